Context: an optimization exercise on an open-source flow, tuned for small area, a short achievable clock period and few clock cycles. The choices shown serve that exercise and are no tape-out recipe. Only simulation tests tie the RTL to the original design; equivalence was not proved. Order is by start time. A run may have started before the one above it ended, and the first run may already hold edits. Not every run is shown, and edits may drop behaviour that the tests do not exercise.

$ cat flow/design.v
module lz77_encoder (
    input  wire       clk,
    input  wire       rst,           
    input  wire       wr_en,
    input  wire [5:0] wr_addr,
    input  wire [7:0] wr_data,
    input  wire       start,
    input  wire [6:0] len,           
    input  wire [6:0] window,        
    output wire       ready,
    output wire       tok_valid,
    output wire [5:0] tok_offset,
    output wire [5:0] tok_length,
    output wire       tok_has_lit,
    output wire [7:0] tok_literal,
    output wire       done
);
    localparam [2:0] S_IDLE  = 3'd0,
                     S_SETUP = 3'd1,
                     S_CMP   = 3'd2,
                     S_EMIT  = 3'd3,
                     S_DONE  = 3'd4;
    reg [7:0] mem [0:63];
    reg [2:0] state;
    reg [6:0] n;           
    reg [6:0] w;           
    reg [6:0] pos;         
    reg [6:0] limit;       
    reg [6:0] i;           
    reg [6:0] run;         
    reg [6:0] best_len;
    reg [6:0] best_off;
    assign ready = (state == S_IDLE);
    always @(posedge clk) begin
        if (wr_en && ready)
            mem[wr_addr] <= wr_data;
    end
    wire [6:0] a_idx = i + run;
    wire [6:0] b_idx = (state == S_EMIT) ? (pos + best_len) : (pos + run);
    wire [7:0] a_byte = mem[a_idx[5:0]];
    wire [7:0] b_byte = mem[b_idx[5:0]];
    wire       in_bound = (pos + run) < limit;
    wire       extend   = in_bound && (a_byte == b_byte);
    wire [6:0] lo        = (pos > w) ? (pos - w) : 7'd0;
    wire [7:0] pos_w     = {1'b0, pos} + {1'b0, w};
    wire [6:0] limit_nxt = (pos_w < {1'b0, n}) ? pos_w[6:0] : n;
    wire       has_lit  = (pos + best_len) < n;
    wire [6:0] pos_next = pos + best_len + {6'd0, has_lit};
    wire       last_tok = (pos_next >= n);
    always @(posedge clk) begin
        if (rst) begin
            state <= S_IDLE;
        end else begin
            case (state)
                S_IDLE: begin
                    if (start) begin
                        n     <= len;
                        w     <= window;
                        pos   <= 7'd0;
                        state <= (len == 7'd0) ? S_DONE : S_SETUP;
                    end
                end
                S_SETUP: begin
                    i        <= lo;
                    run      <= 7'd0;
                    best_len <= 7'd0;
                    best_off <= 7'd0;
                    limit    <= limit_nxt;
                    state    <= S_CMP;
                end
                S_CMP: begin
                    if (i == pos) begin
                        state <= S_EMIT;
                    end else if (extend) begin
                        run <= run + 7'd1;
                    end else begin
                        if (run > best_len) begin
                            best_len <= run;
                            best_off <= pos - i;
                        end
                        i   <= i + 7'd1;
                        run <= 7'd0;
                    end
                end
                S_EMIT: begin
                    if (last_tok) begin
                        state <= S_IDLE;
                    end else begin
                        pos   <= pos_next;
                        state <= S_SETUP;
                    end
                end
                S_DONE: begin
                    state <= S_IDLE;
                end
                default: state <= S_IDLE;
            endcase
        end
    end
    assign tok_valid   = (state == S_EMIT);
    assign tok_offset  = best_off[5:0];
    assign tok_length  = best_len[5:0];
    assign tok_has_lit = has_lit;
    assign tok_literal = b_byte;
    assign done        = ((state == S_EMIT) && last_tok) || (state == S_DONE);
endmodule
$ cat flow/config.mk
export PLATFORM = sky130hd
export DESIGN_NAME = lz77_encoder
export DESIGN_NICKNAME = lz77_encoder
export VERILOG_FILES = /design/flow/design.v
export SDC_FILE = /design/flow/constraint.sdc
export NUM_CORES = 4
export LEC_CHECK = 0
export CAP_MARGIN = 20
export CORE_MARGIN = 2
export CORE_UTILIZATION = 40
export PLACE_DENSITY = 0.6
export SLEW_MARGIN = 20
$ cat flow/run.sh
#!/bin/bash
# synth_recipe.tcl (not shown) runs the flow's synth.tcl, then flattens the netlist and writes it again
# the make line also repeats each setting of config.mk as NAME=value (left out here)
make -C /OpenROAD-flow-scripts/flow DESIGN_CONFIG=/design/flow/config.mk WORK_HOME=/design/flow/orfs CLKGATE_MAP_FILE= SYNTH_SCRIPT=/design/flow/synth_recipe.tcl finish
$ cat flow/constraint.sdc
create_clock -name core_clock -period 10.0 [get_ports {clk}]
set_input_delay 2.0000 -clock core_clock [delete_from_list [all_inputs] [get_ports {clk}]]
set_output_delay 2.0000 -clock core_clock [all_outputs]
set_load 0.01 [all_outputs]
==> results of run 1 <==
[metrics by stage]
step / hold slack [ns] / util, % / cells / worst slack (ns) / cell area (um2)
2_1_floorplan: 0.550 / - / 2184 / 3.44 / 30600
3_3_place_gp: 0.604 / 42.5 / 3188 / 2.20 / 32300
3_5_place_dp: 0.590 / 42.6 / 3192 / 2.12 / 32300
4_1_cts: 0.629 / 45.1 / 3303 / 1.41 / 34200
5_1_grt: 0.651 / 45.1 / 3304 / 1.01 / 34200
6_report: 0.629 / 45.1 / 3304 / 1.43 / 34200
[layer usage]
layer  share of wire (%)  up-vias  track usage, %
li1                    -     8732               -
met1                  38    10500            34.7
met2                  47     1349            42.0
met3                  10      285            5.08
met4                 4.9        2            11.8
met5               0.011        -               0
[placed cells by master, fill, tap and decap left out, types with 14 or more instances in the layout]
cell             instances
a2111oi_0               14
a211oi_1                26
a21oi_1                 71
a32oi_1                 32
buf_4                   71
clkbuf_16               61
clkdlybuf4s50_1         47
clkinv_1                18
edfxtp_1               567
ha_1                    69
inv_1                   56
mux2_2                  31
mux2i_1                139
mux4_2                 193
nand2_1                245
nand2b_1                16
nand3_1                 96
nand4_1                 28
nor2_1                 122
nor2b_1                 22
nor3_1                  28
o211ai_1                16
o21ai_0                 28
o22ai_1                 15
xnor2_1                 27
xor2_1                  19
[final timing paths]
path         startpoint        to  slack (ns)  cells after the start
min                n[4]  limit[4]        0.63                      1
max reg2reg    state[1]      i[3]        3.44                     12
max              pos[1]      done        1.43                     22
min reg2reg        n[4]  limit[4]        0.63                      1
[sequential cells by signal, indices dropped and copies added, names as in the netlist]
name	flops
best_len	7
best_off	6
i	7
limit	7
mem	512
n	7
pos	7
run	7
state	3
w	7
[cell families (layout without fill, tap and decap cells)]
logic type	Yosys count	after routing	synth area share [%]
muxes	365	365	20.0
DFF	570	570	55.8
and+or+nand+nor	613	613	9.13
AOI/OAI and AO/OA	306	306	7.17
buffers and inverters	202	292	3.10
adders and majority gates	78	78	3.33
xor gates and xnor gates	50	50	1.48
[critical path: cells and delay by family (launching register included)]
kind / cells / cell delay [ns]
compound gates: 10 / 1.72
xor+xnor: 1 / 0.61
fa+ha+maj: 5 / 1.65
buf+inv: 2 / 1.02
flops: 1 / 0.62
simple gates: 4 / 0.26
[Yosys cell counts (all sizes together), types with 7 or more instances]
master   instances  area, um2
a2111oi         14        123
a211oi          27        208
a21o            14        113
a21oi           73        377
a32oi           32        280
and2             8       50.1
and3            13       81.3
buf            107        594
clkbuf          38        143
edfxtp         567      17000
ha              72        901
inv             57        214
mux2            31        349
mux2i          141       1440
mux4           193       4350
nand2          245        920
nand2b          16        100
nand3           96        480
nand4           29        188
nor2           131        497
nor2b           22        138
nor3            28        140
nor4             8       50.1
o211ai          16        120
o21a             7       52.6
o21ai           29        156
o21bai           8       60.1
o221ai           9       78.8
o22ai           15       93.8
xnor2           31        287
xor2            19        166
[layout make-up]
class / instances / share of cell area, %
inverter: 57 / 0.625
clock inverter: 40 / 0.968
timing repair buffer: 124 / 3.11
multi-input combinational: 1412 / 37.1
sequential: 570 / 49.9
tap: 1030 / 3.76
clock buffer: 71 / 4.57
==> flow_summary_export.csv, run 1 <==
group,metric,value,unit
sta,setup_violations,0,
sta,finalHoldViolCount,0,
yosys,avgSynthCellArea,14.0,um2
global_route,gr-usage-all-layers,26.2,%
sta,relSlewSlack,18.8,%
critical_path,crit_slowest_cell,"edfxtp_1",
route,drt_iter0_markers,2758,
cells_and_area,final_nets,2336,
critical_path,critPathMaxStageDelay,0.62,ns
placed_design,port_buffers,55,
sta,fin_tns_setup,0,ns
yosys,synthFlopType,"edfxtp_1",
sta,fmax,117,MHz
yosys,syn_inst,2184,
cells_and_area,multi_input_area,12700,um2
route,ant_nets,0,
placed_design,place_congestion,0.899,
yosys,netlist_area,30600,um2
clocking,root_buffer,"clkbuf_16",
global_route,grt_first_pass_wirelength,148000,um
clocking,clk_path_buf_depth,3,
route,vias,20900,
critical_path,path_class,"reg2out",
cells_and_area,antennaDiodeCount,0,
global_route,grt_pass1_vias,20800,
placed_design,hpwl,68400,um
hold_path,hold_class,"reg2reg",
global_route,grt_max_degree,65,
yosys,ys_types,75,
floorplan,die_area,78800,um2
yosys,synth-seq-area-share,55.8,%
clocking,tritoncts,"built",
route,dr.pass1.iters,6,
clocking,holdBufCountCts,0,
flow_run,maxCapViolCount,0,
sta,finalMaxSlewViolations,0,
yosys,async_flop_share,0,%
cells_and_area,synthToLayoutAreaGrowth,11.8,%
critical_path,cp_max_fo,11,
route,wl,104000,um
outcome,outcome,"complete, no violations",
sta,fin_crit_sh,85.7,%
clocking,post_cts_buffers,0,
cells_and_area,nFillCells,6709,
clocking,cts_resized,0,
critical_path,required,8.00,ns
yosys,synth_nets,2294,
critical_path,endpoint_kind,"output port",
route,routedWlPerCell,31.4,um
global_route,grt_overflow_total,0,
yosys,yosys_warnings,1,
critical_path,crit_chain,"fa_2 -> xnor2_2 -> inv_1 -> ha_1 -> a21o_1 -> a21oi_1 -> nor2b_1 -> o21ai_0 -> nand2b_1 -> a21oi_1 -> ha_1 -> ha_1 -> ha_1 -> a21o_1 -> a21o_1 -> a21oi_1 -> nor2b_1 -> o21ai_0 -> nand2b_1 -> a21oi_1 -> o21ai_0 -> clkdlybuf4s50_1",
sta,fin_crit,8.57,ns
global_route,antenna_found_initial,1,
route,drc_errors,0,
clocking,clk_latency,0.68,ns
sta,skew,0.0643,ns
critical_path,crit_path_start_kind,"flop",
clocking,cts_made_buffers,61,
sta,worst_pin_slew,1.21,ns
route,viasPerCell,6.32,
yosys,synth-edff-count,567,
clocking,htreeDepth,2,
floorplan,die_w,281,um
yosys,ys_ff_latch,570,
cells_and_area,regArea,17100,um2
sta,grt_setup_unrepaired,"no",
clocking,cts_sinks,570,
floorplan,placementRows,101,
cells_and_area,drive_above_1_share,18.4,%
floorplan,initial_core_util,40.3,%
critical_path,worstPathArrival,6.57,ns
clocking,path_clk_slew,0.06,ns
floorplan,top_level_ports,56,
floorplan,die_h,281,um
floorplan,core_area,75900,um2
Testbench counts, summed over its fixed seeds: cycles 178,834.
Power of run 1 is not shown: the default activity estimate is doubtful for this run.
==> inputs of run 2 (changes only) <==
==> flow/design.v (replaced) <==
module lz77_encoder (
    input  wire       clk,
    input  wire       rst,           
    input  wire       wr_en,
    input  wire [5:0] wr_addr,
    input  wire [7:0] wr_data,
    input  wire       start,
    input  wire [6:0] len,           
    input  wire [6:0] window,        
    output wire       ready,
    output wire       tok_valid,
    output wire [5:0] tok_offset,
    output wire [5:0] tok_length,
    output wire       tok_has_lit,
    output wire [7:0] tok_literal,
    output wire       done
);
    reg  [511:0] mem;        
    reg          busy;
    reg  [6:0]   n;          
    reg  [6:0]   w;          
    reg  [6:0]   k;          
    reg  [6:0]   ra;         
    reg  [7:0]   cb;         
    reg  [5:0]   run;        
    reg  [63:0]  alive;      
    reg  [63:0]  win;        
    reg          run_lt_w;   
    reg          k_lt_n;     
    reg          k_last;     
    reg          o_valid;
    reg  [5:0]   o_offset;
    reg  [5:0]   o_length;
    reg          o_has_lit;
    reg  [7:0]   o_literal;
    reg          o_done;
    assign ready = ~busy;
    genvar g;
    generate
        for (g = 0; g < 64; g = g + 1) begin : g_mem
            always @(posedge clk) begin
                if (wr_en && ready && wr_addr == g)
                    mem[8*g +: 8] <= wr_data;
            end
        end
    endgenerate
    wire [63:0] eq;
    generate
        for (g = 0; g < 64; g = g + 1) begin : g_cmp
            assign eq[g] = (mem[8*g +: 8] == cb);
        end
    endgenerate
    wire [63:0] hit = alive & eq;
    wire        ext = (|hit) && run_lt_w && k_lt_n;
    reg  [5:0] first;
    integer q;
    always @(*) begin
        first = 6'd0;
        for (q = 63; q >= 0; q = q - 1)
            if (alive[q]) first = q[5:0];
    end
    wire [6:0] k1 = k + 7'd1;
    wire [6:0] k2 = k + 7'd2;
    always @(posedge clk) begin
        cb <= mem[8*ra[5:0] +: 8];
        if (rst) begin
            busy    <= 1'b0;
            o_valid <= 1'b0;
            o_done  <= 1'b0;
            ra      <= 7'd1;
        end else if (!busy) begin
            o_valid   <= start && (len != 7'd0);
            o_done    <= start;
            o_offset  <= 6'd0;
            o_length  <= 6'd0;
            o_has_lit <= 1'b1;
            o_literal <= mem[7:0];
            n         <= len;
            w         <= window;
            k         <= 7'd1;
            ra        <= 7'd1;
            run       <= 6'd0;
            alive     <= {63'd0, (window != 7'd0)};
            win       <= {62'd0, (window != 7'd0), (window > 7'd1)};
            run_lt_w  <= (window != 7'd0);
            k_lt_n    <= (len > 7'd1);
            k_last    <= (len <= 7'd2);
            if (start && len > 7'd1) begin
                busy   <= 1'b1;
                o_done <= 1'b0;
                ra     <= 7'd2;
            end
        end else begin
            k        <= k1;
            ra       <= k2;
            k_lt_n   <= (k1 < n);
            k_last   <= (k2 >= n);
            win      <= {win[62:0], (k2 <= w)};
            o_valid  <= ~ext;
            o_done   <= ~ext && k_last;
            o_length <= run;
            o_offset <= (run == 6'd0) ? 6'd0 : (k[5:0] - first);
            o_has_lit <= k_lt_n;
            o_literal <= cb;
            if (ext) begin
                alive    <= {hit[62:0], 1'b0};
                run      <= run + 6'd1;
                run_lt_w <= ({1'b0, run} + 7'd1 < w);
            end else begin
                alive    <= win;
                run      <= 6'd0;
                run_lt_w <= (w != 7'd0);
                if (k_last) busy <= 1'b0;
            end
        end
    end
    assign tok_valid   = o_valid;
    assign tok_offset  = o_offset;
    assign tok_length  = o_length;
    assign tok_has_lit = o_has_lit;
    assign tok_literal = o_literal;
    assign done        = o_done;
endmodule
==> run 2 against run 1 <==
Against the previous run:
- final cell count grew 12%
- critical path depth shrank 11
- sequential share of layout area grew 3.9 points
- synthesized area grew 15%
- count of clock-buffer cells in the layout grew 31
- cell area grew 15%
- wire length grew 1.9%
- critical path type is now reg2reg
- largest cell class unchanged
==> flow_summary_export.csv, run 2 <==
group,metric,value,unit
yosys,synth-xor-area-share,13.2,%
cells_and_area,mostFrequentLayoutCell,"edfxtp_1",
global_route,grt.met2_usage,35.5,%
clocking,path_clk_slew,0.06,ns
cells_and_area,largest_reg_flops,512,
placed_design,port_buffers,55,
yosys,synthFlopType,"edfxtp_1",
floorplan,placementRows,108,
clocking,cts_sinks,708,
floorplan,initial_core_util,40.5,%
floorplan,die_area,90500,um2
clocking,clk_path_buf_depth,3,
sta,fin_crit_sh,48.6,%
sta,setup_violations,0,
yosys,avgSynthCellArea,14.5,um2
route,vias,21500,
yosys,synth-seq-area-share,59.8,%
sta,relSlewSlack,16.6,%
cells_and_area,reg.largest.list,"mem x512, alive x64, win x64",
outcome,outcome,"complete, no violations",
global_route,grt_pass1_vias,21100,
cells_and_area,most-common-layout-cells,"691 x edfxtp_1, 505 x xnor2_1, 168 x mux4_2, 156 x nor2_1, 114 x nand2_1",
yosys,ys_types,54,
route,routedWlPerCell,28.7,um
cells_and_area,largest-register,"mem",
yosys,async_flop_share,0,%
critical_path,ff2ff_setup_slack,5.14,ns
cells_and_area,drive_above_1_share,13.6,%
route,viasPerCell,5.84,
cells_and_area,final_nets,2532,
yosys,synth_nets,2496,
clocking,cts_made_buffers,79,
critical_path,endpoint_kind,"flop",
clocking,cts_resized,0,
sta,finalHoldViolCount,0,
critical_path,path_class,"reg2reg",
yosys,synth_top_area_share,58.9,%
yosys,yosysMostFrequentCell,"edfxtp_1",
floorplan,top_level_ports,56,
sta,grt_setup_unrepaired,"no",
floorplan,core_area,87000,um2
clocking,root_buffer,"clkbuf_16",
clocking,post_cts_buffers,0,
yosys,synthMuxAreaShare,12.2,%
global_route,antenna_found_initial,3,
yosys,yosys_warnings,1,
yosys,ys_ff_latch,708,
sta,finalMaxSlewViolations,0,
route,dr.pass1.iters,5,
critical_path,required,10.48,ns
route,ant_nets,0,
route,drt_iter0_markers,2745,
yosys,synthTopCellsByCount,"691 x edfxtp_1, 505 x xnor2_1, 168 x mux4_2",
clocking,tritoncts,"built",
clocking,clk_latency,0.66,ns
yosys,synth_comb_area_leader,"XOR/XNOR gates",
hold_path,hold_depth,1,
floorplan,die_w,301,um
route,drc_errors,0,
cells_and_area,nFillCells,7685,
clocking,htreeDepth,3,
global_route,gr-usage-all-layers,23.4,%
critical_path,cp_max_fo,62,
route,wl,106000,um
sta,fin_crit,4.86,ns
critical_path,crit_path_start_kind,"flop",
placed_design,hpwl,72400,um
global_route,grt_max_degree,114,
sta,worst_pin_slew,1.24,ns
yosys,synth_top_area_cell,"edfxtp_1",
sta,fin_tns_setup,0,ns
hold_path,hold_class,"reg2reg",
yosys,synth-edff-count,691,
cells_and_area,synthToLayoutAreaGrowth,11.5,%
placed_design,place_congestion,0.901,
yosys,synthSimpleGateAreaFrac,9.00,%
sta,fmax,206,MHz
global_route,grt_first_pass_wirelength,154000,um
clocking,holdBufCountCts,0,
yosys,synthAdderAreaFrac,1.33,%
global_route,grtUsageMet3,4.74,%
yosys,syn_inst,2427,
global_route,grt_overflow_total,0,
global_route,use_met1,33.8,%
flow_run,maxCapViolCount,0,
critical_path,reg2regPathDepth,11,
critical_path,worstPathArrival,5.34,ns
sta,skew,0.0433,ns
yosys,synth.area.top_cells,"edfxtp_1 59%, xnor2_1 13%, mux4_2 11%",
floorplan,die_h,301,um
yosys,netlist_area,35300,um2
yosys,synth-compound-area-share,1.89,%
global_route,busiest_layer,"met2",
==> run 2: changes by cell type after synthesis, moves of 28 or more <==
cell and change:
ha_1 -36, edfxtp_1 +124, buf_4 +35, nand2_1 -131, a32oi_1 -32, buf_2 -46, and2_1 +43, mux2i_1 -98
xnor2_1 +476, a21oi_1 -44, nand4_1 +42, nor4_1 +39, nor2_1 +28
==> run 2: area by class of cell <==
cell class	count	area [um2]	share of cell area, %
antenna	1	2.50	0.00637
clock buffer	102	2090	5.33
clock inverter	44	403	1.03
inverter	55	211	0.538
multi-input combinational	1535	13300	33.8
sequential	708	21100	53.8
tap	1155	1450	3.68
timing repair buffer	84	728	1.85
==> run 2: cells by family (layout without fill, tap and decap cells) <==
family	after synthesis	count (layout)
and+or+nand+nor	643	643
adders and majority gates	37	37
muxes	217	217
AOI/OAI and AO/OA	108	108
other	0	1
buffers and inverters	184	285
DFF	708	708
xor gates and xnor gates	530	530
==> run 2: metal layers <==
layer  vias up  wire [um]
met2      1154      47400
met4         2       3560
met1     11000      44700
li1       9161          -
met3       180       9980
met5         -         18
==> run 2: critical path: stages, from the launching register on <==
cell and delay (ns):
dfxtp_4 0.71, buf_4 0.71, xnor2_1 0.19, nand3_1 0.20
nor4_1 0.89, nor4_1 0.30, nand3_1 0.21, nor4_2 0.10
a21oi_4 0.14, buf_4 0.66, o2111ai_1 0.30, o211ai_1 0.18
==> run 2: through the flow <==
step	worst slack (ns)	util, %	hold WS [ns]	instance area, um2	instances
global route	5.07	45.2	0.562	39300	3683
finish	5.14	45.2	0.527	39300	3684
CTS	5.20	45.2	0.526	39300	3683
detailed placement	5.23	42.3	0.516	36800	3537
global placement	5.07	42.2	0.513	36800	3537
floorplan	4.20	-	0.495	35300	2427
==> run 2: worst paths after layout <==
check | from | end
min reg2reg | k_lt_n | o_has_lit
min | k_lt_n | o_has_lit
max reg2reg | cb[5] | run_lt_w
max | cb[5] | run_lt_w
Testbench counts for the RTL of run 2, summed over its fixed seeds: cycles 30,550.
Power of run 2 is not shown: the default activity estimate is doubtful for this run.
==> inputs of run 3 (changes only) <==
--- a/flow/design.v
+++ b/flow/design.v
@@ -23,4 +23,6 @@
     reg  [6:0]   ra;         
     reg  [7:0]   cb;         
+    reg  [7:0]   cl;         
+    reg  [63:0]  eq;         
     reg  [5:0]   run;        
     reg  [63:0]  alive;      
@@ -45,8 +47,9 @@
         end
     endgenerate
-    wire [63:0] eq;
+    wire [7:0]  cmp_b = busy ? cb : mem[15:8];
+    wire [63:0] eq_nxt;
     generate
         for (g = 0; g < 64; g = g + 1) begin : g_cmp
-            assign eq[g] = (mem[8*g +: 8] == cb);
+            assign eq_nxt[g] = (mem[8*g +: 8] == cmp_b);
         end
     endgenerate
@@ -63,13 +66,23 @@
     wire [6:0] k2 = k + 7'd2;
     always @(posedge clk) begin
-        cb <= mem[8*ra[5:0] +: 8];
         if (rst) begin
             busy    <= 1'b0;
             o_valid <= 1'b0;
             o_done  <= 1'b0;
-            ra      <= 7'd1;
         end else if (!busy) begin
-            o_valid   <= start && (len != 7'd0);
-            o_done    <= start;
+            o_valid <= start && (len != 7'd0);
+            o_done  <= start && (len <= 7'd1);
+            busy    <= start && (len > 7'd1);
+        end else begin
+            o_valid <= ~ext;
+            o_done  <= ~ext && k_last;
+            if (!ext && k_last) busy <= 1'b0;
+        end
+    end
+    always @(posedge clk) begin
+        cb <= mem[8*ra[5:0] +: 8];
+        eq <= eq_nxt;
+        cl <= busy ? cb : mem[15:8];
+        if (!busy) begin
             o_offset  <= 6'd0;
             o_length  <= 6'd0;
@@ -79,5 +92,5 @@
             w         <= window;
             k         <= 7'd1;
-            ra        <= 7'd1;
+            ra        <= start ? 7'd3 : 7'd2;
             run       <= 6'd0;
             alive     <= {63'd0, (window != 7'd0)};
@@ -86,21 +99,14 @@
             k_lt_n    <= (len > 7'd1);
             k_last    <= (len <= 7'd2);
-            if (start && len > 7'd1) begin
-                busy   <= 1'b1;
-                o_done <= 1'b0;
-                ra     <= 7'd2;
-            end
         end else begin
-            k        <= k1;
-            ra       <= k2;
-            k_lt_n   <= (k1 < n);
-            k_last   <= (k2 >= n);
-            win      <= {win[62:0], (k2 <= w)};
-            o_valid  <= ~ext;
-            o_done   <= ~ext && k_last;
-            o_length <= run;
-            o_offset <= (run == 6'd0) ? 6'd0 : (k[5:0] - first);
+            k         <= k1;
+            ra        <= k + 7'd3;
+            k_lt_n    <= (k1 < n);
+            k_last    <= (k2 >= n);
+            win       <= {win[62:0], (k2 <= w)};
+            o_length  <= run;
+            o_offset  <= (run == 6'd0) ? 6'd0 : (k[5:0] - first);
             o_has_lit <= k_lt_n;
-            o_literal <= cb;
+            o_literal <= cl;
             if (ext) begin
                 alive    <= {hit[62:0], 1'b0};
@@ -111,5 +117,4 @@
                 run      <= 6'd0;
                 run_lt_w <= (w != 7'd0);
-                if (k_last) busy <= 1'b0;
             end
         end
==> run 3 against run 2 <==
Against the previous run:
- still clean
- count of clock-buffer cells in the layout is 10 higher
- non-clock buffer count is 8 higher
- synthesized cell count is 8.0% higher
- cell area is 0.43% higher
- clock skew is 0.012 ns lower
- sequential share of layout area is 0.84 points lower
- first-iteration DRC count is 8.6% lower
==> flow_summary_export.csv, run 3 <==
group,metric,value,unit
critical_path,cp_top_family,"buffers and inverters",
cells_and_area,drive_above_1_share,12.0,%
sta,fmax,230,MHz
clocking,clk_latency,0.64,ns
critical_path,path_class,"reg2out",
route,vias,22600,
floorplan,placementRows,108,
critical_path,worstPathArrival,2.35,ns
global_route,grt_pass1_vias,22500,
route,dr.pass1.iters,6,
sta,setup_violations,0,
yosys,async_flop_share,0,%
floorplan,die_w,300,um
route,wl_met1,44300,um
critical_path,required,8.00,ns
placed_design,port_buffers,55,
clocking,tritoncts,"built",
route,wl_met3,10200,um
route,route.met2.wl,50200,um
critical_path,crit_slowest_cell,"clkdlybuf4s50_1",
sta,worst_pin_slew,1.14,ns
critical_path,crit_path_start_kind,"flop",
sta,grt_setup_unrepaired,"no",
sta,skew,0.0316,ns
yosys,synth.area.top_cells,"edfxtp_1 45%, dfxtp_1 15%, xor2_1 13%",
cells_and_area,mostFrequentLayoutCell,"edfxtp_1",
route,drt_iter0_markers,2508,
clocking,clk_path_buf_depth,3,
sta,fin_tns_setup,0,ns
sta,finalMaxSlewViolations,0,
yosys,yosysMostFrequentCell,"edfxtp_1",
route,wl,109000,um
clocking,root_buffer,"clkbuf_16",
route,routedWlPerCell,28.0,um
cells_and_area,final_nets,2727,
cells_and_area,most-common-layout-cells,"526 x edfxtp_1, 513 x xor2_1, 251 x dfxtp_1, 207 x nand4_1, 177 x nor2_1",
outcome,outcome,"complete, no violations",
clocking,cts_resized,0,
critical_path,crit_buf_inv,3,
hold_path,hold_class,"reg2reg",
yosys,synth-edff-count,526,
route,drc_errors,0,
yosys,avgSynthCellArea,13.4,um2
yosys,netlist_area,35000,um2
placed_design,place_ws,5.36,ns
placed_design,placedCellCount,3725,
critical_path,critPathMaxStageDelay,0.64,ns
floorplan,die_h,300,um
yosys,ys_types,56,
floorplan,top_level_ports,56,
global_route,grt_first_pass_wirelength,156000,um
global_route,gr-usage-all-layers,23.9,%
sta,relSlewSlack,23.9,%
clocking,htreeDepth,3,
critical_path,cp_max_fo,29,
sta,setup_slack,5.65,ns
clocking,cts_made_buffers,84,
global_route,grt_max_degree,89,
global_route,grt_overflow_total,0,
cells_and_area,synthToLayoutAreaGrowth,12.7,%
yosys,yosys_warnings,1,
route,ant_nets,0,
yosys,ys_ff_latch,780,
clocking,holdBufCountCts,0,
sta,finalHoldViolCount,0,
sta,fin_crit,4.35,ns
clocking,post_cts_buffers,0,
critical_path,crit_chain,"inv_1 -> buf_4 -> clkdlybuf4s50_1",
route,routed.top_layer,"met5",
global_route,antenna_found_initial,11,
floorplan,die_area,89900,um2
sta,fin_crit_sh,43.5,%
placed_design,hpwl,71000,um
yosys,synth-seq-area-share,59.6,%
placed_design,place_congestion,0.909,
yosys,synth_top_area_cell,"edfxtp_1",
yosys,synthFlopType,"edfxtp_1",
flow_run,maxCapViolCount,0,
yosys,syn_inst,2622,
clocking,cts_sinks,780,
cells_and_area,largest_reg_flops,512,
cells_and_area,largest-register,"mem",
clocking,path_clk_slew,0.06,ns
cells_and_area,final_cell_count_no_fill,3880,
yosys,synthTopCellsByCount,"526 x edfxtp_1, 513 x xor2_1, 254 x dfxtp_1",
yosys,synth_top_area_share,45.1,%
yosys,synth_nets,2693,
critical_path,endpoint_kind,"output port",
route,viasPerCell,5.81,
floorplan,initial_core_util,40.4,%
floorplan,core_area,86800,um2
[run 3: cell types whose count changed after synthesis, moves of 39 or more]
cell	before	now
inv_1	55	104
nand4_1	70	207
edfxtp_1	691	526
nor3_1	53	14
buf_2	24	76
a22oi_1	0	72
xor2_1	25	513
buf_4	49	3
mux4_2	168	128
xnor2_1	505	19
nand3_1	102	16
dfxtp_1	17	254
o21ai_0	26	83
[run 3: worst reg2reg max path: stages (launching register included)]
cell and delay (ns):
dfxtp_1 0.40, nor4_1 0.47, o311a_1 0.24, o21ai_0 0.11, a2111oi_0 0.78, or3_1 0.21, ha_1 0.23, a21o_1 0.18
a311o_1 0.34, a21oi_1 0.18, xnor2_1 0.15, nor2_1 0.06
[run 3: path summary, 6_finish.rpt]
path / from / end / slack (ns) / cells after the start
setup reg to reg: alive[23] / o_offset[5] / 6.54 / 11
hold / removal: win[15] / win[16] / 0.43 / 2
hold reg to reg: win[15] / win[16] / 0.43 / 2
setup / recovery: busy / ready / 5.65 / 3
[run 3: area by class of cell]
| type | instances | area, um2 |
|---|---|---|
| inverters | 104 | 390 |
| flip-flops and latches | 780 | 20900 |
| multi-input cells | 1594 | 13200 |
| fillers | 7682 | 47300 |
| clock buffers | 112 | 2390 |
| repair buffers | 92 | 801 |
| clock inverters | 40 | 327 |
| diodes | 3 | 7.51 |
| well taps | 1155 | 1450 |
[run 3: through the flow]
step	cell area [um2]	utilization, %	hold WS [ns]
2_1_floorplan	35000	-	0.404
3_3_place_gp	36700	42.3	0.409
3_5_place_dp	36700	42.3	0.420
4_1_cts	39400	45.5	0.429
5_1_grt	39500	45.5	0.452
6_report	39500	45.5	0.430
[run 3: cell families after synthesis]
family	after synthesis	synth area share, %
AO/OA/AOI/OAI	270	5.20
XOR/XNOR	532	13.3
multiplexers	144	8.72
adder cells (fa/ha/maj)	39	1.42
buffers and inverters	248	2.96
flip-flops	780	59.6
AND/OR/NAND/NOR	609	8.75
[run 3: routing by layer]
metal | GRT usage, % | up-vias
met4 | 8.95 | 4
met1 | 32.1 | 11300
met2 | 38.1 | 1245
met3 | 5.27 | 245
met5 | 0 | -
li1 | - | 9756
Testbench counts for the RTL of run 3, summed over its fixed seeds: cycles 30,550.
Power of run 3 is not shown: the default activity estimate is doubtful for this run.
==> inputs of run 4 (changes only) <==
--- a/flow/config.mk
+++ b/flow/config.mk
@@ -6,7 +6,9 @@
 export NUM_CORES = 4
 export LEC_CHECK = 0
+export ABC_CLOCK_PERIOD_IN_PS = 3000
 export CAP_MARGIN = 20
 export CORE_MARGIN = 2
 export CORE_UTILIZATION = 40
 export PLACE_DENSITY = 0.6
+export SETUP_SLACK_MARGIN = 5
 export SLEW_MARGIN = 20
==> run 4 against run 3 <==
Against the previous run:
- first-iteration DRC count stayed put
- core utilization stayed put
- via count stayed put
- cell area stayed put
- final cell count stayed put
- synthesized cell count stayed put
- synthesized area stayed put
- register-to-register slack hardly changed
- hold slack stayed put
- sequential share of layout area stayed put
- non-clock buffer count stayed put
- critical endpoint unchanged
==> flow_summary_export.csv, run 4 <==
group,metric,value,unit
yosys,netlist_area,35000,um2
floorplan,die_w,300,um
floorplan,die_area,89900,um2
critical_path,crit_path_start_kind,"flop",
critical_path,worstSetupStartpoint,"busy",
critical_path,required,8.00,ns
critical_path,endpoint_kind,"output port",
yosys,ys_ff_latch,780,
global_route,grt_max_degree,89,
global_route,use_met1,32.1,%
yosys,yosys_warnings,1,
clocking,holdBufCountCts,0,
placed_design,port_buffers,55,
route,ant_nets,0,
cells_and_area,largest-register,"mem",
floorplan,die_h,300,um
yosys,synthFlopType,"edfxtp_1",
yosys,syn_inst,2622,
route,viasPerCell,5.81,
global_route,grt.met2_usage,38.1,%
sta,fmax,230,MHz
critical_path,ff2ff_setup_slack,6.54,ns
yosys,async_flop_share,0,%
hold_path,hold_class,"reg2reg",
sta,worst_pin_slew,1.14,ns
clocking,cts_sinks,780,
flow_run,maxCapViolCount,0,
global_route,grtUsageMet3,5.27,%
floorplan,placementRows,108,
floorplan,core_area,86800,um2
sta,skew,0.0316,ns
yosys,ys_types,56,
clocking,cts_made_buffers,84,
sta,relSlewSlack,23.9,%
route,wl,109000,um
cells_and_area,final_cell_count_no_fill,3880,
hold_path,hold-path-endpoint,"win[16]",
global_route,antenna_found_initial,11,
clocking,path_clk_slew,0.06,ns
clocking,clk_latency,0.64,ns
sta,fin_crit,4.35,ns
yosys,synth-edff-count,526,
route,routedWlPerCell,28.0,um
global_route,gr-usage-all-layers,23.9,%
cells_and_area,drive_above_1_share,12.0,%
yosys,synth_top_area_cell,"edfxtp_1",
clocking,clk_path_buf_depth,3,
clocking,root_buffer,"clkbuf_16",
placed_design,hpwl,71000,um
outcome,outcome,"complete, no violations",
sta,fin_crit_sh,43.5,%
cells_and_area,mostFrequentLayoutCell,"edfxtp_1",
sta,fin_tns_setup,0,ns
sta,finalHoldViolCount,0,
global_route,grt_pass1_vias,22500,
route,drt_iter0_markers,2508,
sta,finalMaxSlewViolations,0,
floorplan,top_level_ports,56,
route,dr.pass1.iters,6,
critical_path,cp_max_fo,29,
yosys,synth-seq-area-share,59.6,%
clocking,tritoncts,"built",
yosys,synth_top_area_share,45.1,%
clocking,cts_resized,0,
hold_path,hold_depth,2,
global_route,grt_overflow_total,0,
critical_path,worstPathArrival,2.35,ns
critical_path,reg2reg_from,"alive[23]",
cells_and_area,final_nets,2727,
clocking,htreeDepth,3,
sta,grt_setup_unrepaired,"no",
hold_path,hold_start,"win[15]",
global_route,grt_first_pass_wirelength,156000,um
yosys,yosysMostFrequentCell,"edfxtp_1",
clocking,post_cts_buffers,0,
yosys,synth.area.top_cells,"edfxtp_1 45%, dfxtp_1 15%, xor2_1 13%",
placed_design,place_congestion,0.909,
cells_and_area,largest_reg_flops,512,
placed_design,placedCellCount,3725,
critical_path,path_class,"reg2out",
route,vias,22600,
critical_path,r2r-end,"o_offset[5]",
cells_and_area,synthToLayoutAreaGrowth,12.7,%
floorplan,initial_core_util,40.4,%
route,drc_errors,0,
sta,setup_violations,0,
cells_and_area,most-common-layout-cells,"526 x edfxtp_1, 513 x xor2_1, 251 x dfxtp_1, 207 x nand4_1, 177 x nor2_1",
critical_path,reg2regPathDepth,11,
yosys,avgSynthCellArea,13.4,um2
yosys,synthTopCellsByCount,"526 x edfxtp_1, 513 x xor2_1, 254 x dfxtp_1",
global_route,busiest_layer,"met2",
yosys,synth_nets,2693,
[run 4: cell counts after synthesis]
Identical to the previous run, type by type.
[run 4: logic make-up (layout without fill, tap and decap cells)]
family	count (synthesis)	count (layout)	share of synthesized area, %
adder cells (fa/ha/maj)	39	39	1.42
AO/OA/AOI/OAI	270	270	5.20
XOR/XNOR	532	532	13.3
buffers and inverters	248	348	2.96
other	0	3	0
multiplexers	144	144	8.72
flip-flops	780	780	59.6
AND/OR/NAND/NOR	609	609	8.75
[run 4: through the flow]
stage | hold WS [ns] | cell area [um2] | util, % | setup WS (ns)
floorplan | 0.404 | 35000 | - | 6.39
global placement | 0.409 | 36700 | 42.3 | 5.46
detailed placement | 0.420 | 36700 | 42.3 | 5.36
CTS | 0.429 | 39400 | 45.5 | 5.63
global route | 0.452 | 39500 | 45.5 | 5.56
finish | 0.430 | 39500 | 45.5 | 5.65
[run 4: critical path, stage by stage (launching register included)]
cell             delay, ns
dfxtp_4               0.51
inv_1                 0.11
buf_4                 0.43
clkdlybuf4s50_1       0.64
[run 4: area by class of cell]
| cell class | count | area, um2 |
|---|---|---|
| diodes | 3 | 7.51 |
| clock buffers | 112 | 2390 |
| clock inverters | 40 | 327 |
| fillers | 7682 | 47300 |
| inverters | 104 | 390 |
| multi-input cells | 1594 | 13200 |
| flip-flops and latches | 780 | 20900 |
| well taps | 1155 | 1450 |
| repair buffers | 92 | 801 |
[run 4: how the worst max path moves through the flow]
| stage | end | slack (ns) | cells past startpoint |
|---|---|---|---|
| floorplan | mem[256] | 6.39 | 5 |
| global placement | mem[473] | 5.46 | 4 |
| detailed placement | mem[222] | 5.36 | 4 |
| CTS | ready | 5.63 | 3 |
| global route | ready | 5.56 | 3 |
| finish | ready | 5.65 | 3 |
[run 4: routing by layer]
| metal | share of wire, % | vias up |
|---|---|---|
| li1 | - | 9756 |
| met1 | 41 | 11300 |
| met2 | 46 | 1245 |
| met3 | 9.4 | 245 |
| met4 | 3.6 | 4 |
| met5 | 0.022 | - |
Power of run 4 is not shown: the default activity estimate is doubtful for this run.
==> inputs of run 5 (changes only) <==
==> flow/design.v (replaced) <==
module lz77_encoder (
    input  wire       clk,
    input  wire       rst,           
    input  wire       wr_en,
    input  wire [5:0] wr_addr,
    input  wire [7:0] wr_data,
    input  wire       start,
    input  wire [6:0] len,           
    input  wire [6:0] window,        
    output wire       ready,
    output wire       tok_valid,
    output wire [5:0] tok_offset,
    output wire [5:0] tok_length,
    output wire       tok_has_lit,
    output wire [7:0] tok_literal,
    output wire       done
);
    reg  [511:0] ring;       
    reg  [5:0]   rot;        
    reg          p_valid;
    reg  [5:0]   p_addr;
    reg  [7:0]   p_data;
    reg          ready_r;
    reg          busy;       
    reg          align;      
    reg  [6:0]   n;          
    reg  [6:0]   w;          
    reg  [6:0]   k;          
    reg  [5:0]   run;        
    reg  [6:0]   wm;         
    reg  [63:1]  alive;      
    reg  [63:1]  eq;         
    reg          run_lt_w;   
    reg          k_lt_n;     
    reg          k_last;     
    reg          o_valid;
    reg  [5:0]   o_offset;
    reg  [5:0]   o_length;
    reg          o_has_lit;
    reg  [7:0]   o_literal;
    reg          o_done;
    wire [7:0] slot0 = ring[7:0];
    wire [7:0] slot1 = ring[15:8];
    wire acc_w   = wr_en && ready_r;
    wire direct  = acc_w && (wr_addr == rot);
    wire p_drain = p_valid && (p_addr == rot);
    wire acc_s   = start && ready_r;
    wire first_i = acc_s && (len != 7'd0) && (rot == 6'd0);   
    wire first_a = align && (rot == 6'd0);                    
    wire        proc = busy && !align;
    wire [63:1] hit  = alive & eq;
    wire        ext  = (|hit) && run_lt_w && k_lt_n;
    wire        fin  = proc && !ext && k_last;      
    wire [63:1] win;
    genvar g;
    generate
        for (g = 1; g < 64; g = g + 1) begin : g_win
            assign win[g] = (wm >= g);
        end
    endgenerate
    reg  [5:0] best;
    integer q;
    always @(*) begin
        best = 6'd0;
        for (q = 1; q < 64; q = q + 1)
            if (alive[q]) best = q[5:0];
    end
    wire [63:1] eq_nxt;
    assign eq_nxt[1] = (slot0 == slot1);
    generate
        for (g = 2; g < 64; g = g + 1) begin : g_cmp
            assign eq_nxt[g] = (ring[8*(65-g) +: 8] == slot1);
        end
    endgenerate
    wire [7:0] ring_in = direct ? wr_data : (p_drain ? p_data : slot0);
    always @(posedge clk) begin
        ring <= {ring_in, ring[511:8]};
        eq <= eq_nxt;
        if (acc_w) begin
            p_addr <= wr_addr;
            p_data <= wr_data;
        end
    end
    wire busy_nxt = busy ? !(fin || (first_a && n == 7'd1))
                         : (acc_s && len != 7'd0 && !(first_i && len == 7'd1));
    wire p_nxt    = (acc_w && !direct) || (p_valid && !p_drain);
    always @(posedge clk) begin
        if (rst) begin
            busy    <= 1'b0;
            align   <= 1'b0;
            p_valid <= 1'b0;
            ready_r <= 1'b1;
            rot     <= 6'd0;
            o_valid <= 1'b0;
            o_done  <= 1'b0;
        end else begin
            busy    <= busy_nxt;
            p_valid <= p_nxt;
            ready_r <= !busy_nxt && !p_nxt;
            if (!busy_nxt && (busy || acc_s))
                rot <= 6'd63;
            else
                rot <= rot + 6'd1;
            if (!busy) begin
                align   <= acc_s && !first_i;
                o_valid <= first_i;
                o_done  <= acc_s && (len == 7'd0 || (first_i && len == 7'd1));
            end else if (align) begin
                align   <= !first_a;
                o_valid <= first_a;
                o_done  <= first_a && n == 7'd1;
            end else begin
                o_valid <= !ext;
                o_done  <= fin;
            end
        end
    end
    wire [6:0] wsel  = busy ? w : window;
    wire [6:0] nsel  = busy ? n : len;
    always @(posedge clk) begin
        if (!busy) begin
            n <= len;
            w <= window;
        end
        if (!proc) begin
            o_offset  <= 6'd0;
            o_length  <= 6'd0;
            o_has_lit <= 1'b1;
            o_literal <= slot0;
            k         <= 7'd1;
            run       <= 6'd0;
            alive     <= {62'd0, (wsel != 7'd0)};
            wm        <= (wsel > 7'd1) ? 7'd2 : wsel;
            run_lt_w  <= (wsel != 7'd0);
            k_lt_n    <= (nsel > 7'd1);
            k_last    <= (nsel <= 7'd2);
        end else begin
            k         <= k + 7'd1;
            k_lt_n    <= (k + 7'd1 < n);
            k_last    <= (k + 7'd2 >= n);
            wm        <= (wm < w) ? wm + 7'd1 : wm;
            o_length  <= run;
            o_offset  <= (run == 6'd0) ? 6'd0 : best;
            o_has_lit <= k_lt_n;
            o_literal <= slot0;
            if (ext) begin
                alive    <= hit;
                run      <= run + 6'd1;
                run_lt_w <= ({1'b0, run} + 7'd1 < w);
            end else begin
                alive    <= win;
                run      <= 6'd0;
                run_lt_w <= (w != 7'd0);
            end
        end
    end
    assign ready       = ready_r;
    assign tok_valid   = o_valid;
    assign tok_offset  = o_offset;
    assign tok_length  = o_length;
    assign tok_has_lit = o_has_lit;
    assign tok_literal = o_literal;
    assign done        = o_done;
endmodule
--- a/flow/config.mk
+++ b/flow/config.mk
@@ -6,9 +6,7 @@
 export NUM_CORES = 4
 export LEC_CHECK = 0
-export ABC_CLOCK_PERIOD_IN_PS = 3000
 export CAP_MARGIN = 20
 export CORE_MARGIN = 2
 export CORE_UTILIZATION = 40
 export PLACE_DENSITY = 0.6
-export SETUP_SLACK_MARGIN = 5
 export SLEW_MARGIN = 20
==> run 5 against run 4 <==
Against the previous run:
- synthesized area fell by 28%
- via count fell by 30%
- cell area fell by 27%
- register-to-register slack better by 0.47 ns
- fmax rose by 22%
- wire length shrank 48%
- setup slack better by 0.78 ns
- clock skew is 0.012 ns lower
- count of clock-buffer cells in the layout decreased by 2
- synthesized cell count shrank 14%
- critical endpoint unchanged
==> flow_summary_export.csv, run 5 <==
group,metric,value,unit
global_route,busiest_layer,"met2",
hold_path,hold_class,"reg2reg",
yosys,synth.area.top_cells,"dfxtp_1 56%, xnor2_1 18%, nand4_1 3.6%",
sta,setup_slack,6.44,ns
route,viasPerCell,4.98,
sta,worst_pin_slew,0.971,ns
route,vias,15900,
yosys,synth-seq-area-share,58.5,%
route,routedWlPerCell,17.8,um
global_route,grt_overflow_total,0,
route,ant_nets,0,
floorplan,placementRows,91,
sta,finalHoldViolCount,0,
route,wl,56900,um
yosys,synthFlopType,"dfxtp_1",
sta,grt_setup_unrepaired,"no",
sta,relSlewSlack,35.3,%
clocking,holdBufCountCts,0,
yosys,yosysMostFrequentCell,"dfxtp_1",
yosys,synthSimpleGateAreaFrac,10.6,%
cells_and_area,reg.largest.list,"ring x512, alive x63, eq x63",
clocking,cts_made_buffers,75,
clocking,clk_latency,0.63,ns
yosys,synth-xor-area-share,18.8,%
global_route,grt_pass1_vias,16400,
route,dr.pass1.iters,6,
critical_path,crit_path_start_kind,"flop",
placed_design,place_ws,5.63,ns
critical_path,critPathMaxStageDelay,0.56,ns
yosys,synthMuxAreaShare,0.899,%
yosys,async_flop_share,0,%
floorplan,top_level_ports,56,
cells_and_area,final_cell_count_no_fill,3189,
global_route,grt_max_degree,64,
placed_design,place_congestion,0.915,
floorplan,die_area,64700,um2
yosys,synthTopCellsByCount,"701 x dfxtp_1, 519 x xnor2_1, 146 x nand4_1",
global_route,antenna_found_initial,0,
critical_path,crit_buf_inv,1,
sta,skew,0.0196,ns
global_route,gr-usage-all-layers,17.8,%
cells_and_area,synthToLayoutAreaGrowth,14.7,%
placed_design,port_buffers,55,
sta,fin_crit,3.56,ns
yosys,synth-edff-count,21,
cells_and_area,most-common-layout-cells,"693 x dfxtp_1, 519 x xnor2_1, 146 x nand4_1, 128 x nor2_1, 113 x nand2_1",
clocking,post_cts_buffers,0,
critical_path,path_class,"reg2out",
global_route,grtUsageMet3,3.23,%
floorplan,die_h,254,um
outcome,outcome,"complete, no violations",
clocking,tritoncts,"built",
yosys,synth-compound-area-share,7.05,%
cells_and_area,regArea,14700,um2
global_route,grt_first_pass_wirelength,89900,um
yosys,synth_top_area_cell,"dfxtp_1",
route,drt_iter0_markers,1010,
yosys,syn_inst,2259,
global_route,use_met1,23.1,%
clocking,htreeDepth,3,
flow_run,maxCapViolCount,0,
yosys,avgSynthCellArea,11.1,um2
placed_design,hpwl,39200,um
sta,finalMaxSlewViolations,0,
critical_path,endpoint_kind,"output port",
floorplan,initial_core_util,40.5,%
cells_and_area,antennaDiodeCount,0,
yosys,synthAdderAreaFrac,1.75,%
clocking,root_buffer,"clkbuf_16",
cells_and_area,largest_reg_flops,512,
clocking,cts_sinks,722,
floorplan,core_area,61800,um2
cells_and_area,utilization,46.5,%
critical_path,cp_top_family,"buffers and inverters",
critical_path,crit_chain,"clkdlybuf4s50_1",
critical_path,required,8.00,ns
cells_and_area,final_nets,2362,
clocking,cts_resized,0,
cells_and_area,drive_above_1_share,6.89,%
placed_design,placedCellCount,3055,
critical_path,cp_max_fo,4,
sta,setup_violations,0,
floorplan,die_w,254,um
yosys,synth_nets,2326,
sta,fin_crit_sh,35.6,%
sta,fmax,281,MHz
yosys,netlist_area,25100,um2
cells_and_area,largest-register,"ring",
critical_path,worstPathArrival,1.56,ns
yosys,ys_types,57,
clocking,clk_path_buf_depth,3,
cells_and_area,mostFrequentLayoutCell,"dfxtp_1",
global_route,grt.met2_usage,29.1,%
clocking,path_clk_slew,0.06,ns
cells_and_area,nFillCells,5583,
cells_and_area,multi_input_area,9800,um2
yosys,yosys_warnings,1,
yosys,ys_ff_latch,722,
yosys,synth_top_area_share,56.0,%
sta,fin_tns_setup,0,ns
yosys,synth_comb_area_leader,"XOR/XNOR gates",
route,drc_errors,0,
critical_path,crit_slowest_cell,"clkdlybuf4s50_1",
[run 5: changes by cell type after synthesis, sizes merged, moves of 30 or more]
cell,before,now
a211oi,3,43
a21oi,28,69
a22oi,72,4
buf,89,36
dfxtp,254,701
edfxtp,526,21
inv,104,42
mux4,128,0
nand3,16,46
nand4,207,147
nor2,178,130
o21ai,83,44
xnor2,19,519
xor2,513,18
[run 5: cell type report]
type	instances	area share [%]
inverter	42	0.548
clock buffer	110	7.47
sequential	722	51.1
clock inverter	24	0.801
multi-input combinational	1384	34.1
tap	837	3.64
timing repair buffer	70	2.31
[run 5: path summary, 6_finish.rpt]
path,from,end,slack [ns],cells after the start
max reg2reg,alive[43],alive[22],7.01,7
max,ready_r,ready,6.44,1
min,ring[479],ring[471],0.35,0
min reg2reg,ring[479],ring[471],0.35,0
[run 5: cells by family (layout without fill, tap and decap cells)]
family,count (synthesis),count (layout)
AO/OA/AOI/OAI,263,263
XOR/XNOR,537,537
adder cells (fa/ha/maj),35,35
buffers and inverters,153,246
flip-flops,722,722
multiplexers,21,21
AND/OR/NAND/NOR,528,528
[run 5: through the flow]
stage	instance area, um2	hold WS [ns]
floorplan	25100	0.329
global placement	26400	0.344
detailed placement	26400	0.350
CTS	28700	0.344
global route	28700	0.342
finish	28700	0.348
[run 5: metal layers]
metal  wire (um)  share of wire (%)  vias up
met3        2870                5.0      112
met2       26600                 47      346
met5           0                  0        -
met4        1810                3.2        0
met1       25600                 45     7632
li1            -                  -     7777
Testbench counts for the RTL of run 5, summed over its fixed seeds: cycles 31,866.
Power of run 5 is not shown: the default activity estimate is doubtful for this run.
==> inputs of run 6 (changes only) <==
==> flow/flow/run.sh (new file) <==
#!/bin/bash
set -euo pipefail
export SETUP_SLACK_MARGIN=7.5
bash standard.sh > standard.log 2>&1
==> flow/standard.sh (new file) <==
#!/bin/bash
# synth_recipe.tcl (not shown) runs the flow's synth.tcl, then flattens the netlist and writes it again
# the make line also repeats each setting of config.mk as NAME=value (left out here)
make -C /OpenROAD-flow-scripts/flow DESIGN_CONFIG=/design/flow/config.mk WORK_HOME=/design/flow/orfs CLKGATE_MAP_FILE= SYNTH_SCRIPT=/design/flow/synth_recipe.tcl "${@:-finish}"
removed: flow/run.sh
==> run 6 against run 5 <==
Against the previous run:
- synthesized area is the same
- wire length grew 0.95%
- first-iteration DRC count grew 6.2%
- count of clock-buffer cells in the layout shrank 8
- largest cell class unchanged
- synthesized cell count is the same
- fmax grew 16%
- core utilization grew 0.92 points
- critical path depth is the same
- global-route usage grew 0.31 points
- sequential cell count is the same
- still clean
- via count grew 0.85%
- die area is the same
==> flow_summary_export.csv, run 6 <==
group,metric,value,unit
outcome,outcome,"complete, no violations",
yosys,netlist_area,25100,um2
cells_and_area,drive_above_1_share,11.6,%
floorplan,die_w,254,um
yosys,synth_top_area_cell,"dfxtp_1",
clocking,cts_made_buffers,73,
yosys,synth-edff-count,21,
floorplan,placementRows,91,
hold_path,hold_start,"ring[369]",
yosys,synth-seq-area-share,58.5,%
cells_and_area,final_nets,2382,
yosys,ys_ff_latch,722,
critical_path,cp_max_fo,2,
clocking,cts_sinks,722,
sta,fin_crit_sh,30.6,%
clocking,tritoncts,"built",
global_route,grt_overflow_total,0,
clocking,path_clk_slew,0.06,ns
critical_path,path_class,"reg2out",
floorplan,die_area,64700,um2
route,drt_iter0_markers,1073,
route,viasPerCell,4.99,
critical_path,crit_buf_inv,1,
global_route,antenna_found_initial,0,
sta,fmax,326,MHz
cells_and_area,largest_reg_flops,512,
yosys,synthTopCellsByCount,"701 x dfxtp_1, 519 x xnor2_1, 146 x nand4_1",
yosys,synth_top_area_share,56.0,%
route,ant_nets,0,
global_route,grt_max_degree,63,
yosys,yosys_warnings,1,
cells_and_area,nFillCells,5584,
cells_and_area,synthToLayoutAreaGrowth,16.9,%
route,routedWlPerCell,17.9,um
placed_design,port_buffers,55,
clocking,htreeDepth,3,
critical_path,cp_top_family,"flip-flops",
critical_path,critPathMaxStageDelay,0.35,ns
critical_path,crit_slowest_cell,"dfxtp_4",
placed_design,place_congestion,0.972,
sta,skew,0.0154,ns
cells_and_area,mostFrequentLayoutCell,"dfxtp_1",
clocking,root_buffer,"clkbuf_16",
floorplan,die_h,254,um
critical_path,required,8.00,ns
global_route,gr-usage-all-layers,18.1,%
clocking,holdBufCountCts,0,
cells_and_area,antennaDiodeCount,0,
yosys,synthFlopType,"dfxtp_1",
placed_design,hpwl,39300,um
critical_path,crit_chain,"buf_6",
route,wl,57400,um
sta,finalHoldViolCount,0,
sta,setup_violations,0,
yosys,avgSynthCellArea,11.1,um2
route,vias,16000,
critical_path,worstSetupStartpoint,"ready_r",
critical_path,endpoint_kind,"output port",
sta,grt_setup_unrepaired,"yes",
yosys,synth.area.top_cells,"dfxtp_1 56%, xnor2_1 18%, nand4_1 3.6%",
clocking,clk_path_buf_depth,3,
cells_and_area,largest-register,"ring",
yosys,yosysMostFrequentCell,"dfxtp_1",
sta,fin_crit,3.06,ns
clocking,clk_latency,0.61,ns
sta,worst_pin_slew,0.770,ns
floorplan,initial_core_util,40.5,%
yosys,synth_nets,2326,
cells_and_area,reg.largest.list,"ring x512, alive x63, eq x63",
sta,fin_tns_setup,0,ns
yosys,async_flop_share,0,%
sta,finalMaxSlewViolations,0,
floorplan,top_level_ports,56,
global_route,grt_pass1_vias,16600,
yosys,ys_types,57,
route,dr.pass1.iters,6,
floorplan,core_area,61800,um2
flow_run,maxCapViolCount,0,
critical_path,worstPathArrival,1.06,ns
yosys,syn_inst,2259,
critical_path,reg2reg_from,"alive[61]",
route,drc_errors,0,
cells_and_area,most-common-layout-cells,"686 x dfxtp_1, 519 x xnor2_1, 146 x nand4_1, 126 x nor2_1, 104 x nand2_1",
global_route,grt_first_pass_wirelength,91900,um
critical_path,crit_path_start_kind,"flop",
sta,relSlewSlack,48.6,%
hold_path,hold_class,"reg2reg",
==> run 6: cell types whose count changed in the layout (fill, tap and decap cells not counted), moves of 7 or more <==
cell | previous run | this run
clkdlybuf4s50_1 | 55 | 12
o21ai_0 | 43 | 32
dfxtp_1 | 693 | 686
buf_4 | 15 | 26
dlygate4sd2_1 | 0 | 7
nand2_1 | 113 | 104
buf_2 | 0 | 20
clkbuf_1 | 21 | 13
buf_6 | 0 | 23
o21ai_2 | 0 | 7
==> run 6: per-layer routing <==
metal / wire length (um) / global-route usage (%) / vias to the layer above
li1: - / - / 7816
met1: 26000 / 23.8 / 7682
met2: 26600 / 29.3 / 425
met3: 3260 / 3.67 / 79
met4: 1550 / 6.89 / 0
met5: 0 / 0 / -
==> run 6: area by class of cell <==
class | instances | area (um2) | share of cell area [%]
tap | 837 | 1050 | 3.57
clock buffer | 102 | 2130 | 7.27
multi-input combinational | 1384 | 10100 | 34.4
clock inverter | 30 | 375 | 1.28
sequential | 722 | 14700 | 50.2
inverter | 42 | 165 | 0.563
timing repair buffer | 92 | 811 | 2.77
==> run 6: path summary, 6_finish.rpt <==
| path | endpoint | slack, ns | cells after the start |
|---|---|---|---|
| setup reg to reg | alive[13] | 7.54 | 7 |
| hold reg to reg | ring[361] | 0.35 | 0 |
| setup / recovery | ready | 6.94 | 1 |
| hold / removal | ring[361] | 0.35 | 0 |
==> run 6: cells by family after synthesis <==
kind of cell               share of synthesized area (%)
DFF                                                 58.5
xor gates and xnor gates                            18.8
and+or+nand+nor                                     10.6
AOI/OAI and AO/OA                                   7.05
buffers and inverters                               2.44
adders and majority gates                           1.75
muxes                                              0.899
==> run 6: repair_timing <==
action / CTS / global route
setup endpoints to repair: 128 / 81
pin swaps: 13 / 16
cloned: 1 / 0
setup buffers: 12 / 8
resized for setup: 183 / 48
==> run 6: per-stage QoR <==
step	hold WS (ns)	std cells	worst slack, ns	util, %	instance area (um2)
final	0.353	3209	6.94	47.4	29300
after detailed placement	0.349	3056	6.12	42.8	26500
after global routing	0.356	3209	6.91	47.4	29300
after floorplan	0.329	2259	6.70	-	25200
after global placement	0.342	3056	6.21	42.8	26500
after CTS	0.343	3201	6.90	47.0	29100
Power of run 6 is not shown: the default activity estimate is doubtful for this run.
==> inputs of run 7 (changes only) <==
--- a/flow/design.v
+++ b/flow/design.v
@@ -24,14 +24,11 @@
     reg          busy;       
     reg          align;      
-    reg  [6:0]   n;          
     reg  [6:0]   w;          
-    reg  [6:0]   k;          
+    reg  [6:0]   rem;        
     reg  [5:0]   run;        
     reg  [6:0]   wm;         
-    reg  [63:1]  alive;      
-    reg  [63:1]  eq;         
+    reg  [63:1]  hit;        
+    reg  [5:0]   best;       
     reg          run_lt_w;   
-    reg          k_lt_n;     
-    reg          k_last;     
     reg          o_valid;
     reg  [5:0]   o_offset;
@@ -48,8 +45,9 @@
     wire first_i = acc_s && (len != 7'd0) && (rot == 6'd0);   
     wire first_a = align && (rot == 6'd0);                    
-    wire        proc = busy && !align;
-    wire [63:1] hit  = alive & eq;
-    wire        ext  = (|hit) && run_lt_w && k_lt_n;
-    wire        fin  = proc && !ext && k_last;      
+    wire proc   = busy && !align;
+    wire k_lt_n = (rem != 7'd0);
+    wire k_last = (rem[6:1] == 6'd0);           
+    wire ext    = (|hit) && run_lt_w && k_lt_n;
+    wire fin    = proc && !ext && k_last;       
     wire [63:1] win;
     genvar g;
@@ -59,10 +57,10 @@
         end
     endgenerate
-    reg  [5:0] best;
+    reg  [5:0] hit_max;
     integer q;
     always @(*) begin
-        best = 6'd0;
+        hit_max = 6'd0;
         for (q = 1; q < 64; q = q + 1)
-            if (alive[q]) best = q[5:0];
+            if (hit[q]) hit_max = q[5:0];
     end
     wire [63:1] eq_nxt;
@@ -76,5 +74,4 @@
     always @(posedge clk) begin
         ring <= {ring_in, ring[511:8]};
-        eq <= eq_nxt;
         if (acc_w) begin
             p_addr <= wr_addr;
@@ -82,5 +79,5 @@
         end
     end
-    wire busy_nxt = busy ? !(fin || (first_a && n == 7'd1))
+    wire busy_nxt = busy ? !(fin || (first_a && rem == 7'd1))
                          : (acc_s && len != 7'd0 && !(first_i && len == 7'd1));
     wire p_nxt    = (acc_w && !direct) || (p_valid && !p_drain);
@@ -109,5 +106,5 @@
                 align   <= !first_a;
                 o_valid <= first_a;
-                o_done  <= first_a && n == 7'd1;
+                o_done  <= first_a && rem == 7'd1;
             end else begin
                 o_valid <= !ext;
@@ -116,10 +113,9 @@
         end
     end
-    wire [6:0] wsel  = busy ? w : window;
-    wire [6:0] nsel  = busy ? n : len;
+    wire [6:0] wsel = busy ? w : window;
     always @(posedge clk) begin
         if (!busy) begin
-            n <= len;
-            w <= window;
+            w   <= window;
+            rem <= len - {6'd0, (rot == 6'd0)};
         end
         if (!proc) begin
@@ -128,15 +124,13 @@
             o_has_lit <= 1'b1;
             o_literal <= slot0;
-            k         <= 7'd1;
+            if (first_a)
+                rem <= rem - 7'd1;
             run       <= 6'd0;
-            alive     <= {62'd0, (wsel != 7'd0)};
+            hit       <= {62'd0, (wsel != 7'd0)} & eq_nxt;
+            best      <= 6'd1;
             wm        <= (wsel > 7'd1) ? 7'd2 : wsel;
             run_lt_w  <= (wsel != 7'd0);
-            k_lt_n    <= (nsel > 7'd1);
-            k_last    <= (nsel <= 7'd2);
         end else begin
-            k         <= k + 7'd1;
-            k_lt_n    <= (k + 7'd1 < n);
-            k_last    <= (k + 7'd2 >= n);
+            rem       <= rem - 7'd1;
             wm        <= (wm < w) ? wm + 7'd1 : wm;
             o_length  <= run;
@@ -145,9 +139,11 @@
             o_literal <= slot0;
             if (ext) begin
-                alive    <= hit;
+                hit      <= hit & eq_nxt;
+                best     <= hit_max;
                 run      <= run + 6'd1;
                 run_lt_w <= ({1'b0, run} + 7'd1 < w);
             end else begin
-                alive    <= win;
+                hit      <= win & eq_nxt;
+                best     <= (wm[6]) ? 6'd63 : wm[5:0];
                 run      <= 6'd0;
                 run_lt_w <= (w != 7'd0);
--- a/flow/config.mk
+++ b/flow/config.mk
@@ -9,4 +9,6 @@
 export CORE_MARGIN = 2
 export CORE_UTILIZATION = 40
+export CTS_CLUSTER_DIAMETER = 60
+export CTS_CLUSTER_SIZE = 25
 export PLACE_DENSITY = 0.6
 export SLEW_MARGIN = 20
==> run 7 against run 6 <==
Against the previous run:
- fmax grew 0.41%
- sequential cell count shrank 66
- critical endpoint unchanged
- via count shrank 5.8%
- wire length shrank 3.4%
- setup slack gained 0.012 ns
- non-clock buffer count grew 39
- synthesized cell count shrank 7.8%
- count of clock-buffer cells in the layout shrank 53
- core utilization shrank 0.19 points
- hold slack lost 0.0038 ns
==> flow_summary_export.csv, run 7 <==
group,metric,value,unit
sta,relSlewSlack,48.4,%
cells_and_area,largest-register,"ring",
critical_path,endpoint_kind,"output port",
sta,worst_pin_slew,0.774,ns
clocking,htreeDepth,2,
clocking,holdBufCountCts,0,
critical_path,cp_top_family,"flip-flops",
yosys,ys_ff_latch,656,
yosys,synthFlopType,"dfxtp_1",
route,drc_errors,0,
critical_path,cp_max_fo,2,
route,ant_nets,0,
clocking,root_buffer,"clkbuf_16",
sta,holdWs,0.349,ns
clocking,tritoncts,"built",
yosys,ys_types,62,
cells_and_area,drive_above_1_share,14.1,%
critical_path,reg2regPathDepth,8,
hold_path,hold_class,"reg2reg",
critical_path,required,8.00,ns
global_route,grt_first_pass_wirelength,85100,um
global_route,grt.met2_usage,28.4,%
critical_path,crit_buf_inv,1,
clocking,cts_sinks,656,
cells_and_area,design_area,27200,um2
global_route,grt_overflow_total,0,
yosys,synth_top_area_share,54.0,%
sta,fin_tns_setup,0,ns
critical_path,worstPathArrival,1.05,ns
sta,fin_crit,3.05,ns
placed_design,hpwl,34400,um
sta,grt_setup_unrepaired,"yes",
placed_design,place_area,24700,um2
outcome,outcome,"complete, no violations",
cells_and_area,antennaDiodeCount,0,
clocking,cts_made_buffers,39,
yosys,synth.area.top_cells,"dfxtp_1 54%, xor2_1 16%, xnor2_1 4.6%",
global_route,antenna_found_initial,1,
yosys,synthTopCellsByCount,"628 x dfxtp_1, 415 x xor2_1, 123 x xnor2_1",
floorplan,placementRows,88,
placed_design,place_congestion,0.871,
yosys,synth-seq-area-share,57.6,%
route,dr.pass1.iters,5,
hold_path,hold_depth,0,
global_route,grt_max_degree,66,
yosys,netlist_area,23300,um2
sta,setup_slack,6.95,ns
placed_design,place_ws,6.22,ns
global_route,grt_pass1_vias,15100,
yosys,avgSynthCellArea,11.2,um2
yosys,synth_top_area_cell,"dfxtp_1",
route,viasPerCell,5.13,
sta,setup_violations,0,
floorplan,initial_core_util,40.4,%
clocking,path_clk_slew,0.10,ns
critical_path,crit_slowest_cell,"dfxtp_4",
global_route,gr-usage-all-layers,17.7,%
cells_and_area,most-common-layout-cells,"601 x dfxtp_1, 414 x xor2_1, 122 x xnor2_1, 97 x nor2_1, 84 x nor3_1",
floorplan,die_h,245,um
clocking,clk_path_buf_depth,3,
floorplan,die_area,60200,um2
sta,finalMaxSlewViolations,0,
sta,fmax,328,MHz
route,vias,15100,
cells_and_area,mostFrequentLayoutCell,"dfxtp_1",
yosys,synth_nets,2138,
yosys,async_flop_share,0,%
sta,fin_crit_sh,30.5,%
global_route,grtUsageMet3,3.33,%
floorplan,die_w,245,um
route,routedWlPerCell,18.9,um
route,wl,55500,um
placed_design,port_buffers,55,
cells_and_area,final_nets,2204,
floorplan,core_area,57600,um2
global_route,use_met1,24.2,%
clocking,clk_latency,0.59,ns
critical_path,crit_path_start_kind,"flop",
yosys,yosys_warnings,1,
route,drt_iter0_markers,1094,
floorplan,top_level_ports,56,
critical_path,crit_chain,"buf_6",
sta,finalHoldViolCount,0,
global_route,busiest_layer,"met2",
critical_path,path_depth,1,
yosys,synth-edff-count,28,
cells_and_area,largest_reg_flops,512,
flow_run,maxCapViolCount,0,
yosys,syn_inst,2083,
cells_and_area,synthToLayoutAreaGrowth,16.7,%
critical_path,path_class,"reg2out",
critical_path,critPathMaxStageDelay,0.36,ns
yosys,yosysMostFrequentCell,"dfxtp_1",
sta,skew,0.0276,ns
cells_and_area,reg.largest.list,"ring x512, hit x63",
## run 7: cell types whose count changed in the layout (fill, tap and decap cells not counted), sizes merged, moves of 27 or more
cell	before	now
xor2	18	415
nor4	23	96
nand2	113	70
nand4	147	72
clkbuf	102	58
buf	72	106
xnor2	519	123
a21oi	69	42
nor3	15	88
dfxtp	701	628
## run 7: cells by family after synthesis
family          count (synthesis)  share of synthesized area [%]
simple gates                  511                           11.7
mux                            18                          0.800
flops                         656                           57.6
xor+xnor                      538                           20.2
buf+inv                       139                           2.40
fa+ha+maj                      23                           1.24
compound gates                198                           6.02
## run 7: path summary, 6_finish.rpt
path | slack, ns | to | from
max | 6.95 | ready | ready_r
min | 0.35 | ring[326] | ring[334]
max reg2reg | 7.38 | rot[4] | hit[62]
min reg2reg | 0.35 | ring[326] | ring[334]
## run 7: area by class of cell
| cell class | instances | area (um2) |
|---|---|---|
| Clock buffer | 49 | 1090 |
| Inverter | 33 | 143 |
| Timing Repair Buffer | 131 | 1370 |
| Fill cell | 5159 | 30400 |
| Sequential cell | 656 | 13500 |
| Clock inverter | 19 | 275 |
| Tap cell | 765 | 957 |
| Multi-Input combinational cell | 1288 | 9890 |
## run 7: routing by layer
layer	routed length [um]	up-vias
li1	-	7232
met1	25600	7302
met2	25100	412
met3	2970	133
met4	1840	2
met5	11	-
## run 7: timing repair
| action | CTS | global route |
|---|---|---|
| hold endpoints to repair | 0 | 0 |
| gates resized for setup | 220 | 93 |
| gates cloned | 3 | 7 |
| endpoints found under the setup margin | 146 | 130 |
| setup buffers | 25 | 26 |
| pin swaps | 27 | 47 |
## run 7: per-stage QoR
stage / util, % / instances
2_1_floorplan: - / 2083
3_3_place_gp: 42.8 / 2812
3_5_place_dp: 42.8 / 2812
4_1_cts: 45.9 / 2908
5_1_grt: 47.2 / 2941
6_report: 47.2 / 2941
Testbench counts for the RTL of run 7, summed over its fixed seeds: cycles 31,866.
Power of run 7 is not shown: the default activity estimate is doubtful for this run.
==> inputs of run 8 (changes only) <==
==> flow/flow/run.sh (replaced) <==
#!/bin/bash
set -euo pipefail
export SETUP_SLACK_MARGIN=7.0
bash standard.sh > standard.log 2>&1
==> run 8 against run 7 <==
Against the previous run:
- global-route usage down 0.53 points
- hold slack lost 0.0016 ns
- synthesized area is the same
- clock skew is 0.0036 ns lower
- fmax grew 0.98%
- wire length shrank 6.6%
- die area is the same
- sequential cell count is the same
- non-clock buffer count fell by 55
- critical endpoint unchanged
==> flow_summary_export.csv, run 8 <==
group,metric,value,unit
outcome,outcome,"complete, no violations",
clocking,root_buffer,"clkbuf_16",
clocking,clk_path_buf_depth,3,
route,viasPerCell,5.00,
cells_and_area,drive_above_1_share,8.34,%
sta,finalMaxSlewViolations,0,
sta,worst_pin_slew,0.874,ns
cells_and_area,final_nets,2150,
global_route,grt_first_pass_wirelength,82200,um
global_route,grt_max_degree,95,
critical_path,crit_slowest_cell,"dfxtp_2",
route,vias,14400,
floorplan,core_area,57600,um2
critical_path,cp_top_family,"flip-flops",
sta,finalHoldViolCount,0,
cells_and_area,nFillCells,5223,
clocking,cts_made_buffers,40,
cells_and_area,mostFrequentLayoutCell,"dfxtp_1",
yosys,netlist_area,23300,um2
yosys,async_flop_share,0,%
hold_path,hold_class,"reg2reg",
floorplan,die_h,245,um
global_route,antenna_found_initial,0,
floorplan,placementRows,88,
placed_design,hpwl,34400,um
sta,setup_violations,0,
cells_and_area,largest_reg_flops,512,
yosys,synth-seq-area-share,57.6,%
global_route,grt_overflow_total,0,
yosys,synth_top_area_share,54.0,%
critical_path,crit_path_start_kind,"flop",
clocking,path_clk_slew,0.09,ns
sta,relSlewSlack,41.8,%
route,wl,51800,um
yosys,ys_ff_latch,656,
global_route,gr-usage-all-layers,17.1,%
route,dr.pass1.iters,6,
yosys,ys_types,62,
floorplan,initial_core_util,40.4,%
flow_run,maxCapViolCount,0,
critical_path,cp_max_fo,2,
sta,fin_crit,3.02,ns
yosys,yosys_warnings,1,
clocking,cts_sinks,656,
yosys,yosysMostFrequentCell,"dfxtp_1",
clocking,holdBufCountCts,0,
critical_path,required,8.00,ns
critical_path,critPathMaxStageDelay,0.33,ns
cells_and_area,reg.largest.list,"ring x512, hit x63",
clocking,htreeDepth,2,
yosys,synth.area.top_cells,"dfxtp_1 54%, xor2_1 16%, xnor2_1 4.6%",
critical_path,path_class,"reg2out",
critical_path,endpoint_kind,"output port",
route,drc_errors,0,
route,routedWlPerCell,17.9,um
route,ant_nets,0,
sta,fin_crit_sh,30.2,%
floorplan,die_area,60200,um2
route,drt_iter0_markers,860,
critical_path,worstPathArrival,1.02,ns
cells_and_area,most-common-layout-cells,"610 x dfxtp_1, 415 x xor2_1, 123 x xnor2_1, 100 x nor2_1, 87 x nor3_1",
cells_and_area,antennaDiodeCount,0,
sta,fmax,331,MHz
yosys,avgSynthCellArea,11.2,um2
clocking,tritoncts,"built",
critical_path,crit_buf_inv,1,
clocking,clk_latency,0.58,ns
yosys,synth_nets,2138,
floorplan,die_w,245,um
sta,fin_tns_setup,0,ns
critical_path,crit_chain,"buf_6",
yosys,syn_inst,2083,
yosys,synthTopCellsByCount,"628 x dfxtp_1, 415 x xor2_1, 123 x xnor2_1",
cells_and_area,largest-register,"ring",
yosys,synth_top_area_cell,"dfxtp_1",
yosys,synth-edff-count,28,
global_route,grt_pass1_vias,14700,
placed_design,port_buffers,55,
floorplan,top_level_ports,56,
placed_design,place_congestion,0.879,
cells_and_area,synthToLayoutAreaGrowth,12.0,%
sta,skew,0.0240,ns
sta,grt_setup_unrepaired,"yes",
yosys,synthFlopType,"dfxtp_1",
run 8: what timing repair did:
| item | CTS | global route |
|---|---|---|
| setup buffers | 3 | 1 |
| resized for setup | 119 | 24 |
| cloned | 0 | 2 |
| setup endpoints to repair | 105 | 76 |
| pin swaps | 4 | 8 |
run 8: worst paths after layout:
check	startpoint	to	slack (ns)	cells after the start
worst max register to register	hit[32]	hit[31]	7.22	7
worst min-delay path	ring[214]	ring[206]	0.35	0
worst max-delay path	ready_r	ready	6.98	1
worst min register to register	ring[214]	ring[206]	0.35	0
run 8: metal layers:
layer	global-route usage (%)	vias to the layer above	routed length, um	part of all wire [%]
met2	27.6	293	23300	45
li1	-	7116	-	-
met5	0	-	0	0
met3	2.64	88	2340	4.5
met1	23.6	6928	24800	48
met4	5.40	0	1450	2.8
run 8: area by class of cell:
cell class / count / area (um2) / area share, %
repair buffers: 76 / 729 / 2.80
flip-flops and latches: 656 / 13500 / 51.6
inverters: 33 / 128 / 0.489
multi-input cells: 1288 / 9440 / 36.2
well taps: 765 / 957 / 3.67
clock buffers: 49 / 1110 / 4.24
clock inverters: 20 / 283 / 1.08
run 8: kinds of logic (layout without fill, tap and decap cells):
kind of cell | Yosys count | after routing | share of synthesized area (%)
and+or+nand+nor | 511 | 511 | 11.7
AOI/OAI and AO/OA | 198 | 198 | 6.02
muxes | 18 | 18 | 0.800
buffers and inverters | 139 | 178 | 2.40
adders and majority gates | 23 | 23 | 1.24
xor gates and xnor gates | 538 | 538 | 20.2
DFF | 656 | 656 | 57.6
run 8: metrics by stage:
stage	cell area (um2)	worst slack (ns)	cells	hold slack, ns	util [%]
final	26100	6.98	2887	0.347	45.3
after global routing	26100	6.93	2887	0.346	45.3
after CTS	25900	6.93	2884	0.346	45.0
after detailed placement	24600	6.23	2812	0.347	42.7
after global placement	24600	6.31	2812	0.346	42.7
after floorplan	23300	6.93	2083	0.326	-
Power of run 8 is not shown: the default activity estimate is doubtful for this run.
==> inputs of run 9 (changes only) <==
--- a/flow/design.v
+++ b/flow/design.v
@@ -46,4 +46,5 @@
     wire first_a = align && (rot == 6'd0);                    
     wire proc   = busy && !align;
+    wire [6:0] wsel = busy ? w : window;
     wire k_lt_n = (rem != 7'd0);
     wire k_last = (rem[6:1] == 6'd0);           
@@ -52,9 +53,11 @@
     wire [63:1] win;
     genvar g;
+    assign win[1] = proc ? (wm != 7'd0) : (wsel != 7'd0);
     generate
-        for (g = 1; g < 64; g = g + 1) begin : g_win
-            assign win[g] = (wm >= g);
+        for (g = 2; g < 64; g = g + 1) begin : g_win
+            assign win[g] = proc && (wm >= g);
         end
     endgenerate
+    wire [63:1] cand = (proc && ext) ? hit : win;
     reg  [5:0] hit_max;
     integer q;
@@ -113,6 +116,6 @@
         end
     end
-    wire [6:0] wsel = busy ? w : window;
     always @(posedge clk) begin
+        hit <= cand & eq_nxt;
         if (!busy) begin
             w   <= window;
@@ -127,6 +130,5 @@
                 rem <= rem - 7'd1;
             run       <= 6'd0;
-            hit       <= {62'd0, (wsel != 7'd0)} & eq_nxt;
-            best      <= 6'd1;
+            best      <= 6'd0;
             wm        <= (wsel > 7'd1) ? 7'd2 : wsel;
             run_lt_w  <= (wsel != 7'd0);
@@ -135,15 +137,13 @@
             wm        <= (wm < w) ? wm + 7'd1 : wm;
             o_length  <= run;
-            o_offset  <= (run == 6'd0) ? 6'd0 : best;
+            o_offset  <= best;
             o_has_lit <= k_lt_n;
             o_literal <= slot0;
             if (ext) begin
-                hit      <= hit & eq_nxt;
                 best     <= hit_max;
                 run      <= run + 6'd1;
                 run_lt_w <= ({1'b0, run} + 7'd1 < w);
             end else begin
-                hit      <= win & eq_nxt;
-                best     <= (wm[6]) ? 6'd63 : wm[5:0];
+                best     <= 6'd0;
                 run      <= 6'd0;
                 run_lt_w <= (w != 7'd0);
==> run 9 against run 8 <==
Against the previous run:
- largest cell class unchanged
- die area is 0.58% lower
- sequential cell count did not move
- count of clock-buffer cells in the layout unchanged
- synthesized area decreased by 0.59%
==> flow_summary_export.csv, run 9 <==
group,metric,value,unit
critical_path,ff2ff_setup_slack,7.16,ns
yosys,synthTopCellsByCount,"628 x dfxtp_1, 367 x xor2_1, 172 x xnor2_1",
cells_and_area,drive_above_1_share,8.62,%
route,wl,50900,um
sta,worst_pin_slew,1.00,ns
yosys,synth_top_area_share,54.3,%
outcome,outcome,"complete, no violations",
clocking,path_clk_slew,0.09,ns
floorplan,top_level_ports,56,
sta,finalMaxSlewViolations,0,
global_route,grt_max_degree,85,
cells_and_area,mostFrequentLayoutCell,"dfxtp_1",
critical_path,crit_path_start_kind,"flop",
yosys,synth.area.top_cells,"dfxtp_1 54%, xor2_1 14%, xnor2_1 6.5%",
clocking,holdBufCountCts,0,
cells_and_area,regArea,13500,um2
clocking,clk_latency,0.59,ns
critical_path,path_depth,1,
yosys,netlist_area,23200,um2
floorplan,placementRows,88,
sta,grt_setup_unrepaired,"yes",
floorplan,die_w,245,um
floorplan,initial_core_util,40.3,%
critical_path,r2r-end,"hit[43]",
critical_path,reg2reg_from,"wm[0]",
cells_and_area,nFillCells,5351,
clocking,root_buffer,"clkbuf_16",
global_route,grt_pass1_vias,14500,
critical_path,crit_buf_inv,1,
route,routedWlPerCell,17.8,um
cells_and_area,most-common-layout-cells,"611 x dfxtp_1, 367 x xor2_1, 172 x xnor2_1, 97 x nor2_1, 80 x nand4_1",
global_route,antenna_found_initial,0,
yosys,synthSimpleGateAreaFrac,11.0,%
yosys,synth_nets,2104,
clocking,clk_path_buf_depth,3,
critical_path,endpoint_kind,"output port",
yosys,synthFlopType,"dfxtp_1",
clocking,cts_sinks,656,
route,ant_nets,0,
cells_and_area,largest-register,"ring",
yosys,avgSynthCellArea,11.3,um2
sta,skew,0.0249,ns
clocking,htreeDepth,2,
critical_path,worstPathArrival,1.05,ns
critical_path,required,8.00,ns
hold_path,hold_class,"reg2reg",
sta,fin_tns_setup,0,ns
critical_path,worstSetupStartpoint,"ready_r",
route,drt_iter0_markers,779,
route,dr.pass1.iters,6,
yosys,synth-compound-area-share,6.17,%
placed_design,place_congestion,0.865,
cells_and_area,largest_reg_flops,512,
critical_path,cp_top_family,"flip-flops",
floorplan,die_h,245,um
placed_design,port_buffers,55,
cells_and_area,reg.largest.list,"ring x512, hit x63",
sta,fmax,328,MHz
yosys,synth_comb_area_leader,"XOR/XNOR gates",
route,viasPerCell,4.99,
yosys,ys_types,64,
floorplan,core_area,57500,um2
yosys,ys_ff_latch,656,
sta,fin_crit,3.05,ns
clocking,tritoncts,"built",
critical_path,crit_slowest_cell,"dfxtp_2",
cells_and_area,synthToLayoutAreaGrowth,12.2,%
floorplan,die_area,59800,um2
yosys,synthMuxAreaShare,0.816,%
global_route,grt_overflow_total,0,
critical_path,cp_max_fo,2,
yosys,async_flop_share,0,%
cells_and_area,multi_input_area,9320,um2
yosys,synth-edff-count,28,
sta,setup_violations,0,
yosys,yosysMostFrequentCell,"dfxtp_1",
sta,fin_crit_sh,30.5,%
route,vias,14300,
yosys,syn_inst,2049,
critical_path,crit_chain,"buf_6",
route,drc_errors,0,
cells_and_area,antennaDiodeCount,0,
yosys,yosys_warnings,1,
yosys,synth-xor-area-share,20.4,%
cells_and_area,final_nets,2124,
yosys,synth_top_area_cell,"dfxtp_1",
placed_design,hpwl,34200,um
critical_path,reg2regPathDepth,8,
flow_run,maxCapViolCount,0,
clocking,cts_made_buffers,40,
global_route,gr-usage-all-layers,17.2,%
critical_path,path_class,"reg2out",
yosys,synthAdderAreaFrac,1.24,%
critical_path,crit_end,"ready",
critical_path,critPathMaxStageDelay,0.36,ns
global_route,grt_first_pass_wirelength,81700,um
sta,relSlewSlack,33.0,%
yosys,synth-seq-area-share,57.9,%
sta,finalHoldViolCount,0,
-- run 9: cell types whose count changed after synthesis, sizes merged, moves of 12 or more --
cell    previous run  this run
xor2             415       367
buf               32        49
xnor2            123       172
nor3              88        70
clkbuf            74        52
nor4              96        84
-- run 9: routing by layer --
metal | part of all wire (%) | up-vias | track usage [%] | routed length [um]
met2 | 46 | 260 | 27.7 | 23300
met4 | 2.3 | 0 | 5.00 | 1150
met5 | 0 | - | 0 | 0
met1 | 48 | 6917 | 23.6 | 24400
li1 | - | 7026 | - | -
met3 | 4.0 | 78 | 2.86 | 2060
-- run 9: final cells by class --
cell class	count	area share, %
clock buffers	49	4.19
clock inverters	23	1.11
inverters	37	0.549
multi-input cells	1255	35.9
flip-flops and latches	656	51.8
well taps	765	3.69
repair buffers	79	2.78
-- run 9: kinds of logic after synthesis --
kind of cell / Yosys count
muxes: 18
DFF: 656
xor gates and xnor gates: 539
and+or+nand+nor: 475
buffers and inverters: 138
adders and majority gates: 23
AOI/OAI and AO/OA: 200
-- run 9: worst min-delay path by stage --
stage / from / end / slack, ns / cells after the start
floorplan: ring[12] / ring[4] / 0.33 / 0
global placement: ring[21] / ring[13] / 0.34 / 0
CTS: ring[280] / ring[272] / 0.36 / 0
global route: ring[129] / ring[121] / 0.36 / 0
detailed placement: ring[18] / ring[10] / 0.34 / 0
finish: ring[280] / ring[272] / 0.35 / 0
-- run 9: stage by stage --
| stage | utilization, % | setup WS [ns] | std cells | instance area [um2] | hold slack, ns |
|---|---|---|---|---|---|
| 5_1_grt | 45.2 | 6.91 | 2864 | 26000 | 0.358 |
| 4_1_cts | 44.9 | 6.91 | 2861 | 25800 | 0.357 |
| 6_report | 45.2 | 6.95 | 2864 | 26000 | 0.352 |
| 2_1_floorplan | - | 6.94 | 2049 | 23200 | 0.326 |
| 3_3_place_gp | 42.5 | 6.31 | 2785 | 24400 | 0.343 |
| 3_5_place_dp | 42.5 | 6.27 | 2785 | 24400 | 0.344 |
-- run 9: repair_timing --
item / CTS / global route
resized for setup: 113 / 33
pin swaps: 5 / 10
endpoints found under the hold margin: 0 / 0
setup buffers: 4 / 3
setup endpoints to repair: 95 / 70
Testbench counts for the RTL of run 9, summed over its fixed seeds: cycles 31,866.
Power of run 9 is not shown: the default activity estimate is doubtful for this run.

-- port drivers added, routing unchanged --
In the flow no input, the clock included, has a driving cell. The finished layouts below were timed again as built, in two steps. Step 1 sets driving cells, clkbuf_16 on the clock port and buf_2 on the other inputs (assumed; they add their load-dependent delay and slew). Step 2, shift: input delay + t, output delay - t, t = (earliest + latest rising clock arrival at the registers) / 2. This alone moves slack from input paths to output paths. a / b / c = ideal ports / drivers / drivers and shift; a / b = the first two.
run	t, ns	setup slack, ns	hold WS [ns]	latest minus earliest clock arrival (ns)	worst data-port slew with drivers (ns)
run 1	0.715	1.435 / 1.369 / 2.084	0.629 / 0.629 / 0.629	0.069 / 0.069	0.04
run 2	0.702	5.140 / 5.140 / 5.140	0.527 / 0.527 / 0.527	0.043 / 0.044	0.04
run 3	0.691	5.655 / 5.588 / 5.226	0.430 / 0.430 / 0.430	0.036 / 0.035	0.07
run 4	0.691	5.655 / 5.588 / 5.226	0.430 / 0.430 / 0.430	0.036 / 0.035	0.07
run 5	0.685	6.436 / 6.376 / 5.953	0.348 / 0.348 / 0.348	0.021 / 0.021	0.06
run 6	0.659	6.936 / 6.879 / 6.451	0.353 / 0.353 / 0.353	0.017 / 0.017	0.05
run 7	0.638	6.948 / 6.887 / 6.574	0.349 / 0.349 / 0.349	0.027 / 0.028	0.05
run 8	0.629	6.978 / 6.918 / 6.484	0.347 / 0.347 / 0.347	0.025 / 0.026	0.05
run 9	0.636	6.955 / 6.895 / 6.450	0.352 / 0.352 / 0.352	0.025 / 0.024	0.05
After both steps setup and hold are still met in every run listed. The setup slack of run 9, which loses most, moves by -0.060 ns with the drivers and by -0.505 ns with both steps.
